This design comes from an exercise in tuning for small area, a short achievable clock period and few clock cycles per item on the open sky130 flow, not from production work.
In this exercise RTL edits were held to simulation tests only and were not proved equivalent to the original.
Runs are listed by start time; runs that overlapped did not see each other's results, and the first one shown may already differ from the original design.
Not every run is shown, and edits may drop behaviour that the tests do not exercise.

[flow/run.sh]
#!/bin/bash
# synth_recipe.tcl (not shown) runs the flow's synth.tcl, then flattens the netlist and writes it again
# the make line also repeats each setting of config.mk as NAME=value (left out here)
make -C /OpenROAD-flow-scripts/flow DESIGN_CONFIG=/design/flow/config.mk WORK_HOME=/design/flow/orfs CLKGATE_MAP_FILE= SYNTH_SCRIPT=/design/flow/synth_recipe.tcl finish
[flow/config.mk]
export PLATFORM = sky130hd
export DESIGN_NAME = sm3_core
export DESIGN_NICKNAME = sm3_core
export VERILOG_FILES = /design/flow/design.v
export SDC_FILE = /design/flow/constraint.sdc
export NUM_CORES = 4
export LEC_CHECK = 0
export CAP_MARGIN = 20
export CORE_MARGIN = 2
export CORE_UTILIZATION = 40
export SLEW_MARGIN = 20
[flow/constraint.sdc]
create_clock -name core_clock -period 10.0 [get_ports {clk}]
set_input_delay 2.0000 -clock core_clock [delete_from_list [all_inputs] [get_ports {clk}]]
set_output_delay 2.0000 -clock core_clock [all_outputs]
set_load 0.01 [all_outputs]
[flow/design.v]
module sm3_core (
    input  wire         clk,
    input  wire         rst,         
    input  wire         in_valid,
    output wire         in_ready,
    input  wire         in_init,     
    input  wire [511:0] in_block,    
    output reg          out_valid,
    output wire [255:0] out_digest   
);
    localparam [255:0] IV = {32'h7380166f, 32'h4914b2b9, 32'h172442d7, 32'hda8a0600,
                             32'ha96f30bc, 32'h163138aa, 32'he38dee4d, 32'hb0fb0e4e};
    localparam [31:0] T0 = 32'h79cc4519;
    localparam [31:0] T1 = 32'h7a879d8a;
    localparam [1:0] S_IDLE  = 2'd0;
    localparam [1:0] S_ROUND = 2'd1;
    localparam [1:0] S_DONE  = 2'd2;
    function [31:0] rotl;
        input [31:0] x;
        input [4:0]  n;
        begin
            rotl = (x << n) | (x >> (6'd32 - {1'b0, n}));
        end
    endfunction
    function [31:0] p0;
        input [31:0] x;
        begin
            p0 = x ^ rotl(x, 5'd9) ^ rotl(x, 5'd17);
        end
    endfunction
    function [31:0] p1;
        input [31:0] x;
        begin
            p1 = x ^ rotl(x, 5'd15) ^ rotl(x, 5'd23);
        end
    endfunction
    reg [1:0]   state;
    reg [5:0]   round;
    reg [255:0] v;                       
    reg [31:0]  a, b, c, d, e, f, g, h;  
    reg [31:0]  w [0:15];                
    assign in_ready   = (state == S_IDLE);
    assign out_digest = v;
    wire        early = (round < 6'd16);
    wire [31:0] tj    = rotl(early ? T0 : T1, round[4:0]);
    wire [31:0] a12   = rotl(a, 5'd12);
    wire [31:0] ss1   = rotl(a12 + e + tj, 5'd7);
    wire [31:0] ss2   = ss1 ^ a12;
    wire [31:0] ff    = early ? (a ^ b ^ c) : ((a & b) | (a & c) | (b & c));
    wire [31:0] gg    = early ? (e ^ f ^ g) : ((e & f) | (~e & g));
    wire [31:0] wj    = w[0];
    wire [31:0] wpj   = w[0] ^ w[4];     
    wire [31:0] tt1   = ff + d + ss2 + wpj;
    wire [31:0] tt2   = gg + h + ss1 + wj;
    wire [31:0] wnew = p1(w[0] ^ w[7] ^ rotl(w[13], 5'd15)) ^ rotl(w[3], 5'd7) ^ w[10];
    wire [255:0] base = in_init ? IV : v;
    integer i;
    always @(posedge clk) begin
        if (rst) begin
            state     <= S_IDLE;
            round     <= 6'd0;
            v         <= IV;
            out_valid <= 1'b0;
        end else begin
            out_valid <= 1'b0;
            case (state)
                S_IDLE: begin
                    if (in_valid) begin
                        for (i = 0; i < 16; i = i + 1)
                            w[i] <= in_block[511 - 32*i -: 32];
                        v <= base;
                        {a, b, c, d, e, f, g, h} <= base;
                        round <= 6'd0;
                        state <= S_ROUND;
                    end
                end
                S_ROUND: begin
                    a <= tt1;
                    b <= a;
                    c <= rotl(b, 5'd9);
                    d <= c;
                    e <= p0(tt2);
                    f <= e;
                    g <= rotl(f, 5'd19);
                    h <= g;
                    for (i = 0; i < 15; i = i + 1)
                        w[i] <= w[i+1];
                    w[15] <= wnew;
                    round <= round + 6'd1;
                    if (round == 6'd63)
                        state <= S_DONE;
                end
                S_DONE: begin
                    v         <= v ^ {a, b, c, d, e, f, g, h};
                    out_valid <= 1'b1;
                    state     <= S_IDLE;
                end
                default: state <= S_IDLE;
            endcase
        end
    end
endmodule
==> impl_results.md, run 1 <==
- Number of max-cap violations: 0
- H-tree Lvls: 3
- Initial Util: approximately two fifths
- Via density per instance: ~5.6
- RSZ-0062 raised after global routing: no
- Postcts setup bufs: 0
- Clock Sinks: a little over 1000
- CTS Hold Bufs: 0
- Die area: about 150000 um2
- Worst Path Buf+Inv: 8
- Final GP Congestion: about 0.95
- Hpwl dp: 207600 um
- Drc violations: 0
- Critical path fanouts, max: 18
- # setup viols final: 0
- Worst skew pair latency: approximately 800 ps
- First-pass GRT wire length: 375900 um
- Share of the yosys chip area belonging to registers: 47.02%
- Clock slew at reported path FFs: 60 ps
- Primary FF master, synth: edfxtp_1
- Critical R2R Launch: round[0]$_SDFFE_PP0P_
- Setup Skew: roughly 76 ps
- Gate Count Post-Synth: roughly 6700
- Kind of start point of the critical path: flip-flop
- Post-Route Setup TNS: 0 ps
- Max reg flops: around 500
- Worst Path Required: ~11000 ps
- FFs w/ async S/R, synth: 0%
- Most frequent CP cell: buf_4
- Die Wd: 392.4 um
- Routed Antenna Nets: 0
- Worst Setup SP: round[0]$_SDFFE_PP0P_
- Register Area: roughly 28000 um2
- Initial antenna violation count: 19
- Main combinational cell family by area after synthesis: simple AND/OR/NAND/NOR gates
- Core area: 149800 um2
- Fillers: 14230
- Crit-path slowest cell: ha_1
- CP top delay family: compound AO/OA/AOI/OAI gates
- PostCTS Resize Cnt: 0
- Clk root buf: clkbuf_16
- Mean area per synthesized cell: 8.981 um2
- Crit path to: a[28]$_DFFE_PP_
- FMAX: 106.6 MHz
- Biggest registers after layout: w: 512 flops, v: 256 flops
- GRT Total Usage: between 30% and 40%
- Reg2reg end: a[28]$_DFFE_PP_
- Wl on met1: roughly 110000 um
- Final slew viol count: 0
- FF-to-FF path depth: 39
- CP arrival: ~10000 ps
- Cell Area, Placed: ~71000 um2
- Final #Nets: 8175
- Ports: around 770
- Adder-cell share of the synthesized area: about 8.3%
- Simple-gate share of the synthesized area: roughly 18%
- Count of cell types in the netlist: between 70 and 80
- Max clock buf depth: 3
- Area Growth Syn to Fin: 23.53%
- Clock buffer count from CTS: around 120
- Slew headroom: a little under a fifth
- Crit. path cell count: 39
- Compound-gate portion of the synthesized area: ~15%
- Initial DRC count: around 6600
- Syn nets: between 7000 and 8000
- Hold depth: 1
- Crit path time final: approximately 9400 ps
- Die Y-Extent: around 400 um
- DRT Pass-1 Iters: 8
- Largest stage delay, worst path: 540 ps
- YS warnings: 2
- Cell Area, Synth: just over 60000 um2
- Share of post-route cells with drive strength above 1: under 10%
- Met2 routed WL: ~130000 um
- Largest net degree at the start of global routing: 200
- Tcrit/Tclk final: a little over nine tenths
- Post-synthesis xor/xnor area fraction: about 6.7%
- Hold Crit Class: flip-flop to flip-flop
- DR top layer: met5
- Endpoint class of the critical path: flip-flop
- Post-synth EDFFs: 768
- Mux contribution to synthesized area: 0.8544%
- Row count: 142
- Area of the multi-input gates: around 30000 um2
- WL/cell: approximately 29 um
- Met3 wire length: 22920 um
- Gr ovfl total: 0
- Worst-margin pin slew: between 1000 and 1500 ps
- TritonCTS clock tree: done
- Crit Path Category: flip-flop to flip-flop
- Routed WL: 271300 um
- Flop2flop setup slack: 620 ps
- Outcome: complete, no violations
- Largest register by flop count: w
- Vias in the first global route: 50520
- Port bufs: 773
- Final instance area: approximately 75000 um2
- Final Hold Viols: 0
- Synthesis-stage register bit count: about 1000
- Routed vias: ~54000
- Hold Slack: between 400 and 500 ps
## per-layer routing
metal,up-vias,global-route usage [%]
met3,461,6.275
met5,-,0
met1,26250,45.11
li1,24160,-
met2,2748,55.15
met4,10,16.03
## per-stage QoR
step	cells	setup WS (ps)	util [%]
floorplan	6718	-4171	-
global placement	9267	797.6	47.12
detailed placement	9267	723.9	47.13
CTS	9488	642.3	49.74
global route	9495	57.88	49.76
finish	9499	615.5	49.76
## worst min path at each step
stage                                endpoint                start  slack (ps)
final                      v[13]$_SDFFE_PP0P_   v[13]$_SDFFE_PP0P_         500
after global routing      v[147]$_SDFFE_PP1P_  v[147]$_SDFFE_PP1P_         510
after CTS                 w[13][27]$_DFFE_PP_  w[14][27]$_DFFE_PP_         490
after detailed placement  v[235]$_SDFFE_PP0P_  v[235]$_SDFFE_PP0P_         480
after global placement     v[19]$_SDFFE_PP1P_   v[19]$_SDFFE_PP1P_         480
after floorplan             w[0][0]$_DFFE_PP_    w[1][0]$_DFFE_PP_         480
## cell usage after synthesis, types with 100 or more instances
cell,instances,share of area [%]
o21ai_0,313,2.6
o31ai_1,127,1.6
nand3b_1,138,1.7
fa_1,188,6.2
dfxtp_1,265,8.8
nor2_1,278,1.7
a21oi_1,672,5.6
ha_1,100,2.1
inv_1,343,2.1
a211oi_1,157,2.0
edfxtp_1,768,38
clkbuf_1,356,2.2
nand2_1,2055,13
xnor2_1,362,5.3
## layout make-up
type                    count  area share (%)
flip-flops and latches   1033           38.06
inverters                 345           1.739
clock buffers             147           4.229
diodes                     11         0.03693
multi-input cells        4924           39.16
repair buffers            949           12.37
clock inverters            74           1.024
well taps                2016           3.384
## kinds of logic (layout without fill, tap and decap cells)
group | Yosys count | in the layout
AOI/OAI and AO/OA | 1515 | 1515
xor gates and xnor gates | 459 | 459
adders and majority gates | 289 | 289
buffers and inverters | 761 | 1515
DFF | 1033 | 1033
muxes | 51 | 51
other | 0 | 11
and+or+nand+nor | 2610 | 2610
## cell usage in the layout (no fill, tap or decap), drive strengths merged, types with 11 or more instances in the layout
cell,n
a211oi,158
a21o,30
a21oi,672
a22oi,15
a31o,12
a31oi,46
and3,11
buf,178
clkbuf,147
clkdlybuf4s50,771
clkinv,52
dfxtp,265
diode,11
edfxtp,768
fa,188
ha,100
inv,349
mux2i,47
nand2,2055
nand2b,14
nand3,23
nand3b,138
nor2,278
nor2b,20
nor3,45
o21a,12
o21ai,334
o21bai,16
o22ai,18
o31ai,128
xnor2,362
xor2,96
Testbench counts, summed over its fixed seeds: cycles 25,344, items 384.
Power of run 1 is not shown: default switching activity piles up to over one toggle a cycle in this logic, so the estimate is an artifact.
==> run 2, diff against run 1 <==
==> flow/design.v (replaced) <==
module sm3_core (
    input  wire         clk,
    input  wire         rst,         
    input  wire         in_valid,
    output wire         in_ready,
    input  wire         in_init,     
    input  wire [511:0] in_block,    
    output reg          out_valid,
    output wire [255:0] out_digest   
);
    localparam [255:0] IV = {32'h7380166f, 32'h4914b2b9, 32'h172442d7, 32'hda8a0600,
                             32'ha96f30bc, 32'h163138aa, 32'he38dee4d, 32'hb0fb0e4e};
    localparam [31:0] T0 = 32'h79cc4519;
    localparam [31:0] T1 = 32'h7a879d8a;
    function [31:0] rotl;
        input [31:0] x;
        input [4:0]  n;
        begin
            rotl = (x << n) | (x >> (6'd32 - {1'b0, n}));
        end
    endfunction
    function [31:0] p0;
        input [31:0] x;
        begin
            p0 = x ^ rotl(x, 5'd9) ^ rotl(x, 5'd17);
        end
    endfunction
    function [31:0] p1;
        input [31:0] x;
        begin
            p1 = x ^ rotl(x, 5'd15) ^ rotl(x, 5'd23);
        end
    endfunction
    reg          busy;
    reg  [5:0]   cnt;                    
    reg  [31:0]  a, b, c, d, e, f, g, h;  
    reg  [31:0]  tj;                     
    reg  [31:0]  hw;                     
    reg  [31:0]  dw;                     
    reg  [255:0] v;                      
    reg          vflag;                  
    reg  [31:0]  w [0:15];               
    wire last = (cnt == 6'd63);
    assign in_ready   = !busy || last;
    assign out_digest = v;
    wire acc = in_valid && in_ready;
    wire        early = (cnt[5:4] == 2'd0);
    wire [31:0] a12   = rotl(a, 5'd12);
    wire [31:0] ss1   = rotl(a12 + e + tj, 5'd7);
    wire [31:0] ss2   = ss1 ^ a12;
    wire [31:0] ff    = early ? (a ^ b ^ c) : ((a & b) | (a & c) | (b & c));
    wire [31:0] gg    = early ? (e ^ f ^ g) : ((e & f) | (~e & g));
    wire [31:0] x1    = ff + dw;
    wire [31:0] x2    = gg + hw;
    wire [31:0] tt1   = x1 + ss2;
    wire [31:0] tt2   = x2 + ss1;
    wire [255:0] rs   = {tt1, a, rotl(b, 5'd9), c, p0(tt2), e, rotl(f, 5'd19), g};
    wire [31:0] wn = p1(w[0] ^ w[7] ^ rotl(w[13], 5'd15)) ^ rotl(w[3], 5'd7) ^ w[10];
    wire [255:0] v0   = vflag ? IV : v;
    wire [255:0] vnew = v0 ^ (busy ? rs : 256'd0);    
    wire [255:0] base = in_init ? IV : vnew;          
    wire [31:0] blk0 = in_block[511:480];
    wire [31:0] blk4 = in_block[383:352];
    wire [31:0] hw_n = acc ? base[31:0]   + blk0          : g + w[1];
    wire [31:0] dw_n = acc ? base[159:128] + (blk0 ^ blk4) : c + (w[1] ^ w[5]);
    integer i;
    always @(posedge clk) begin
        if (acc) begin
            for (i = 0; i < 16; i = i + 1)
                w[i] <= in_block[511 - 32*i -: 32];
            {a, b, c, d, e, f, g, h} <= base;
            tj <= T0;
        end else begin
            for (i = 0; i < 15; i = i + 1)
                w[i] <= w[i+1];
            w[15] <= wn;
            {a, b, c, d, e, f, g, h} <= rs;
            tj <= (cnt == 6'd15) ? rotl(T1, 5'd16) : rotl(tj, 5'd1);
        end
        hw <= hw_n;
        dw <= dw_n;
        if (busy && last)
            v <= vnew;
        if (rst) begin
            busy      <= 1'b0;
            cnt       <= 6'd0;
            vflag     <= 1'b1;
            out_valid <= 1'b0;
        end else begin
            out_valid <= busy && last;
            if (acc) begin
                busy <= 1'b1;
                cnt  <= 6'd0;
                if (in_init)
                    vflag <= 1'b1;
                else if (busy)
                    vflag <= 1'b0;
            end else begin
                cnt <= cnt + 6'd1;
                if (busy && last) begin
                    busy  <= 1'b0;
                    vflag <= 1'b0;
                end
            end
        end
    end
endmodule
==> impl_results.md, run 2 <==
- Outcome: complete, no violations
- Clock Sinks: approximately 1100
- Hpwl dp: around 220000 um
- Endpoint class of the critical path: flip-flop
- Syn nets: approximately 7600
- Count of cell types in the netlist: just under 90
- First-pass GRT wire length: between 300000 and 400000 um
- Area Growth Syn to Fin: 24.21%
- Initial Util: around two fifths
- # setup viols final: 0
- Synthesis-stage register bit count: about 1100
- Global Route met1 Usage: between 40% and 50%
- RSZ-0062 raised after global routing: no
- Met3 Track Usage GR: 5.954%
- YS warnings: 2
- Port bufs: 773
- Postcts setup bufs: 0
- Die Y-Extent: between 300 and 400 um
- Gate Count Post-Synth: ~6700
- Biggest registers after layout: w: 512 flops, v: 256 flops
- Gr ovfl total: 0
- Max reg flops: around 500
- Row count: between 100 and 150
- Via density per instance: 5.388
- Ports: between 700 and 800
- Crit-path slowest cell: a311oi_1
- Hold depth: 2
- Reg2reg end: e[5]$_DFF_P_
- CP arrival: 8670 ps
- CP top delay family: compound AO/OA/AOI/OAI gates
- Die area: roughly 150000 um2
- H-tree Lvls: 3
- Number of max-cap violations: 0
- Share of post-route cells with drive strength above 1: between 4 and 5%
- Initial antenna violation count: 32
- WL/cell: about 29 um
- Final Hold Viols: 0
- Max clock buf depth: 3
- Critical R2R Launch: a[21]$_DFF_P_
- Top-count cell post-synth: nand2_1
- Vias in the first global route: about 49000
- Share of the yosys chip area belonging to registers: between 40% and 50%
- Worst skew pair latency: 780 ps
- Most common cell after layout, fill and taps aside: nand2_1
- Final slew viol count: 0
- DRT Pass-1 Iters: 6
- Grt peak-use layer: met2
- Largest stage delay, worst path: 660 ps
- Die Wd: between 300 and 400 um
- Primary FF master, synth: dfxtp_1
- FFs w/ async S/R, synth: 0%
- Critical path fanouts, max: 5
- CTS Hold Bufs: 0
- Flop2flop setup slack: ~1900 ps
- Synth top area share: 28.23%
- Core area: 141900 um2
- PostCTS Resize Cnt: 0
- Global-route track usage on met2: 60.74%
- Post-synth EDFFs: 256
- Kind of start point of the critical path: flip-flop
- Worst Path Buf+Inv: 3
- Mean area per synthesized cell: approximately 8.5 um2
- Worst Path Required: 10570 ps
- Top post-synthesis cells by count: nand2_1 (2239), dfxtp_1 (809), xnor2_1 (429)
- Clk root buf: clkbuf_16
- Routed vias: 50640
- Routed WL: between 200000 and 300000 um
- Clock slew at reported path FFs: 60 ps
- TritonCTS clock tree: done
- FMAX: ~120 MHz
- Final GP Congestion: approximately 1
- GRT Total Usage: 35.67%
- Tcrit/Tclk final: just over 80%
- Hold Path Sink: w[8][31]$_DFF_P_
- Slew headroom: approximately a fifth
- Worst-margin pin slew: 1197 ps
- HP Start: w[9][31]$_DFF_P_
- Hold Crit Class: flip-flop to flip-flop
- Drc violations: 0
- Clock buffer count from CTS: 119
- Top post-synthesis cells by area: dfxtp_1 (28%), nand2_1 (15%), edfxtp_1 (13%)
- Crit Path Category: flip-flop to flip-flop
- Cell Area, Synth: 57370 um2
- Post-Route Setup TNS: 0 ps
- Crit path time final: 8101 ps
- Commonest cells after routing, fill and taps aside: nand2_1 (2238), dfxtp_1 (807), clkdlybuf4s50_1 (772)
- Setup Skew: a little under 60 ps
- Largest net degree at the start of global routing: roughly 190
- Synth area leader: dfxtp_1
- Largest register by flop count: w
- Routed Antenna Nets: 0
- Final #Nets: slightly above 8000
- Initial DRC count: slightly below 5000
- FF-to-FF path depth: 27
run 2: per-layer routing:
layer | part of all wire [%] | wire length, um
met1 | 38 | 101700
met2 | 48 | 129300
met3 | 6.7 | 17860
met4 | 7.2 | 19440
met5 | 0.026 | 70
run 2: area by class of cell:
class / count / area [um2]
Inverter: 75 / 290.3
Multi-Input combinational cell: 5291 / 32120
Fill cell: 13590 / 70670
Sequential cell: 1065 / 23890
Clock buffer: 150 / 3359
Timing Repair Buffer: 826 / 8208
Clock inverter: 77 / 960.9
Antenna cell: 25 / 62.56
Tap cell: 1890 / 2365
run 2: how the worst max path moves through the flow:
| stage | from | endpoint | slack (ps) | depth (start not counted) |
|---|---|---|---|---|
| 6_report | a[21]$_DFF_P_ | e[5]$_DFF_P_ | 1900 | 27 |
| 4_1_cts | a[21]$_DFF_P_ | e[5]$_DFF_P_ | 1930 | 27 |
| 5_1_grt | a[21]$_DFF_P_ | e[5]$_DFF_P_ | 1290 | 27 |
| 3_5_place_dp | a[21]$_DFF_P_ | e[5]$_DFF_P_ | 1970 | 27 |
| 3_3_place_gp | a[29]$_DFF_P_ | e[23]$_DFF_P_ | 1520 | 25 |
| 2_1_floorplan | cnt[0]$_SDFF_PP0_ | e[13]$_DFF_P_ | 2880 | 9 |
run 2: logic make-up (layout without fill, tap and decap cells):
kind of cell             after synthesis  in the layout  synth area share (%)
AND/OR/NAND/NOR                     3108           3108                 22.54
flip-flops                          1065           1065                 41.63
AO/OA/AOI/OAI                       1024           1024                 11.19
XOR/XNOR                             791            791                 12.52
buffers and inverters                374           1128                 2.451
adder cells (fa/ha/maj)              347            347                 9.295
multiplexers                          21             21                0.3729
other                                  0             25                     0
run 2: worst reg2reg max path, stage by stage (launching register included):
cell,delay [ps]
dfxtp_1,440
inv_1,120
fa_1,540
inv_1,40
ha_1,210
inv_1,90
fa_1,220
nor2b_1,60
o21a_1,180
o21ai_0,320
a21oi_1,250
o211ai_1,270
nand2_1,180
o21ai_0,380
o2111ai_1,180
a21oi_1,280
xor2_1,300
fa_1,480
ha_1,240
a211o_1,320
o2111ai_1,300
a31oi_2,240
a211o_1,420
a211oi_1,500
o211ai_1,240
a21oi_1,320
o21ai_0,140
a311oi_1,660
run 2: per-stage QoR:
step / utilization, % / std cells / setup WS [ps] / hold WS [ps] / area [um2]
2_1_floorplan: - / 6730 / 2882 / 398.8 / 57370
3_3_place_gp: 47.11 / 9147 / 1521 / 402.4 / 66870
3_5_place_dp: 47.12 / 9147 / 1974 / 404.7 / 66880
4_1_cts: 50.16 / 9374 / 1929 / 392.8 / 71200
5_1_grt: 50.18 / 9384 / 1290 / 411.0 / 71220
6_report: 50.21 / 9399 / 1899 / 391.9 / 71260
Testbench counts for the RTL of run 2, summed over its fixed seeds: cycles 24,584, items 384.
Power of run 2 is left out for the same reason.
==> run 3, diff against run 2 <==
--- a/flow/config.mk
+++ b/flow/config.mk
@@ -9,3 +9,4 @@
 export CORE_MARGIN = 2
 export CORE_UTILIZATION = 40
+export SETUP_SLACK_MARGIN = 4
 export SLEW_MARGIN = 20
==> impl_results.md, run 3 <==
- Outcome: complete, no violations
- Synthesis-stage register bit count: 1065
- Via density per instance: ~5.4
- Number of max-cap violations: 0
- DRT Pass-1 Iters: 6
- Hold depth: 2
- Setup ws final: between 3000 and 4000 ps
- Kind of start point of the critical path: flip-flop
- Reg2reg end: e[3]$_DFF_P_
- Endpoint class of the critical path: flip-flop
- Synth area leader: dfxtp_1
- CP top delay family: compound AO/OA/AOI/OAI gates
- Most common cell after layout, fill and taps aside: nand2_1
- Crit path time final: between 6000 and 7000 ps
- Crit Path Category: flip-flop to flip-flop
- Flop2flop setup slack: about 3400 ps
- Initial antenna violation count: 39
- Ports: just under 800
- Mean area per synthesized cell: 8.525 um2
- Final slew viol count: 0
- Worst-margin pin slew: roughly 1100 ps
- Final #Nets: around 8300
- Crit-path slowest cell: fa_2
- FF-to-FF path depth: 28
- Worst Path Required: around 11000 ps
- Drc violations: 0
- Core area: between 100000 and 150000 um2
- Clock buffer count from CTS: between 100 and 150
- Top post-synthesis cells by area: dfxtp_1 (28%), nand2_1 (15%), edfxtp_1 (13%)
- Gate Count Post-Synth: 6730
- Global-route track usage on met2: between 50% and 60%
- Tcrit/Tclk final: between 60% and 70%
- Vias in the first global route: roughly 48000
- Worst Path Buf+Inv: 4
- Initial DRC count: around 4800
- Most frequent CP cell: inv_2
- Hold Slack: 406.4 ps
- # setup viols final: 0
- Clock Sinks: approximately 1100
- Largest register by flop count: w
- FMAX: 152.2 MHz
- Largest stage delay, worst path: approximately 560 ps
- Final Hold Viols: 0
- Die area: around 150000 um2
- Hold Path Sink: w[5][17]$_DFF_P_
- Hold Crit Class: flip-flop to flip-flop
- Commonest cells after routing, fill and taps aside: nand2_1 (2219), clkdlybuf4s50_1 (772), dfxtp_1 (764)
- Setup Skew: around 57 ps
- WL/cell: ~28 um
- Critical R2R Launch: e[1]$_DFF_P_
- Hpwl dp: around 210000 um
- Place WS: about 2500 ps
- Die Wd: roughly 380 um
- Final GP Congestion: 0.9808
- Routed Antenna Nets: 0
- Max clock buf depth: 3
- Critical path fanouts, max: 5
- Routed WL: between 200000 and 300000 um
- TritonCTS clock tree: done
- Slew headroom: about a quarter
- Clk root buf: clkbuf_16
- Top-count cell post-synth: nand2_1
- Max reg flops: 512
- Area Growth Syn to Fin: 28.81%
- Met3 Track Usage GR: under 10%
- HP Start: w[6][17]$_DFF_P_
- Grt peak-use layer: met2
- Syn nets: ~7600
- Row count: around 140
- Share of the yosys chip area belonging to registers: a little over two fifths
- CP arrival: 7180 ps
- Die Y-Extent: about 380 um
- Largest net degree at the start of global routing: between 200 and 250
- Port bufs: around 770
- H-tree Lvls: 3
- Initial Util: 40.42%
- Cell Area, Synth: ~57000 um2
- GRT Total Usage: a little over a third
- Routed vias: between 50000 and 60000
- First-pass GRT wire length: approximately 360000 um
- RSZ-0062 raised after global routing: yes
- Gr ovfl total: 0
- Share of post-route cells with drive strength above 1: roughly a tenth
- Count of cell types in the netlist: between 80 and 90
- Global Route met1 Usage: 44.04%
- Clock slew at reported path FFs: 70 ps
- Post-Route Setup TNS: 0 ps
- Biggest registers after layout: w: 512 flops, v: 256 flops
- YS warnings: 2
- Primary FF master, synth: dfxtp_1
- FFs w/ async S/R, synth: 0%
- Worst skew pair latency: ~790 ps
- Top post-synthesis cells by count: nand2_1 (2239), dfxtp_1 (809), xnor2_1 (429)
- Synth top area share: 28.23%
- Post-synth EDFFs: 256
run 3: cell counts after synthesis:
No cell type changed its count.
run 3: worst max-delay path by stage:
stage                        from            end  cells past startpoint
floorplan            e[1]$_DFF_P_  e[29]$_DFF_P_                     27
global placement    a[21]$_DFF_P_   e[3]$_DFF_P_                     27
detailed placement  a[21]$_DFF_P_   e[3]$_DFF_P_                     27
CTS                  e[1]$_DFF_P_  e[26]$_DFF_P_                     28
global route         e[1]$_DFF_P_  e[31]$_DFF_P_                     29
finish               e[1]$_DFF_P_   e[3]$_DFF_P_                     28
run 3: metrics by stage:
| step | cells | util [%] | cell area, um2 |
|---|---|---|---|
| 4_1_cts | 9424 | 51.32 | 72830 |
| 3_5_place_dp | 9141 | 47.14 | 66900 |
| 3_3_place_gp | 9141 | 47.13 | 66890 |
| 5_1_grt | 9478 | 52.06 | 73880 |
| 6_report | 9484 | 52.07 | 73900 |
| 2_1_floorplan | 6730 | - | 57450 |
run 3: logic make-up after synthesis:
logic type / synth area share [%]
adders and majority gates: 9.295
and+or+nand+nor: 22.54
DFF: 41.63
xor gates and xnor gates: 12.52
buffers and inverters: 2.451
AOI/OAI and AO/OA: 11.19
muxes: 0.3729
run 3: layout make-up:
| cell class | count | area, um2 |
|---|---|---|
| Antenna cell | 22 | 55.05 |
| Clock buffer | 161 | 3367 |
| Clock inverter | 60 | 721.9 |
| Fill cell | 13430 | 68030 |
| Inverter | 75 | 297.8 |
| Multi-Input combinational cell | 5291 | 34110 |
| Sequential cell | 1065 | 23980 |
| Tap cell | 1890 | 2365 |
| Timing Repair Buffer | 920 | 9009 |
run 3: worst min-delay path, cell delays in order, from the launching register on:
cell	delay, ps
dfxtp_1	300
nand2_1	50
nand2_1	40
run 3: timing repair:
item	CTS	global route
hold buffers	0	0
setup buffers	62	38
pin swaps	144	127
endpoints found under the setup margin	124	119
gates resized for setup	277	141
run 3: per-layer routing:
metal / routed length (um) / vias up
li1: - / 23810
met1: 105500 / 24510
met2: 124500 / 2204
met3: 18100 / 467
met4: 15470 / 16
met5: 106 / -
Power of run 3 is left out for the same reason.
==> run 4, diff against run 3 <==
--- a/flow/design.v
+++ b/flow/design.v
@@ -39,8 +39,10 @@
     reg  [31:0]  dw;                     
     reg  [255:0] v;                      
+    reg  [2:0]   ph;                     
     reg          vflag;                  
     reg  [31:0]  w [0:15];               
     wire last = (cnt == 6'd63);
-    assign in_ready   = !busy || last;
+    wire fin  = busy && last;
+    assign in_ready   = (ph == 3'd7) && (!busy || last);
     assign out_digest = v;
     wire acc = in_valid && in_ready;
@@ -57,10 +59,11 @@
     wire [255:0] rs   = {tt1, a, rotl(b, 5'd9), c, p0(tt2), e, rotl(f, 5'd19), g};
     wire [31:0] wn = p1(w[0] ^ w[7] ^ rotl(w[13], 5'd15)) ^ rotl(w[3], 5'd7) ^ w[10];
-    wire [255:0] v0   = vflag ? IV : v;
-    wire [255:0] vnew = v0 ^ (busy ? rs : 256'd0);    
+    wire [255:0] vrot = {v[223:0], v[255:224]};       
+    wire [255:0] v0   = vflag ? IV : vrot;            
+    wire [255:0] vnew = v0 ^ (fin ? rs : 256'd0);     
     wire [255:0] base = in_init ? IV : vnew;          
     wire [31:0] blk0 = in_block[511:480];
     wire [31:0] blk4 = in_block[383:352];
-    wire [31:0] hw_n = acc ? base[31:0]   + blk0          : g + w[1];
+    wire [31:0] hw_n = acc ? base[31:0]   + blk0          : g + ~w[1];
     wire [31:0] dw_n = acc ? base[159:128] + (blk0 ^ blk4) : c + (w[1] ^ w[5]);
     integer i;
@@ -68,10 +71,10 @@
         if (acc) begin
             for (i = 0; i < 16; i = i + 1)
-                w[i] <= in_block[511 - 32*i -: 32];
+                w[i] <= in_block[511 - 32*i -: 32] ^ {32{i[0]}};
             {a, b, c, d, e, f, g, h} <= base;
             tj <= T0;
         end else begin
             for (i = 0; i < 15; i = i + 1)
-                w[i] <= w[i+1];
+                w[i] <= ~w[i+1];
             w[15] <= wn;
             {a, b, c, d, e, f, g, h} <= rs;
@@ -80,13 +83,14 @@
         hw <= hw_n;
         dw <= dw_n;
-        if (busy && last)
-            v <= vnew;
+        v <= vnew;
         if (rst) begin
             busy      <= 1'b0;
             cnt       <= 6'd0;
+            ph        <= 3'd7;
             vflag     <= 1'b1;
             out_valid <= 1'b0;
         end else begin
-            out_valid <= busy && last;
+            ph        <= ph + 3'd1;
+            out_valid <= fin;
             if (acc) begin
                 busy <= 1'b1;
@@ -98,5 +102,5 @@
             end else begin
                 cnt <= cnt + 6'd1;
-                if (busy && last) begin
+                if (fin) begin
                     busy  <= 1'b0;
                     vflag <= 1'b0;
--- a/flow/config.mk
+++ b/flow/config.mk
@@ -9,4 +9,4 @@
 export CORE_MARGIN = 2
 export CORE_UTILIZATION = 40
-export SETUP_SLACK_MARGIN = 4
+export SETUP_SLACK_MARGIN = 5
 export SLEW_MARGIN = 20
==> impl_results.md, run 4 <==
- H-tree Lvls: 3
- Crit Path Category: flip-flop to flip-flop
- Final slew viol count: 0
- Cell Area, Synth: roughly 53000 um2
- CTS Hold Bufs: 0
- Clock Sinks: 1068
- WL/cell: around 33 um
- Routed Antenna Nets: 0
- Syn nets: between 6000 and 7000
- Main combinational cell family by area after synthesis: compound AO/OA/AOI/OAI gates
- Setup Skew: roughly 43 ps
- Slew headroom: between 10% and 20%
- Initial DRC count: 5090
- RSZ-0062 raised after global routing: yes
- Clock buffer count from CTS: around 110
- Largest stage delay, worst path: between 500 and 600 ps
- Top-count cell post-synth: dfxtp_1
- Hpwl dp: approximately 220000 um
- Row count: around 130
- Final #Nets: around 7400
- TritonCTS clock tree: done
- Post-synthesis xor/xnor area fraction: a little over an eighth
- Commonest cells after routing, fill and taps aside: dfxtp_1 (1060), clkdlybuf4s50_1 (766), nand2_1 (732)
- Crit path time final: 7058 ps
- # placed instances: roughly 8000
- Post-synth EDFFs: 0
- Non-Filler Instances: 8407
- DRT Pass-1 Iters: 6
- Simple-gate share of the synthesized area: 13.97%
- Final GP Congestion: 1.016
- Mux contribution to synthesized area: roughly 4.5%
- Vias in the first global route: approximately 44000
- Mean area per synthesized cell: 9.286 um2
- Top post-synthesis cells by count: dfxtp_1 (1068), nand2_1 (751), xnor2_1 (450)
- Final Hold Viols: 0
- Worst Path Required: approximately 11000 ps
- Initial Util: just over 40%
- Fillers: 11890
- Initial antenna violation count: 46
- Place WS: 2467 ps
- Core area: between 100000 and 150000 um2
- Max clock buf depth: 3
- GRT Total Usage: between 30 and 40%
- Synth area leader: dfxtp_1
- Clk root buf: clkbuf_16
- FMAX: approximately 140 MHz
- Tcrit/Tclk final: just over 70%
- Top post-synthesis cells by area: dfxtp_1 (40%), xnor2_1 (7.4%), xor2_1 (5.8%)
- Ports: 774
- Largest register by flop count: w
- Clock slew at reported path FFs: approximately 70 ps
- Area Growth Syn to Fin: 33.75%
- Gr ovfl total: 0
- CP arrival: 7700 ps
- Routed WL: between 200000 and 300000 um
- # setup viols final: 0
- Synth top area share: 40.35%
- Primary FF master, synth: dfxtp_1
- Count of cell types in the netlist: 84
- Critical path fanouts, max: 5
- First-pass GRT wire length: around 360000 um
- Compound-gate portion of the synthesized area: roughly 15%
- Die Wd: roughly 370 um
- Most common cell after layout, fill and taps aside: dfxtp_1
- YS warnings: 2
- Setup ws final: ~2900 ps
- Adder-cell share of the synthesized area: 10.11%
- Die Y-Extent: 368.0 um
- Crit-path slowest cell: fa_2
- Post-Route Setup TNS: 0 ps
- Routed vias: 46890
- Worst skew pair latency: around 780 ps
- Synthesis-stage register bit count: 1068
- Share of the yosys chip area belonging to registers: 40.35%
- Biggest registers after layout: w: 512 flops, v: 256 flops
- Max reg flops: 512
- Die area: around 140000 um2
- Largest net degree at the start of global routing: approximately 160
- Hold Crit Class: flip-flop to flip-flop
- Outcome: complete, no violations
- Number of max-cap violations: 0
- Share of post-route cells with drive strength above 1: between 10% and 20%
- Port bufs: 773
- FFs w/ async S/R, synth: 0%
- Drc violations: 0
- Worst-margin pin slew: roughly 1200 ps
- Endpoint class of the critical path: flip-flop
- Kind of start point of the critical path: flip-flop
- Via density per instance: roughly 5.6
- Gate Count Post-Synth: 5706
==> run 4: changes by cell type after synthesis, moves of 45 or more <==
cell / before / now
nand2_1: 2239 / 751
edfxtp_1: 256 / 0
o22a_1: 6 / 66
o21ai_0: 342 / 410
a22o_1: 10 / 69
mux2i_1: 18 / 231
clkbuf_1: 278 / 226
a21oi_1: 241 / 286
dfxtp_1: 809 / 1068
==> run 4: final cells by class <==
type                    instances  area, um2  share of cell area (%)
diodes                         19      47.55                 0.06709
clock buffers                 154       3233                   4.562
clock inverters                59      860.8                   1.215
inverters                      92      350.3                  0.4943
multi-input cells            4283      32920                   46.46
flip-flops and latches       1068      21400                   30.20
well taps                    1755       2196                   3.098
repair buffers                977       9856                   13.91
==> run 4: repair_timing <==
item / 4_1_cts / 5_1_grt
endpoints found under the setup margin: 166 / 138
pin swaps: 131 / 136
gates resized for setup: 253 / 153
cloned: 3 / 2
setup buffers: 97 / 49
==> run 4: final timing paths <==
path,startpoint,endpoint,slack (ps),cells past startpoint
setup reg to reg,a[21]$_DFF_P_,e[16]$_DFF_P_,2940,29
hold reg to reg,w[14][1]$_DFF_P_,w[13][1]$_DFF_P_,400,1
setup / recovery,a[21]$_DFF_P_,e[16]$_DFF_P_,2940,29
hold / removal,w[14][1]$_DFF_P_,w[13][1]$_DFF_P_,400,1
==> run 4: worst max-delay path: cells and delay by family, from the launching register on <==
family	cells	cell delay, ps
xor+xnor	3	480
compound gates	15	3250
buf+inv	4	340
simple gates	3	940
flops	1	370
fa+ha+maj	4	1550
==> run 4: kinds of logic after synthesis <==
| group | count (synthesis) |
|---|---|
| xor gates and xnor gates | 810 |
| muxes | 236 |
| buffers and inverters | 355 |
| and+or+nand+nor | 1637 |
| adders and majority gates | 349 |
| DFF | 1068 |
| AOI/OAI and AO/OA | 1251 |
==> run 4: metrics by stage <==
step           utilization (%)  hold slack (ps)  cell area [um2]
2_1_floorplan                -            374.6            53530
3_3_place_gp             47.90            382.5            62980
3_5_place_dp             47.90            386.4            62980
4_1_cts                  52.91            392.4            69550
5_1_grt                  53.89            404.5            70850
6_report                 53.91            397.4            70870
==> run 4: layer usage <==
layer | global-route usage, % | routed length, um | up-vias | share of wire [%]
li1 | - | - | 21170 | -
met1 | 47.96 | 107900 | 22830 | 39
met2 | 61.93 | 123900 | 2294 | 45
met3 | 9.122 | 22890 | 565 | 8.3
met4 | 23.33 | 19230 | 30 | 7.0
met5 | 0 | 217 | - | 0.079
Testbench counts for the RTL of run 4, summed over its fixed seeds: cycles 24,640, items 384.
Power of run 4 is left out for the same reason.
==> run 5, diff against run 4 <==
--- a/flow/design.v
+++ b/flow/design.v
@@ -32,10 +32,39 @@
         end
     endfunction
+    function [31:0] ks_add;
+        input [31:0] x;
+        input [31:0] y;
+        reg [31:0] gn, pn, gk, pk;
+        integer l, n;
+        begin
+            gk = x & y;
+            pk = x ^ y;
+            for (l = 1; l < 32; l = l * 2) begin
+                gn = gk;
+                pn = pk;
+                for (n = l; n < 32; n = n + 1) begin
+                    gn[n] = gk[n] | (pk[n] & gk[n-l]);
+                    pn[n] = pk[n] & pk[n-l];
+                end
+                gk = gn;
+                pk = pn;
+            end
+            ks_add = x ^ y ^ {gk[30:0], 1'b0};
+        end
+    endfunction
+    function [31:0] ks_add3;
+        input [31:0] x;
+        input [31:0] y;
+        input [31:0] z;
+        reg [31:0] cy;
+        begin
+            cy      = (x & y) | (x & z) | (y & z);
+            ks_add3 = ks_add(x ^ y ^ z, {cy[30:0], 1'b0});
+        end
+    endfunction
     reg          busy;
     reg  [5:0]   cnt;                    
     reg  [31:0]  a, b, c, d, e, f, g, h;  
     reg  [31:0]  tj;                     
-    reg  [31:0]  hw;                     
-    reg  [31:0]  dw;                     
     reg  [255:0] v;                      
     reg  [2:0]   ph;                     
@@ -53,6 +82,6 @@
     wire [31:0] ff    = early ? (a ^ b ^ c) : ((a & b) | (a & c) | (b & c));
     wire [31:0] gg    = early ? (e ^ f ^ g) : ((e & f) | (~e & g));
-    wire [31:0] x1    = ff + dw;
-    wire [31:0] x2    = gg + hw;
+    wire [31:0] x1    = ks_add3(ff, d, w[0] ^ w[4]);
+    wire [31:0] x2    = ks_add3(gg, h, w[0]);
     wire [31:0] tt1   = x1 + ss2;
     wire [31:0] tt2   = x2 + ss1;
@@ -63,8 +92,4 @@
     wire [255:0] vnew = v0 ^ (fin ? rs : 256'd0);     
     wire [255:0] base = in_init ? IV : vnew;          
-    wire [31:0] blk0 = in_block[511:480];
-    wire [31:0] blk4 = in_block[383:352];
-    wire [31:0] hw_n = acc ? base[31:0]   + blk0          : g + ~w[1];
-    wire [31:0] dw_n = acc ? base[159:128] + (blk0 ^ blk4) : c + (w[1] ^ w[5]);
     integer i;
     always @(posedge clk) begin
@@ -81,6 +106,4 @@
             tj <= (cnt == 6'd15) ? rotl(T1, 5'd16) : rotl(tj, 5'd1);
         end
-        hw <= hw_n;
-        dw <= dw_n;
         v <= vnew;
         if (rst) begin
--- a/flow/config.mk
+++ b/flow/config.mk
@@ -6,7 +6,9 @@
 export NUM_CORES = 4
 export LEC_CHECK = 0
+export ABC_AREA = 1
 export CAP_MARGIN = 20
 export CORE_MARGIN = 2
-export CORE_UTILIZATION = 40
+export CORE_UTILIZATION = 65
+export PLACE_DENSITY = 0.75
 export SETUP_SLACK_MARGIN = 5
 export SLEW_MARGIN = 20
==> impl_results.md, run 5 <==
- Outcome: stopped before the end
- Stop stage: global routing
- First Err: [ERROR GRT-0116] Global routing finished with congestion. Check the congestion regions in the DRC Viewer.
- Synth area leader: dfxtp_1
- Count of cell types in the netlist: between 50 and 60
- FFs w/ async S/R, synth: 0%
- Vias in the first global route: between 60000 and 70000
- Synth top area share: 41.38%
- H-tree Lvls: 3
- Ports: approximately 770
- Clk root buf: clkbuf_16
- Clock buffer count from CTS: ~100
- Max clock buf depth: 3
- Synthesis-stage register bit count: about 1100
- Initial Util: approximately two thirds
- Clock Sinks: about 1100
- Top post-synthesis cells by area: dfxtp_1 (41%), nand2_1 (12%), xor2_1 (6.4%)
- Row count: between 100 and 150
- Hpwl dp: around 200000 um
- Syn nets: between 7000 and 8000
- Post-synth EDFFs: 0
- Top post-synthesis cells by count: nand2_1 (1686), dfxtp_1 (1068), inv_1 (588)
- Die Wd: about 290 um
- First-pass GRT wire length: about 470000 um
- YS warnings: 2
- Mean area per synthesized cell: about 8 um2
- Share of the yosys chip area belonging to registers: between 40% and 50%
- Die Y-Extent: 285.9 um
- Final GP Congestion: roughly 1.2
- Port bufs: 773
- Gate Count Post-Synth: between 6000 and 7000
- Gr ovfl total: 152
- # placed instances: ~8000
- Top-count cell post-synth: nand2_1
- GRT Total Usage: about four fifths
- Primary FF master, synth: dfxtp_1
- Largest net degree at the start of global routing: 178
- Cell Area, Synth: ~52000 um2
[run 5: cell count changes after synthesis, sizes merged, moves of 109 or more]
cell   change
nand2    +945
inv      +502
nand3    +293
nor2b    -211
xnor2    -209
o21ai    +144
a21oi    -109
[run 5: worst max path at each step]
stage	end	start	slack, ps	cells after the start
4_1_cts	e[8]$_DFF_P_	cnt[5]$_SDFF_PP0_	4520	33
2_1_floorplan	v[111]$_DFF_P_	cnt[4]$_SDFF_PP0_	5010	32
3_3_place_gp	e[7]$_DFF_P_	cnt[4]$_SDFF_PP0_	2650	32
3_5_place_dp	e[7]$_DFF_P_	cnt[4]$_SDFF_PP0_	2630	32
[run 5: layer usage]
metal / track usage (%) / GRT overflow
met1: 79.50 / 3
met5: 44.07 / 0
met4: 81.18 / 56
met3: 70.42 / 4
met2: 94.47 / 89
[run 5: cells by family after synthesis]
group	Yosys count	synth area share, %
mux	224	4.340
fa+ha+maj	285	8.791
xor+xnor	624	10.66
compound gates	847	8.747
flops	1068	41.38
buf+inv	829	6.253
simple gates	2489	19.83
[run 5: metrics by stage]
step                setup slack (ps)  utilization, %  cell area (um2)
floorplan                       5011               -            51690
global placement                2650           76.19            60090
detailed placement              2635           76.19            60090
CTS                             4516           87.02            68640
[run 5: timing repair]
item / CTS
endpoints found under the setup margin: 119
cloned: 6
resized for setup: 870
pin swaps: 282
setup buffers: 135
hold buffers: 0
Testbench counts for the RTL of run 5, summed over its fixed seeds: cycles 24,640, items 384.
==> run 6, diff against run 5 <==
--- a/flow/design.v
+++ b/flow/design.v
@@ -67,4 +67,5 @@
     reg  [31:0]  a, b, c, d, e, f, g, h;  
     reg  [31:0]  tj;                     
+    reg          early;                  
     reg  [255:0] v;                      
     reg  [2:0]   ph;                     
@@ -76,5 +77,4 @@
     assign out_digest = v;
     wire acc = in_valid && in_ready;
-    wire        early = (cnt[5:4] == 2'd0);
     wire [31:0] a12   = rotl(a, 5'd12);
     wire [31:0] ss1   = rotl(a12 + e + tj, 5'd7);
@@ -99,4 +99,5 @@
             {a, b, c, d, e, f, g, h} <= base;
             tj <= T0;
+            early <= 1'b1;
         end else begin
             for (i = 0; i < 15; i = i + 1)
@@ -105,4 +106,6 @@
             {a, b, c, d, e, f, g, h} <= rs;
             tj <= (cnt == 6'd15) ? rotl(T1, 5'd16) : rotl(tj, 5'd1);
+            if (cnt == 6'd15)
+                early <= 1'b0;
         end
         v <= vnew;
==> flow/flow/run.sh (new file) <==
#!/bin/bash
# The standard layout (standard.sh: ORFS synthesis to final layout,
# unchanged), except that the port buffers buffer_ports inserts during
# placement are the platform's smallest buffer, buf_1, instead of its default
# choice. Every input and output port still gets its own buffer; the resizer
# may size them up later like any other cell.
set -euo pipefail
export BUFFER_PORTS_ARGS="-buffer_cell sky130_fd_sc_hd__buf_1"
bash standard.sh > standard.log 2>&1
==> flow/standard.sh (new file) <==
#!/bin/bash
# synth_recipe.tcl (not shown) runs the flow's synth.tcl, then flattens the netlist and writes it again
# the make line also repeats each setting of config.mk as NAME=value (left out here)
make -C /OpenROAD-flow-scripts/flow DESIGN_CONFIG=/design/flow/config.mk WORK_HOME=/design/flow/orfs CLKGATE_MAP_FILE= SYNTH_SCRIPT=/design/flow/synth_recipe.tcl "${@:-finish}"
--- a/flow/config.mk
+++ b/flow/config.mk
@@ -9,6 +9,5 @@
 export CAP_MARGIN = 20
 export CORE_MARGIN = 2
-export CORE_UTILIZATION = 65
-export PLACE_DENSITY = 0.75
+export CORE_UTILIZATION = 50
 export SETUP_SLACK_MARGIN = 5
 export SLEW_MARGIN = 20
removed: flow/run.sh
==> impl_results.md, run 6 <==
- Share of post-route cells with drive strength above 1: 21.18%
- Worst Path Required: 10620 ps
- Port bufs: 773
- Largest net degree at the start of global routing: 188
- Reg2reg end: v[124]$_DFF_P_
- Setup Skew: around 44 ps
- Synth top area share: 41.50%
- Kind of start point of the critical path: flip-flop
- Flop2flop setup slack: between 4000 and 5000 ps
- Max reg flops: roughly 510
- Mux contribution to synthesized area: under 10%
- Gr ovfl total: 0
- Synth area leader: dfxtp_1
- Critical R2R Launch: e[8]$_DFF_P_
- Commonest cells after routing, fill and taps aside: nand2_1 (1436), dfxtp_1 (1002), buf_1 (773)
- Primary FF master, synth: dfxtp_1
- First-pass GRT wire length: between 300000 and 400000 um
- Largest register by flop count: w
- Crit path time final: 5446 ps
- Final slew viol count: 0
- Slew headroom: around a fifth
- Die Wd: around 330 um
- Hold depth: 1
- Top post-synthesis cells by count: nand2_1 (1721), dfxtp_1 (1069), inv_1 (570)
- Biggest registers after layout: w: 512 flops, v: 256 flops
- Finished Core Util: between 60% and 70%
- Mean area per synthesized cell: roughly 8.1 um2
- Clock Sinks: 1069
- HP Start: w[6][0]$_DFF_P_
- Area Growth Syn to Fin: 32.91%
- Die area: between 100000 and 150000 um2
- TritonCTS clock tree: done
- Core area: between 100000 and 150000 um2
- Count of cell types in the netlist: 56
- Hold Path Sink: w[5][0]$_DFF_P_
- Cell Area, Synth: about 52000 um2
- # setup viols final: 0
- Final #Nets: roughly 8000
- Place WS: 2951 ps
- Gate Count Post-Synth: 6344
- Routed Antenna Nets: 0
- Routed vias: 50770
- Area of the multi-input gates: approximately 33000 um2
- # placed instances: 8282
- Worst skew pair latency: 750 ps
- Initial Util: about half
- Vias in the first global route: ~47000
- Endpoint class of the critical path: flip-flop
- Main combinational cell family by area after synthesis: simple AND/OR/NAND/NOR gates
- Crit-path slowest cell: fa_1
- CP arrival: around 6100 ps
- Synthesis-stage register bit count: ~1100
- Most common cell after layout, fill and taps aside: nand2_1
- Simple-gate share of the synthesized area: roughly a fifth
- Clk root buf: clkbuf_16
- Max clock buf depth: 3
- Ports: 774
- Clock slew at reported path FFs: approximately 70 ps
- DRT Pass-1 Iters: 7
- Tcrit/Tclk final: roughly 54%
- H-tree Lvls: 3
- Row count: 117
- Worst-margin pin slew: ~1200 ps
- Hpwl dp: about 210000 um
- GRT Total Usage: a little under half
- FFs w/ async S/R, synth: 0%
- Routed WL: approximately 260000 um
- Setup ws final: approximately 4600 ps
- Final Hold Viols: 0
- Top post-synthesis cells by area: dfxtp_1 (41%), nand2_1 (13%), xor2_1 (6.6%)
- Non-Filler Instances: around 9000
- Die Y-Extent: approximately 330 um
- Initial DRC count: approximately 6300
- Largest stage delay, worst path: 490 ps
- Syn nets: 7145
- Initial antenna violation count: 40
- Register Area: roughly 22000 um2
- Crit Path Category: flip-flop to flip-flop
- Share of the yosys chip area belonging to registers: 41.50%
- Top-count cell post-synth: nand2_1
- YS warnings: 2
- Clock buffer count from CTS: about 110
- Outcome: complete, no violations
- WL/cell: about 30 um
- Post-synthesis xor/xnor area fraction: roughly a tenth
- FMAX: between 150 and 200 MHz
- Post-Route Setup TNS: 0 ps
- Most frequent CP cell: nand2_2
- Critical path fanouts, max: 6
- Final GP Congestion: about 1.1
- Hold Crit Class: flip-flop to flip-flop
- Fillers: 8506
- Drc violations: 0
- Number of max-cap violations: 0
- Compound-gate portion of the synthesized area: under 10%
- Post-synth EDFFs: 0
- Via density per instance: around 5.8
- Adder-cell share of the synthesized area: between 8 and 9%
- FF-to-FF path depth: 36
- RSZ-0062 raised after global routing: yes
-- run 6: cell count changes after synthesis, sizes merged, moves of 16 or more --
cell and change:
o21ai -40, xnor2 -24, nand2 +35, a21oi +23
nor2 -16, inv -20
-- run 6: metal layers --
metal,vias to the layer above,routed length (um),global-route usage (%)
li1,22190,-,-
met1,24380,96350,58.22
met2,3338,112100,70.62
met3,858,30420,13.45
met4,16,24730,36.47
met5,-,103,0
-- run 6: logic make-up (layout without fill, tap and decap cells) --
kind of cell	count (synthesis)	after routing
flip-flops	1069	1069
AO/OA/AOI/OAI	837	837
adder cells (fa/ha/maj)	285	285
other	0	25
multiplexers	224	224
AND/OR/NAND/NOR	2505	2505
buffers and inverters	810	1883
XOR/XNOR	614	614
-- run 6: worst max path at each step --
stage,start,cells past startpoint,endpoint
2_1_floorplan,early$_SDFFE_PP1P_,37,v[127]$_DFF_P_
3_3_place_gp,early$_SDFFE_PP1P_,26,a[29]$_DFF_P_
3_5_place_dp,early$_SDFFE_PP1P_,26,a[29]$_DFF_P_
4_1_cts,a[17]$_DFF_P_,25,a[29]$_DFF_P_
5_1_grt,e[8]$_DFF_P_,34,e[9]$_DFF_P_
6_report,e[8]$_DFF_P_,36,v[124]$_DFF_P_
-- run 6: what timing repair did --
item	in CTS	in global routing
pin swaps	277	396
hold buffers	0	0
resized for setup	886	651
setup buffers	172	116
endpoints found under the hold margin	0	0
cloned	6	0
endpoints found under the setup margin	124	119
-- run 6: layout make-up --
cell class / count / share of cell area, %
clock buffers: 158 / 4.750
clock inverters: 51 / 1.022
repair buffers: 1099 / 8.777
diodes: 25 / 0.09127
well taps: 1368 / 2.497
multi-input cells: 4465 / 48.11
inverters: 575 / 3.260
flip-flops and latches: 1069 / 31.49
-- run 6: worst max-delay path: cells and delay by family, from the launching register on --
kind,cells,cell delay (ps)
simple gates,23,2370
fa+ha+maj,4,1450
compound gates,3,500
flops,1,480
buf+inv,5,430
xor+xnor,1,100
-- run 6: stage by stage --
stage	area [um2]	hold WS (ps)
CTS	64690	406.7
floorplan	51590	369.5
global route	68510	411.7
global placement	55550	384.8
detailed placement	55550	390.1
finish	68540	406.6
Testbench counts for the RTL of run 6, summed over its fixed seeds: cycles 24,640, items 384.
Power of run 6 is left out for the same reason.
==> run 7, diff against run 6 <==
--- a/flow/config.mk
+++ b/flow/config.mk
@@ -10,4 +10,5 @@
 export CORE_MARGIN = 2
 export CORE_UTILIZATION = 50
+export CTS_BUF_LIST = sky130_fd_sc_hd__clkbuf_4 sky130_fd_sc_hd__clkbuf_8
 export SETUP_SLACK_MARGIN = 5
 export SLEW_MARGIN = 20
==> impl_results.md, run 7 <==
- Outcome: complete, no violations
- Endpoint class of the critical path: flip-flop
- Largest register by flop count: w
- Routed vias: ~51000
- Share of post-route cells with drive strength above 1: 22.48%
- Number of max-cap violations: 0
- Synthesis-stage register bit count: 1069
- Initial antenna violation count: 47
- Post-synth EDFFs: 0
- Setup ws final: 4654 ps
- Die Wd: about 330 um
- Top post-synthesis cells by area: dfxtp_1 (41%), nand2_1 (13%), xor2_1 (6.6%)
- Clock Sinks: between 1000 and 1500
- Crit path time final: between 5000 and 6000 ps
- Gate Count Post-Synth: around 6300
- Post-Route Setup TNS: 0 ps
- FFs w/ async S/R, synth: 0%
- GRT Total Usage: between 40% and 50%
- Hold depth: 1
- CP arrival: roughly 6000 ps
- Crit-path slowest cell: fa_1
- Max reg flops: about 510
- Crit Path Category: flip-flop to flip-flop
- Primary FF master, synth: dfxtp_1
- Final Hold Viols: 0
- Routed WL: around 260000 um
- Clock slew at reported path FFs: around 70 ps
- Most frequent CP cell: nand2_4
- Critical path fanouts, max: 6
- FMAX: approximately 190 MHz
- Synth top area share: between 40% and 50%
- Mean area per synthesized cell: between 8 and 9 um2
- Vias in the first global route: 47600
- Worst skew pair latency: around 900 ps
- Final #Nets: 8178
- Die Y-Extent: 325.2 um
- FF-to-FF path depth: 34
- Tcrit/Tclk final: between 50% and 60%
- Die area: between 100000 and 150000 um2
- Share of the yosys chip area belonging to registers: about two fifths
- Largest stage delay, worst path: 560 ps
- Biggest registers after layout: w: 512 flops, v: 256 flops
- Syn nets: 7145
- CTS Hold Bufs: 0
- Place WS: ~3000 ps
- Synth area leader: dfxtp_1
- Initial DRC count: 6336
- H-tree Lvls: 4
- Hold Crit Class: flip-flop to flip-flop
- Drc violations: 0
- Clk root buf: clkbuf_8
- Clock buffer count from CTS: ~170
- Top post-synthesis cells by count: nand2_1 (1721), dfxtp_1 (1069), inv_1 (570)
- Max clock buf depth: 3
- Commonest cells after routing, fill and taps aside: nand2_1 (1429), dfxtp_1 (1001), buf_1 (773)
- Top-count cell post-synth: nand2_1
- Worst-margin pin slew: around 1300 ps
- Hold Slack: between 300 and 400 ps
- TritonCTS clock tree: done
- Critical R2R Launch: early$_SDFFE_PP1P_
- Setup Skew: around 44 ps
- DRT Pass-1 Iters: 7
- Row count: approximately 120
- Hpwl dp: a little over 200000 um
- First-pass GRT wire length: ~350000 um
- Core area: around 100000 um2
- Port bufs: about 770
- WL/cell: slightly below 30 um
- RSZ-0062 raised after global routing: yes
- Hold Path Sink: w[13][0]$_DFF_P_
- # setup viols final: 0
- Count of cell types in the netlist: 56
- Largest net degree at the start of global routing: between 150 and 200
- HP Start: w[14][0]$_DFF_P_
- Routed Antenna Nets: 0
- Gr ovfl total: 0
- Most common cell after layout, fill and taps aside: nand2_1
- YS warnings: 2
- Final slew viol count: 0
- Final GP Congestion: 1.106
- Ports: 774
- Cell Area, Synth: slightly above 50000 um2
- Area Growth Syn to Fin: 32.45%
- Worst Path Required: around 11000 ps
- Via density per instance: roughly 5.7
- Reg2reg end: e[15]$_DFF_P_
- Initial Util: between 50% and 60%
- Slew headroom: 15.32%
- Flop2flop setup slack: approximately 4700 ps
- Kind of start point of the critical path: flip-flop
## run 7: cell counts after synthesis
No cell type changed its count.
## run 7: worst max path at each step
stage | from | to | slack, ps | cells past startpoint
CTS | a[17]$_DFF_P_ | a[29]$_DFF_P_ | 4630 | 25
global route | early$_SDFFE_PP1P_ | v[101]$_DFF_P_ | 4440 | 36
global placement | early$_SDFFE_PP1P_ | a[29]$_DFF_P_ | 2910 | 26
finish | early$_SDFFE_PP1P_ | e[15]$_DFF_P_ | 4650 | 34
floorplan | early$_SDFFE_PP1P_ | v[127]$_DFF_P_ | 5050 | 37
detailed placement | early$_SDFFE_PP1P_ | a[29]$_DFF_P_ | 2950 | 26
## run 7: per-layer routing
layer	vias to the layer above	part of all wire, %	global-route usage, %
li1	22330	-	-
met1	24540	36	58.27
met2	3343	42	70.56
met3	898	12	13.37
met4	26	9.3	35.82
met5	-	0.067	0
## run 7: per-stage QoR
stage / instance area (um2) / util, % / instances
global route: 68290 / 66.92 / 8897
finish: 68310 / 66.94 / 8905
floorplan: 51590 / - / 6344
global placement: 55550 / 54.44 / 8282
detailed placement: 55550 / 54.44 / 8282
CTS: 64550 / 63.27 / 8765
## run 7: cell type report
| cell class | instances | area (um2) |
|---|---|---|
| Antenna cell | 22 | 55.05 |
| Clock buffer | 273 | 3482 |
| Clock inverter | 41 | 452.9 |
| Fill cell | 8625 | 33730 |
| Inverter | 575 | 2238 |
| Multi-Input combinational cell | 4465 | 32850 |
| Sequential cell | 1069 | 21580 |
| Tap cell | 1368 | 1712 |
| Timing Repair Buffer | 1091 | 5928 |
| Timing Repair inverter | 1 | 11.26 |
## run 7: cells by family after synthesis
logic type	count (synthesis)	synth area share, %
AOI/OAI and AO/OA	837	8.729
xor gates and xnor gates	614	10.51
adders and majority gates	285	8.807
buffers and inverters	810	6.136
DFF	1069	41.50
muxes	224	4.348
and+or+nand+nor	2505	19.97
## run 7: critical path, delay by kind of cell, from the launching register on
family,cells,cell delay [ps]
simple gates,15,1430
fa+ha+maj,3,1130
compound gates,6,920
buf+inv,7,790
xor+xnor,3,580
flops,1,390
## run 7: timing repair
item	CTS	global route
pin swaps	283	428
gates cloned	2	1
setup endpoints to repair	124	119
setup buffers	167	117
resized for setup	908	614
Power of run 7 is left out for the same reason.
==> run 8, diff against run 7 <==
--- a/flow/config.mk
+++ b/flow/config.mk
@@ -7,8 +7,9 @@
 export LEC_CHECK = 0
 export ABC_AREA = 1
-export CAP_MARGIN = 20
+export CAP_MARGIN = 35
 export CORE_MARGIN = 2
 export CORE_UTILIZATION = 50
 export CTS_BUF_LIST = sky130_fd_sc_hd__clkbuf_4 sky130_fd_sc_hd__clkbuf_8
 export SETUP_SLACK_MARGIN = 5
-export SLEW_MARGIN = 20
+export SLEW_MARGIN = 35
+export TNS_END_PERCENT = 0
==> impl_results.md, run 8 <==
- Outcome: complete, no violations
- Crit-path slowest cell: fa_1
- Clock Sinks: ~1100
- Most common cell after layout, fill and taps aside: nand2_1
- Initial antenna violation count: 39
- Crit path time final: 5382 ps
- Port bufs: 773
- Routed vias: 49990
- Area of the multi-input gates: between 20000 and 30000 um2
- First-pass GRT wire length: ~340000 um
- Row count: roughly 120
- Gr ovfl total: 0
- Worst skew pair latency: ~930 ps
- Number of max-cap violations: 0
- Initial Util: between 50% and 60%
- Critical path fanouts, max: 7
- Final slew viol count: 0
- Count of cell types in the netlist: 56
- Biggest registers after layout: w: 512 flops, v: 256 flops
- Slew headroom: 28.72%
- Clock slew at reported path FFs: approximately 60 ps
- GRT Total Usage: between 40% and 50%
- Top post-synthesis cells by count: nand2_1 (1721), dfxtp_1 (1069), inv_1 (570)
- Kind of start point of the critical path: flip-flop
- Register Area: between 20000 and 25000 um2
- Via density per instance: 5.717
- Post-synth EDFFs: 0
- Die Y-Extent: 325.2 um
- Top-count cell post-synth: nand2_1
- Drc violations: 0
- Top post-synthesis cells by area: dfxtp_1 (41%), nand2_1 (13%), xor2_1 (6.6%)
- TritonCTS clock tree: done
- Initial DRC count: 6340
- Primary FF master, synth: dfxtp_1
- Core area: 102000 um2
- HP Start: w[14][4]$_DFF_P_
- Reg2reg end: e[14]$_DFF_P_
- Die area: between 100000 and 150000 um2
- CP top delay family: compound AO/OA/AOI/OAI gates
- Max clock buf depth: 3
- Die Wd: about 330 um
- Ports: 774
- # setup viols final: 0
- Synth top area share: between 40 and 50%
- DRT Pass-1 Iters: 9
- Largest net degree at the start of global routing: ~190
- FFs w/ async S/R, synth: 0%
- Finished Core Util: slightly above 60%
- Crit Path Category: flip-flop to flip-flop
- Final GP Congestion: 1.106
- Routed WL: between 200000 and 300000 um
- Worst Path Buf+Inv: 5
- Cell Area, Synth: roughly 52000 um2
- Synth area leader: dfxtp_1
- CTS Hold Bufs: 0
- Final Hold Viols: 0
- Synthesis-stage register bit count: 1069
- Routed Antenna Nets: 0
- Share of post-route cells with drive strength above 1: 14.26%
- Vias in the first global route: approximately 46000
- Largest register by flop count: w
- Gate Count Post-Synth: around 6300
- Setup Skew: about 60 ps
- Clock buffer count from CTS: 175
- Endpoint class of the critical path: flip-flop
- FMAX: 185.8 MHz
- WL/cell: about 29 um
- Hpwl dp: 206200 um
- Critical R2R Launch: early$_SDFFE_PP1P_
- H-tree Lvls: 4
- Area Growth Syn to Fin: 22.94%
- Post-Route Setup TNS: 0 ps
- Fillers: ~9200
- Clk root buf: clkbuf_8
- CP arrival: a little over 6000 ps
- RSZ-0062 raised after global routing: yes
- Syn nets: 7145
- Flop2flop setup slack: around 4600 ps
- Hold depth: 1
- Largest stage delay, worst path: 590 ps
- Max reg flops: just over 500
- Final #Nets: ~8000
- Mean area per synthesized cell: slightly above 8 um2
- Most frequent CP cell: nand2_2
- Share of the yosys chip area belonging to registers: about 41%
- FF-to-FF path depth: 29
- Hold Crit Class: flip-flop to flip-flop
- Hold Path Sink: w[13][4]$_DFF_P_
- Worst-margin pin slew: around 1100 ps
- Commonest cells after routing, fill and taps aside: nand2_1 (1602), dfxtp_1 (1006), buf_1 (772)
- YS warnings: 2
- Crit. path cell count: 29
- Tcrit/Tclk final: between 50 and 60%
- Worst Path Required: about 11000 ps
## run 8: cell types whose count changed in the layout (fill, tap and decap cells not counted), moves of 28 or more
cell     change
nand2_4     -68
nand2_1    +173
xor2_1      +31
inv_1       +40
a21oi_4     -28
ha_1        +28
nand3_2     -41
buf_4       -95
a21oi_1     +33
nand2_2     -99
inv_2       -30
nand3_1     +58
buf_6       -52
## run 8: cells by family (layout without fill, tap and decap cells)
kind of cell / count (synthesis) / in the layout / share of synthesized area (%)
and+or+nand+nor: 2505 / 2505 / 19.97
DFF: 1069 / 1069 / 41.50
AOI/OAI and AO/OA: 837 / 837 / 8.729
buffers and inverters: 810 / 1820 / 6.136
xor gates and xnor gates: 614 / 614 / 10.51
adders and majority gates: 285 / 285 / 8.807
muxes: 224 / 224 / 4.348
other: 0 / 22 / 0
## run 8: worst max-delay path by stage
stage | start | to | slack (ps)
2_1_floorplan | early$_SDFFE_PP1P_ | v[127]$_DFF_P_ | 5050
3_3_place_gp | early$_SDFFE_PP1P_ | a[29]$_DFF_P_ | 2910
3_5_place_dp | early$_SDFFE_PP1P_ | a[29]$_DFF_P_ | 2990
4_1_cts | a[5]$_DFF_P_ | a[29]$_DFF_P_ | 4640
5_1_grt | early$_SDFFE_PP1P_ | e[31]$_DFF_P_ | 4450
6_report | early$_SDFFE_PP1P_ | e[14]$_DFF_P_ | 4620
## run 8: final cells by class
class | instances | area share (%)
Timing Repair Buffer | 928 | 6.803
Clock buffer | 287 | 5.550
Multi-Input combinational cell | 4465 | 46.87
Clock inverter | 30 | 0.5407
Tap cell | 1368 | 2.700
Antenna cell | 22 | 0.08683
Inverter | 575 | 3.454
Sequential cell | 1069 | 34.00
## run 8: stage by stage
step	cell area, um2	cells	hold WS (ps)	worst slack (ps)
6_report	63400	8744	390.5	4618
5_1_grt	63370	8733	413.2	4451
4_1_cts	61270	8657	393.1	4641
3_5_place_dp	55560	8282	391.3	2992
3_3_place_gp	55550	8282	384.8	2908
2_1_floorplan	51590	6344	369.5	5046
## run 8: worst reg2reg max path: cells and delay by family (launching register included)
kind,cells,cell delay (ps)
XOR/XNOR,3,650
AO/OA/AOI/OAI,9,1610
flip-flops,1,380
AND/OR/NAND/NOR,9,830
adder cells (fa/ha/maj),3,1230
buffers and inverters,5,590
## run 8: timing repair
action,in CTS,in global routing
setup buffers,57,63
pin swaps,83,182
gates resized for setup,350,367
gates cloned,1,1
endpoints found under the setup margin,123,122
hold endpoints to repair,0,0
## run 8: layer usage
metal  vias up  GRT usage, %  share of wire [%]
li1      22000             -                  -
met2      3340         70.34                 43
met1     23830         58.11                 37
met3       803         11.92                 12
met5         -             0              0.038
met4        14         32.93                8.7
Power of run 8 is left out for the same reason.
==> run 9, diff against run 8 <==
--- a/flow/design.v
+++ b/flow/design.v
@@ -53,14 +53,4 @@
         end
     endfunction
-    function [31:0] ks_add3;
-        input [31:0] x;
-        input [31:0] y;
-        input [31:0] z;
-        reg [31:0] cy;
-        begin
-            cy      = (x & y) | (x & z) | (y & z);
-            ks_add3 = ks_add(x ^ y ^ z, {cy[30:0], 1'b0});
-        end
-    endfunction
     reg          busy;
     reg  [5:0]   cnt;                    
@@ -68,4 +58,6 @@
     reg  [31:0]  tj;                     
     reg          early;                  
+    reg  [31:0]  hw;                     
+    reg  [31:0]  dw;                     
     reg  [255:0] v;                      
     reg  [2:0]   ph;                     
@@ -82,6 +74,6 @@
     wire [31:0] ff    = early ? (a ^ b ^ c) : ((a & b) | (a & c) | (b & c));
     wire [31:0] gg    = early ? (e ^ f ^ g) : ((e & f) | (~e & g));
-    wire [31:0] x1    = ks_add3(ff, d, w[0] ^ w[4]);
-    wire [31:0] x2    = ks_add3(gg, h, w[0]);
+    wire [31:0] x1    = ks_add(ff, dw);
+    wire [31:0] x2    = ks_add(gg, hw);
     wire [31:0] tt1   = x1 + ss2;
     wire [31:0] tt2   = x2 + ss1;
@@ -92,4 +84,9 @@
     wire [255:0] vnew = v0 ^ (fin ? rs : 256'd0);     
     wire [255:0] base = in_init ? IV : vnew;          
+    wire        sel  = !busy || last;
+    wire [31:0] blk0 = in_block[511:480];
+    wire [31:0] blk4 = in_block[383:352];
+    wire [31:0] hw_n = (sel ? base[31:0]    : g) + (sel ? blk0          : ~w[1]);
+    wire [31:0] dw_n = (sel ? base[159:128] : c) + (sel ? (blk0 ^ blk4) : (w[1] ^ w[5]));
     integer i;
     always @(posedge clk) begin
@@ -110,4 +107,6 @@
         end
         v <= vnew;
+        hw <= hw_n;
+        dw <= dw_n;
         if (rst) begin
             busy      <= 1'b0;
==> impl_results.md, run 9 <==
- H-tree Lvls: 4
- Crit path time final: 5196 ps
- Synth area leader: dfxtp_1
- # setup viols final: 0
- Gate Count Post-Synth: between 6000 and 7000
- Port bufs: 773
- Max clock buf depth: 3
- Top-count cell post-synth: nand2_1
- Mux contribution to synthesized area: 4.164%
- Most common cell after layout, fill and taps aside: nand2_1
- Largest register by flop count: w
- Slew headroom: between 20% and 30%
- Simple-gate share of the synthesized area: roughly 21%
- Compound-gate portion of the synthesized area: a little over 10%
- Main combinational cell family by area after synthesis: simple AND/OR/NAND/NOR gates
- Row count: 120
- YS warnings: 2
- Die area: approximately 110000 um2
- Synthesis-stage register bit count: roughly 1100
- Primary FF master, synth: dfxtp_1
- Routed WL: roughly 260000 um
- FFs w/ async S/R, synth: 0%
- Top post-synthesis cells by count: nand2_1 (1817), dfxtp_1 (1069), o21ai_0 (588)
- Endpoint class of the critical path: flip-flop
- Clock slew at reported path FFs: ~60 ps
- Hpwl dp: approximately 210000 um
- Initial Util: 50.37%
- Post-Route Setup TNS: 0 ps
- Share of post-route cells with drive strength above 1: 10.24%
- Final Hold Viols: 0
- Setup Skew: 53.93 ps
- Share of the yosys chip area belonging to registers: between 30% and 40%
- Initial antenna violation count: 47
- Die Wd: approximately 330 um
- Via density per instance: 5.690
- Final instance area: between 60000 and 70000 um2
- Final #Nets: around 8500
- Top post-synthesis cells by area: dfxtp_1 (40%), nand2_1 (13%), xor2_1 (6.7%)
- Max reg flops: a little over 500
- Flop2flop setup slack: just under 5000 ps
- Kind of start point of the critical path: flip-flop
- Mean area per synthesized cell: 7.867 um2
- Gr ovfl total: 0
- Drc violations: 0
- Crit Path Category: flip-flop to flip-flop
- Synth top area share: 39.74%
- WL/cell: between 20 and 30 um
- Area Growth Syn to Fin: 19.01%
- Clock Sinks: about 1100
- Post-synthesis xor/xnor area fraction: roughly 11%
- Non-Filler Instances: about 9000
- Post-synth EDFFs: 0
- Hold Crit Class: flip-flop to flip-flop
- Adder-cell share of the synthesized area: slightly below 8%
- Worst skew pair latency: between 900 and 1000 ps
- Clk root buf: clkbuf_8
- Number of max-cap violations: 0
- Core area: between 100000 and 150000 um2
- Routed vias: around 52000
- Routed Antenna Nets: 0
- Tcrit/Tclk final: between 50 and 60%
- RSZ-0062 raised after global routing: yes
- Final GP Congestion: approximately 1.1
- Critical path fanouts, max: 6
- TritonCTS clock tree: done
- First-pass GRT wire length: 356900 um
- Largest net degree at the start of global routing: approximately 220
- GRT Total Usage: roughly 46%
- CP arrival: roughly 6000 ps
- Ports: 774
- Clock buffer count from CTS: 177
- Final slew viol count: 0
- Vias in the first global route: between 40000 and 50000
- Biggest registers after layout: w: 512 flops, v: 256 flops
- CTS Hold Bufs: 0
- # placed instances: 8825
- Syn nets: 7650
- Die Y-Extent: roughly 330 um
- Count of cell types in the netlist: 53
- Outcome: complete, no violations
- Commonest cells after routing, fill and taps aside: nand2_1 (1737), dfxtp_1 (1015), buf_1 (773)
- FMAX: 192.5 MHz
- DRT Pass-1 Iters: 9
- Initial DRC count: ~6200
- Worst-margin pin slew: approximately 1100 ps
- Cell Area, Synth: about 54000 um2
- Worst Path Required: around 11000 ps
- Cell Area, Placed: between 50000 and 60000 um2
run 9: timing repair:
item | 4_1_cts | 5_1_grt
setup buffers | 22 | 25
pin swaps | 40 | 65
setup endpoints to repair | 143 | 139
cloned | 1 | 1
gates resized for setup | 262 | 184
run 9: area by class of cell:
cell class / instances / area, um2
clock inverter: 40 / 471.7
multi-input combinational: 4969 / 31000
timing repair buffer: 871 / 3792
inverter: 563 / 2141
sequential: 1069 / 21530
antenna: 39 / 97.59
tap: 1403 / 1755
clock buffer: 261 / 3298
fill: 10010 / 42810
run 9: per-stage QoR:
step,utilization [%],hold slack [ps],setup WS (ps)
global route,59.91,407.6,4631
CTS,58.91,398.5,4918
global placement,54.19,382.3,3522
floorplan,-,369.5,4988
finish,59.95,395.4,4804
detailed placement,54.21,384.2,3573
run 9: final timing paths:
path | startpoint | to | cells past startpoint
hold reg to reg | ph[0]$_SDFF_PP1_ | ph[0]$_SDFF_PP1_ | 1
setup / recovery | e[27]$_DFF_P_ | e[20]$_DFF_P_ | 22
setup reg to reg | e[27]$_DFF_P_ | e[20]$_DFF_P_ | 22
hold / removal | ph[0]$_SDFF_PP1_ | ph[0]$_SDFF_PP1_ | 1
run 9: metal layers:
| layer | routed length [um] | track usage (%) |
|---|---|---|
| met3 | 29920 | 12.21 |
| met5 | 105 | 0 |
| met1 | 96210 | 55.18 |
| met4 | 24390 | 36.39 |
| met2 | 111800 | 69.46 |
run 9: cells by family after synthesis:
group	Yosys count
buffers and inverters	807
flip-flops	1069
XOR/XNOR	703
adder cells (fa/ha/maj)	289
AO/OA/AOI/OAI	1030
multiplexers	224
AND/OR/NAND/NOR	2723
run 9: critical path, cell delays in order, from the launching register on:
cell	delay (ps)
dfxtp_1	670
fa_1	560
ha_1	510
nand2_1	160
nor2_1	160
nand2_1	90
inv_1	70
nand4_1	90
nand2_1	170
xor2_4	270
ha_1	400
nand2_1	140
nand2_1	110
nand3_1	130
nand3_4	130
a21o_1	180
nand2_1	220
nand2_2	160
xor2_2	190
xor2_2	330
nand3b_1	130
nand3_1	110
nand2_1	80
Testbench counts for the RTL of run 9, summed over its fixed seeds: cycles 24,640, items 384.
Power of run 9 is left out for the same reason.
==> run 10, diff against run 9 <==
--- a/flow/config.mk
+++ b/flow/config.mk
@@ -9,5 +9,5 @@
 export CAP_MARGIN = 35
 export CORE_MARGIN = 2
-export CORE_UTILIZATION = 50
+export CORE_UTILIZATION = 58
 export CTS_BUF_LIST = sky130_fd_sc_hd__clkbuf_4 sky130_fd_sc_hd__clkbuf_8
 export SETUP_SLACK_MARGIN = 5
==> impl_results.md, run 10 <==
- DRT Pass-1 Iters: 9
- Routed vias: between 50000 and 60000
- Slew headroom: 26.71%
- Vias in the first global route: between 40000 and 50000
- WL/cell: roughly 28 um
- Clock Sinks: 1069
- H-tree Lvls: 4
- Row count: 111
- Synth area leader: dfxtp_1
- Number of max-cap violations: 0
- Commonest cells after routing, fill and taps aside: nand2_1 (1758), dfxtp_1 (1017), buf_1 (772)
- Clock buffer count from CTS: between 150 and 200
- Port bufs: just under 800
- CP arrival: around 6000 ps
- Max reg flops: about 510
- Gr ovfl total: 0
- Cell Area, Synth: 53850 um2
- Area Growth Syn to Fin: 18.34%
- Worst-margin pin slew: between 1000 and 1500 ps
- Mean area per synthesized cell: between 7 and 8 um2
- Setup Skew: about 73 ps
- Largest stage delay, worst path: 710 ps
- Clk root buf: clkbuf_8
- Final #Nets: between 8000 and 9000
- Endpoint class of the critical path: flip-flop
- # setup viols final: 0
- Routed WL: roughly 260000 um
- Critical path fanouts, max: 5
- RSZ-0062 raised after global routing: yes
- Simple-gate share of the synthesized area: 20.79%
- Final slew viol count: 0
- Biggest registers after layout: w: 512 flops, v: 256 flops
- Top-count cell post-synth: nand2_1
- Core area: between 90000 and 100000 um2
- YS warnings: 2
- Hpwl dp: around 200000 um
- GRT Total Usage: about half
- Top post-synthesis cells by count: nand2_1 (1817), dfxtp_1 (1069), o21ai_0 (588)
- Initial antenna violation count: 41
- Largest net degree at the start of global routing: a little over 200
- Largest register by flop count: w
- Die Y-Extent: approximately 300 um
- Post-synth EDFFs: 0
- Mux contribution to synthesized area: under 10%
- Kind of start point of the critical path: flip-flop
- Crit-path slowest cell: xor2_1
- First-pass GRT wire length: 347700 um
- Worst Path Required: around 11000 ps
- Worst skew pair latency: between 900 and 1000 ps
- Final Hold Viols: 0
- Crit path time final: 5313 ps
- Die area: approximately 95000 um2
- Die Wd: 308.7 um
- Primary FF master, synth: dfxtp_1
- Share of the yosys chip area belonging to registers: roughly 40%
- Adder-cell share of the synthesized area: just under 8%
- Initial DRC count: around 7400
- Count of cell types in the netlist: between 50 and 60
- Via density per instance: approximately 6
- Syn nets: 7650
- FFs w/ async S/R, synth: 0%
- Hold Crit Class: flip-flop to flip-flop
- Post-Route Setup TNS: 0 ps
- Synthesis-stage register bit count: around 1100
- Crit Path Category: flip-flop to flip-flop
- Main combinational cell family by area after synthesis: simple AND/OR/NAND/NOR gates
- Top post-synthesis cells by area: dfxtp_1 (40%), nand2_1 (13%), xor2_1 (6.7%)
- TritonCTS clock tree: done
- FMAX: ~190 MHz
- Most frequent CP cell: nand2_1
- Share of post-route cells with drive strength above 1: roughly a tenth
- Drc violations: 0
- Initial Util: between 50% and 60%
- CTS Hold Bufs: 0
- Final GP Congestion: between 1 and 1.5
- Synth top area share: around 40%
- Ports: between 700 and 800
- Tcrit/Tclk final: 53.13%
- Routed Antenna Nets: 0
- Most common cell after layout, fill and taps aside: nand2_1
- Clock slew at reported path FFs: around 70 ps
- Max clock buf depth: 3
- Gate Count Post-Synth: roughly 6800
- Compound-gate portion of the synthesized area: about a tenth
- Outcome: complete, no violations
- Post-synthesis xor/xnor area fraction: about 11%
-- run 10: cell counts after synthesis --
Identical to the previous run, type by type.
-- run 10: final timing paths --
| kind | startpoint | to | slack, ps | depth (start not counted) |
|---|---|---|---|---|
| hold / removal | w[2][8]$_DFF_P_ | w[1][8]$_DFF_P_ | 380 | 1 |
| hold reg to reg | w[2][8]$_DFF_P_ | w[1][8]$_DFF_P_ | 380 | 1 |
| setup reg to reg | a[21]$_DFF_P_ | a[25]$_DFF_P_ | 4690 | 29 |
| setup / recovery | a[21]$_DFF_P_ | a[25]$_DFF_P_ | 4690 | 29 |
-- run 10: cell type report --
type                    instances  area, um2
clock inverters                45      581.8
diodes                         31      77.57
well taps                    1243       1555
inverters                     563       2132
multi-input cells            4969      30770
repair buffers                858       3816
flip-flops and latches       1069      21510
clock buffers                 260       3291
fillers                      7495      28070
-- run 10: per-layer routing --
layer	wire, um	global-route usage [%]	part of all wire (%)	vias up
li1	-	-	-	23720
met1	88770	59.09	35	24890
met2	104300	74.60	41	4018
met3	32700	18.09	13	1128
met4	30380	51.48	12	22
met5	147	0	0.057	-
-- run 10: timing repair --
item                                    CTS  global route
setup buffers                            18            21
gates resized for setup                 205           188
pin swaps                                35            61
cloned                                    3             2
hold endpoints to repair                  0             0
endpoints found under the setup margin  150           141
-- run 10: logic make-up (layout without fill, tap and decap cells) --
family                     Yosys count  after routing
adders and majority gates          289            289
other                                0             31
and+or+nand+nor                   2723           2723
AOI/OAI and AO/OA                 1030           1030
muxes                              224            224
buffers and inverters              807           1726
DFF                               1069           1069
xor gates and xnor gates           703            703
-- run 10: metrics by stage --
step	hold WS (ps)	util (%)	worst slack [ps]	cells	instance area, um2
final	381.0	69.42	4687	9038	63730
after global routing	411.3	69.39	4604	9026	63700
after CTS	394.4	68.20	4871	8982	62610
after detailed placement	390.2	62.86	3541	8656	57710
after global placement	379.3	62.82	3567	8654	57670
after floorplan	369.5	-	4988	6845	53860
-- run 10: critical path, delay by kind of cell (launching register included) --
kind	cells	cell delay (ps)
adder cells (fa/ha/maj)	4	1480
XOR/XNOR	4	1240
AND/OR/NAND/NOR	13	1040
AO/OA/AOI/OAI	5	860
flip-flops	1	350
buffers and inverters	3	160
Power of run 10 is left out for the same reason.
==> run 11, diff against run 10 <==
--- a/flow/config.mk
+++ b/flow/config.mk
@@ -10,5 +10,7 @@
 export CORE_MARGIN = 2
 export CORE_UTILIZATION = 58
-export CTS_BUF_LIST = sky130_fd_sc_hd__clkbuf_4 sky130_fd_sc_hd__clkbuf_8
+export CTS_BUF_LIST = sky130_fd_sc_hd__clkbuf_16
+export CTS_CLUSTER_DIAMETER = 80
+export CTS_CLUSTER_SIZE = 20
 export SETUP_SLACK_MARGIN = 5
 export SLEW_MARGIN = 35
==> impl_results.md, run 11 <==
- Number of max-cap violations: 0
- Top post-synthesis cells by count: nand2_1 (1817), dfxtp_1 (1069), o21ai_0 (588)
- Crit-path slowest cell: xor2_1
- Vias in the first global route: about 49000
- Gate Count Post-Synth: 6845
- Largest register by flop count: w
- Final Hold Viols: 0
- Max clock buf depth: 3
- Row count: 111
- Area Growth Syn to Fin: 15.04%
- Post-synth EDFFs: 0
- Final #Nets: between 8000 and 9000
- H-tree Lvls: 3
- Largest stage delay, worst path: between 700 and 800 ps
- Initial DRC count: 7601
- Critical path fanouts, max: 5
- # setup viols final: 0
- FMAX: 187.0 MHz
- Crit path time final: ~5300 ps
- Clock Sinks: 1069
- Endpoint class of the critical path: flip-flop
- Top-count cell post-synth: nand2_1
- Die Y-Extent: roughly 300 um
- Via density per instance: ~6
- Worst-margin pin slew: 1042 ps
- Biggest registers after layout: w: 512 flops, v: 256 flops
- Port bufs: slightly below 800
- Hold Crit Class: flip-flop to flip-flop
- Top post-synthesis cells by area: dfxtp_1 (40%), nand2_1 (13%), xor2_1 (6.7%)
- Routed vias: 52800
- Setup Skew: 41.30 ps
- Worst skew pair latency: 710 ps
- Count of cell types in the netlist: between 50 and 60
- Worst Setup SP: a[21]$_DFF_P_
- Reg2reg end: a[25]$_DFF_P_
- Cell Area, Synth: 53850 um2
- Max reg flops: between 500 and 600
- Clock buffer count from CTS: between 60 and 70
- Kind of start point of the critical path: flip-flop
- GRT Total Usage: between 50% and 60%
- Synth area leader: dfxtp_1
- Clock slew at reported path FFs: 100 ps
- Crit path to: a[25]$_DFF_P_
- Synth top area share: around 40%
- Final slew viol count: 0
- Drc violations: 0
- Die area: between 90000 and 100000 um2
- CP arrival: 5900 ps
- Synthesis-stage register bit count: 1069
- Most frequent CP cell: nand2_1
- Routed Antenna Nets: 0
- Flop2flop setup slack: approximately 4700 ps
- Mean area per synthesized cell: 7.867 um2
- First-pass GRT wire length: 343400 um
- WL/cell: around 29 um
- Syn nets: between 7000 and 8000
- Slew headroom: just under 30%
- Critical R2R Launch: a[21]$_DFF_P_
- Commonest cells after routing, fill and taps aside: nand2_1 (1748), dfxtp_1 (1018), buf_1 (772)
- Crit Path Category: flip-flop to flip-flop
- Post-Route Setup TNS: 0 ps
- Most common cell after layout, fill and taps aside: nand2_1
- RSZ-0062 raised after global routing: yes
- Initial Util: between 50 and 60%
- Share of post-route cells with drive strength above 1: between 7 and 8%
- FFs w/ async S/R, synth: 0%
- Initial antenna violation count: 31
- Die Wd: ~300 um
- Final GP Congestion: approximately 1.1
- DRT Pass-1 Iters: 10
- Hpwl dp: approximately 200000 um
- TritonCTS clock tree: done
- Worst Path Required: about 11000 ps
- Core area: roughly 92000 um2
- Routed WL: about 250000 um
- Tcrit/Tclk final: about 53%
- Clk root buf: clkbuf_16
- Largest net degree at the start of global routing: around 200
- Primary FF master, synth: dfxtp_1
- Share of the yosys chip area belonging to registers: 39.74%
- Outcome: complete, no violations
- Gr ovfl total: 0
- Fillers: slightly below 8000
- FF-to-FF path depth: 29
- Ports: about 770
- YS warnings: 2
## run 11: cells by family after synthesis
group	synth area share, %
flip-flops	39.74
multiplexers	4.164
AND/OR/NAND/NOR	20.79
XOR/XNOR	11.48
buffers and inverters	5.829
adder cells (fa/ha/maj)	7.691
AO/OA/AOI/OAI	10.31
## run 11: per-layer routing
metal  GRT usage, %  wire (um)  up-vias
li1               -          -    23410
met1          58.87      87130    24560
met2          74.01     103000     3778
met3          16.69      31850     1038
met4          50.14      30610       10
met5              0         62        -
## run 11: timing repair
| action | 4_1_cts | 5_1_grt |
|---|---|---|
| gates cloned | 3 | 2 |
| endpoints found under the setup margin | 160 | 138 |
| pin swaps | 45 | 65 |
| setup buffers | 24 | 24 |
| resized for setup | 224 | 186 |
| hold buffers | 0 | 0 |
## run 11: layout make-up
cell class / count / area [um2] / share of cell area, %
Tap cell: 1243 / 1555 / 2.510
Sequential cell: 1069 / 21500 / 34.71
Clock buffer: 68 / 1702 / 2.747
Antenna cell: 27 / 67.56 / 0.1091
Multi-Input combinational cell: 4969 / 30830 / 49.76
Inverter: 563 / 2135 / 3.446
Clock inverter: 21 / 261.5 / 0.4221
Timing Repair Buffer: 867 / 3900 / 6.295
## run 11: per-stage QoR
stage / instances / hold WS [ps] / setup slack (ps) / cell area [um2] / util [%]
3_5_place_dp: 8656 / 390.2 / 3541 / 57710 / 62.86
2_1_floorplan: 6845 / 369.5 / 4988 / 53860 / -
4_1_cts: 8772 / 383.5 / 4884 / 60780 / 66.21
5_1_grt: 8816 / 410.6 / 4544 / 61920 / 67.45
3_3_place_gp: 8654 / 379.3 / 3567 / 57670 / 62.82
6_report: 8827 / 380.3 / 4654 / 61950 / 67.48
## run 11: worst min-delay path by stage
| stage | cells past startpoint | slack [ps] | start | end |
|---|---|---|---|---|
| 2_1_floorplan | 1 | 370 | ph[0]$_SDFF_PP1_ | ph[0]$_SDFF_PP1_ |
| 3_3_place_gp | 1 | 380 | ph[0]$_SDFF_PP1_ | ph[0]$_SDFF_PP1_ |
| 4_1_cts | 1 | 380 | w[6][31]$_DFF_P_ | w[5][31]$_DFF_P_ |
| 5_1_grt | 1 | 410 | w[2][31]$_DFF_P_ | w[1][31]$_DFF_P_ |
| 3_5_place_dp | 1 | 390 | ph[0]$_SDFF_PP1_ | ph[0]$_SDFF_PP1_ |
| 6_report | 1 | 380 | w[6][31]$_DFF_P_ | w[5][31]$_DFF_P_ |
## run 11: critical path, delay by kind of cell, from the launching register on
kind / cells / cell delay, ps
adders and majority gates: 4 / 1490
xor gates and xnor gates: 4 / 1240
and+or+nand+nor: 13 / 1060
AOI/OAI and AO/OA: 5 / 850
DFF: 1 / 360
buffers and inverters: 3 / 150
Power of run 11 is left out for the same reason.
==> run 12, diff against run 11 <==
--- a/flow/config.mk
+++ b/flow/config.mk
@@ -9,5 +9,5 @@
 export CAP_MARGIN = 35
 export CORE_MARGIN = 2
-export CORE_UTILIZATION = 58
+export CORE_UTILIZATION = 50
 export CTS_BUF_LIST = sky130_fd_sc_hd__clkbuf_16
 export CTS_CLUSTER_DIAMETER = 80
==> impl_results.md, run 12 <==
- Outcome: complete, no violations
- Routed Antenna Nets: 0
- Largest register by flop count: w
- Row count: 120
- TritonCTS clock tree: done
- Largest net degree at the start of global routing: approximately 220
- Final GP Congestion: between 1 and 1.5
- Die Y-Extent: roughly 330 um
- Compound-gate portion of the synthesized area: 10.31%
- Number of max-cap violations: 0
- Adder-cell share of the synthesized area: under 10%
- Biggest registers after layout: w: 512 flops, v: 256 flops
- Mux contribution to synthesized area: between 4 and 5%
- Routed vias: 51510
- Simple-gate share of the synthesized area: 20.79%
- Syn nets: around 7700
- Flop2flop setup slack: roughly 4800 ps
- FMAX: approximately 190 MHz
- Clk root buf: clkbuf_16
- Worst Path Required: between 10000 and 15000 ps
- Largest stage delay, worst path: ~530 ps
- Crit path time final: around 5200 ps
- Hold Crit Class: flip-flop to flip-flop
- DR top layer: met5
- Tcrit/Tclk final: 52.19%
- Synth top area share: 39.74%
- Hold depth: 1
- Share of the yosys chip area belonging to registers: 39.74%
- Met3 wire length: around 29000 um
- Post-Route Setup TNS: 0 ps
- Cell Area, Synth: between 50000 and 60000 um2
- H-tree Lvls: 3
- Slew headroom: between 20% and 30%
- Crit-path slowest cell: xor2_1
- Gr ovfl total: 0
- Hold Path Sink: w[13][31]$_DFF_P_
- Count of cell types in the netlist: between 50 and 60
- Finished Core Util: 58.44%
- Vias in the first global route: 47310
- FF-to-FF path depth: 21
- Final #Nets: about 8300
- Clock buffer count from CTS: ~70
- Initial antenna violation count: 47
- Wl on met1: between 90000 and 100000 um
- Commonest cells after routing, fill and taps aside: nand2_1 (1732), dfxtp_1 (1014), buf_1 (772)
- Main combinational cell family by area after synthesis: simple AND/OR/NAND/NOR gates
- Reg2reg end: a[22]$_DFF_P_
- Register Area: 21540 um2
- Final slew viol count: 0
- Critical-path cell list: buf_4, fa_1, ha_1, nand2_1, nor2_1, nand3_1, nand2_2, a21oi_2, o21bai_1, xor2_1, xor2_1, ha_1, nand2_1, nor4_4, nand3_2, nand3_2, buf_4, xor2_2, nand2_1, xor2_1, a22o_1
- Post-synthesis xor/xnor area fraction: a little under an eighth
- Share of post-route cells with drive strength above 1: about 8%
- Drc violations: 0
- Worst skew pair latency: just over 700 ps
- Worst Path Buf+Inv: 2
- Setup Skew: ~44 ps
- Die Wd: between 300 and 400 um
- Critical R2R Launch: a[27]$_DFF_P_
- CP top delay family: simple AND/OR/NAND/NOR gates
- Initial Util: approximately 50%
- Endpoint class of the critical path: flip-flop
- Max clock buf depth: 3
- Fillers: approximately 10000
- Worst-margin pin slew: around 1100 ps
- Area Growth Syn to Fin: 16.01%
- RSZ-0062 raised after global routing: yes
- # setup viols final: 0
- Kind of start point of the critical path: flip-flop
- Core area: roughly 110000 um2
- HP Start: w[14][31]$_DFF_P_
- WL/cell: 28.87 um
- Crit Path Category: flip-flop to flip-flop
- Synth area leader: dfxtp_1
- Port bufs: approximately 770
- Initial DRC count: about 5900
- Clock slew at reported path FFs: approximately 80 ps
- Via density per instance: about 5.7
- Routed WL: ~260000 um
- Die area: ~110000 um2
- Final Hold Viols: 0
- FFs w/ async S/R, synth: 0%
- Max reg flops: between 500 and 600
- Top post-synthesis cells by area: dfxtp_1 (40%), nand2_1 (13%), xor2_1 (6.7%)
- Top-count cell post-synth: nand2_1
- CP arrival: between 5000 and 6000 ps
- Ports: between 700 and 800
- Post-synth EDFFs: 0
- YS warnings: 2
- DRT Pass-1 Iters: 7
- Most common cell after layout, fill and taps aside: nand2_1
- Critical path fanouts, max: 5
- Mean area per synthesized cell: a little under 8 um2
- First-pass GRT wire length: 353300 um
- Hpwl dp: around 210000 um
- GRT Total Usage: between 40% and 50%
- Synthesis-stage register bit count: 1069
- Primary FF master, synth: dfxtp_1
- Gate Count Post-Synth: between 6000 and 7000
- Met2 routed WL: about 110000 um
- Top post-synthesis cells by count: nand2_1 (1817), dfxtp_1 (1069), o21ai_0 (588)
- Clock Sinks: around 1100
- Area of the multi-input gates: around 31000 um2
[run 12: cell families after synthesis]
group,count (synthesis)
AO/OA/AOI/OAI,1030
adder cells (fa/ha/maj),289
buffers and inverters,807
AND/OR/NAND/NOR,2723
flip-flops,1069
multiplexers,224
XOR/XNOR,703
[run 12: how the worst max path moves through the flow]
stage | startpoint | endpoint | cells after the start
final | a[27]$_DFF_P_ | a[22]$_DFF_P_ | 21
after floorplan | a[21]$_DFF_P_ | v[119]$_DFF_P_ | 35
after global routing | e[1]$_DFF_P_ | e[13]$_DFF_P_ | 40
after global placement | in_init | hw[23]$_DFF_P_ | 18
after detailed placement | in_init | hw[21]$_DFF_P_ | 18
after CTS | early$_SDFFE_PP1P_ | v[125]$_DFF_P_ | 24
[run 12: layer usage]
metal | vias up | global-route usage [%]
met4 | 26 | 35.63
li1 | 23440 | -
met3 | 717 | 12.39
met2 | 3020 | 68.90
met5 | - | 0
met1 | 24300 | 54.64
[run 12: area by class of cell]
type	count	area share (%)
clock buffers	70	2.804
multi-input cells	4969	49.74
flip-flops and latches	1069	34.48
repair buffers	871	6.087
repair inverters	1	0.008011
well taps	1403	2.810
inverters	563	3.423
clock inverters	25	0.5127
diodes	34	0.1362
[run 12: metrics by stage]
step                      cell area (um2)  hold WS (ps)  worst slack, ps  instances
after floorplan                     53860         369.5             4988       6845
after global placement              57930         382.3             3522       8824
after detailed placement            57950         384.2             3573       8825
after CTS                           61450         401.1             4940       8950
after global routing                62430         408.8             4661       8990
final                               62470         400.1             4781       9005
[run 12: worst reg2reg max path: stages (launching register included)]
cell and delay (ps):
dfxtp_1 310, buf_4 200, fa_1 500, ha_1 380
nand2_1 110, nor2_1 100, nand3_1 100, nand2_2 190
a21oi_2 100, o21bai_1 270, xor2_1 530, xor2_1 170
ha_1 470, nand2_1 210, nor4_4 360, nand3_2 110
nand3_2 120, buf_4 130, xor2_2 260, nand2_1 110
xor2_1 270, a22o_1 170
[run 12: repair_timing]
item,4_1_cts,5_1_grt
pin swaps,48,66
setup buffers,28,20
endpoints found under the setup margin,158,132
cloned,2,1
resized for setup,287,183
hold buffers,0,0
Power of run 12 is left out for the same reason.
==> run 13, diff against run 12 <==
--- a/flow/config.mk
+++ b/flow/config.mk
@@ -11,6 +11,6 @@
 export CORE_UTILIZATION = 50
 export CTS_BUF_LIST = sky130_fd_sc_hd__clkbuf_16
-export CTS_CLUSTER_DIAMETER = 80
-export CTS_CLUSTER_SIZE = 20
+export CTS_CLUSTER_DIAMETER = 100
+export CTS_CLUSTER_SIZE = 26
 export SETUP_SLACK_MARGIN = 5
 export SLEW_MARGIN = 35
==> impl_results.md, run 13 <==
- Row count: 120
- Via density per instance: about 5.7
- Finished Core Util: between 50 and 60%
- TritonCTS clock tree: done
- Setup Skew: ~30 ps
- Slew headroom: a little under a third
- Primary FF master, synth: dfxtp_1
- Die Wd: roughly 330 um
- Max clock buf depth: 3
- Final Hold Viols: 0
- Critical path fanouts, max: 5
- Vias in the first global route: ~47000
- Initial antenna violation count: 37
- Global Route met1 Usage: 54.66%
- Post-synth EDFFs: 0
- Worst-margin pin slew: between 1000 and 1500 ps
- Crit-path slowest cell: fa_1
- Endpoint class of the critical path: flip-flop
- FFs w/ async S/R, synth: 0%
- Area Growth Syn to Fin: 14.97%
- Die Y-Extent: ~330 um
- Clock Sinks: between 1000 and 1500
- H-tree Lvls: 2
- Most common cell after layout, fill and taps aside: nand2_1
- WL/cell: 28.89 um
- Final GP Congestion: about 1.1
- Routed vias: a little over 50000
- Drc violations: 0
- Global-route track usage on met2: roughly two thirds
- Top post-synthesis cells by area: dfxtp_1 (40%), nand2_1 (13%), xor2_1 (6.7%)
- Final slew viol count: 0
- Crit Path Category: flip-flop to flip-flop
- Max reg flops: just over 500
- Die area: between 100000 and 150000 um2
- # placed instances: roughly 8800
- GRT Total Usage: a little under half
- Worst skew pair latency: around 730 ps
- CTS Hold Bufs: 0
- Number of max-cap violations: 0
- Largest net degree at the start of global routing: about 220
- Initial DRC count: about 6100
- First-pass GRT wire length: approximately 350000 um
- Synth area leader: dfxtp_1
- Largest register by flop count: w
- Port bufs: 773
- Biggest registers after layout: w: 512 flops, v: 256 flops
- Met3 Track Usage GR: about an eighth
- Cell Area, Synth: around 54000 um2
- Mean area per synthesized cell: slightly below 8 um2
- Largest stage delay, worst path: between 500 and 600 ps
- DRT Pass-1 Iters: 6
- Final #Nets: 8325
- Gr ovfl total: 0
- Hpwl dp: 211400 um
- Gate Count Post-Synth: between 6000 and 7000
- Tcrit/Tclk final: a little over half
- Ports: 774
- Fillers: a little over 10000
- Kind of start point of the critical path: flip-flop
- YS warnings: 2
- Worst Path Required: around 11000 ps
- Core area: approximately 110000 um2
- Routed Antenna Nets: 0
- Top-count cell post-synth: nand2_1
- Syn nets: approximately 7700
- CP arrival: roughly 5800 ps
- # setup viols final: 0
- Hold Slack: between 400 and 500 ps
- Grt peak-use layer: met2
- Crit path time final: around 5200 ps
- Hold Crit Class: flip-flop to flip-flop
- Post-Route Setup TNS: 0 ps
- Count of cell types in the netlist: 53
- Outcome: complete, no violations
- RSZ-0062 raised after global routing: yes
- Commonest cells after routing, fill and taps aside: nand2_1 (1732), dfxtp_1 (1016), buf_1 (772)
- Synth top area share: between 30 and 40%
- Clock slew at reported path FFs: around 110 ps
- Clk root buf: clkbuf_16
- Synthesis-stage register bit count: roughly 1100
- Share of the yosys chip area belonging to registers: between 30% and 40%
- Share of post-route cells with drive strength above 1: 7.640%
- Routed WL: 259500 um
- FMAX: ~190 MHz
- Clock buffer count from CTS: 51
- Non-Filler Instances: ~9000
- Top post-synthesis cells by count: nand2_1 (1817), dfxtp_1 (1069), o21ai_0 (588)
- Initial Util: 50.37%
[run 13: cell counts after synthesis]
No cell type changed its count.
[run 13: metal layers]
| layer | vias to the layer above | wire [um] |
|---|---|---|
| met1 | 24130 | 96130 |
| met5 | - | 56 |
| met4 | 8 | 23890 |
| met3 | 679 | 28530 |
| li1 | 23390 | - |
| met2 | 3076 | 110900 |
[run 13: what timing repair did]
item | CTS | global route
pin swaps | 33 | 68
setup buffers | 19 | 24
resized for setup | 229 | 239
setup endpoints to repair | 156 | 141
cloned | 1 | 1
[run 13: final cells by class]
| class | instances | area [um2] | area share, % |
|---|---|---|---|
| inverter | 563 | 2145 | 3.464 |
| clock inverter | 20 | 240.2 | 0.3880 |
| clock buffer | 52 | 1301 | 2.102 |
| tap | 1403 | 1755 | 2.835 |
| timing repair buffer | 866 | 3761 | 6.075 |
| antenna | 38 | 95.09 | 0.1536 |
| sequential | 1069 | 21530 | 34.77 |
| multi-input combinational | 4969 | 31090 | 50.21 |
[run 13: critical path, delay by kind of cell (launching register included)]
family	cells	cell delay, ps
compound gates	5	780
buf+inv	4	260
xor+xnor	4	1130
simple gates	13	1070
flops	1	380
fa+ha+maj	4	1460
[run 13: final timing paths]
kind	start	to	slack, ps	cells after the start
hold / removal	w[6][3]$_DFF_P_	w[5][3]$_DFF_P_	400	1
hold reg to reg	w[6][3]$_DFF_P_	w[5][3]$_DFF_P_	400	1
setup / recovery	e[1]$_DFF_P_	a[25]$_DFF_P_	4790	30
setup reg to reg	e[1]$_DFF_P_	a[25]$_DFF_P_	4790	30
[run 13: kinds of logic after synthesis]
logic type	share of synthesized area (%)
adders and majority gates	7.691
muxes	4.164
DFF	39.74
and+or+nand+nor	20.79
xor gates and xnor gates	11.48
AOI/OAI and AO/OA	10.31
buffers and inverters	5.829
[run 13: metrics by stage]
stage	cell area (um2)	setup WS, ps
finish	61910	4793
CTS	60570	4837
detailed placement	57950	3573
global route	61860	4668
floorplan	53860	4988
global placement	57930	3522
Power of run 13 is left out for the same reason.
==> run 14, diff against run 13 <==
--- a/flow/config.mk
+++ b/flow/config.mk
@@ -11,6 +11,7 @@
 export CORE_UTILIZATION = 50
 export CTS_BUF_LIST = sky130_fd_sc_hd__clkbuf_16
-export CTS_CLUSTER_DIAMETER = 100
-export CTS_CLUSTER_SIZE = 26
+export CTS_CLUSTER_DIAMETER = 80
+export CTS_CLUSTER_SIZE = 20
+export PLACE_DENSITY = 0.68
 export SETUP_SLACK_MARGIN = 5
 export SLEW_MARGIN = 35
==> impl_results.md, run 14 <==
- Most common cell after layout, fill and taps aside: nand2_1
- Tcrit/Tclk final: between 50% and 60%
- Non-Filler Instances: around 9000
- H-tree Lvls: 3
- Routed WL: ~260000 um
- Share of post-route cells with drive strength above 1: under 10%
- Adder-cell share of the synthesized area: ~7.7%
- Primary FF master, synth: dfxtp_1
- First-pass GRT wire length: approximately 360000 um
- FMAX: between 150 and 200 MHz
- TritonCTS clock tree: done
- Clock Sinks: 1069
- Final slew viol count: 0
- Crit Path Category: flip-flop to flip-flop
- Top-count cell post-synth: nand2_1
- Ports: between 700 and 800
- Crit path time final: 5265 ps
- Endpoint class of the critical path: flip-flop
- Post-synth EDFFs: 0
- Via density per instance: between 5 and 6
- # setup viols final: 0
- Number of max-cap violations: 0
- Core area: between 100000 and 150000 um2
- Synth top area share: between 30% and 40%
- Count of cell types in the netlist: between 50 and 60
- Cell Area, Synth: 53850 um2
- Mux contribution to synthesized area: 4.164%
- Clk root buf: clkbuf_16
- Outcome: complete, no violations
- Worst-margin pin slew: 1067 ps
- Synthesis-stage register bit count: ~1100
- Hold Crit Class: flip-flop to flip-flop
- Drc violations: 0
- CP arrival: 5840 ps
- Routed vias: 51790
- Critical path fanouts, max: 4
- Top post-synthesis cells by area: dfxtp_1 (40%), nand2_1 (13%), xor2_1 (6.7%)
- Die Wd: between 300 and 400 um
- CTS Hold Bufs: 0
- Top post-synthesis cells by count: nand2_1 (1817), dfxtp_1 (1069), o21ai_0 (588)
- Mean area per synthesized cell: 7.867 um2
- Synth area leader: dfxtp_1
- Max reg flops: slightly above 500
- FFs w/ async S/R, synth: 0%
- Initial antenna violation count: 40
- # placed instances: about 8800
- Initial DRC count: 6356
- Hpwl dp: about 220000 um
- Kind of start point of the critical path: flip-flop
- Port bufs: 773
- Final Hold Viols: 0
- Clock buffer count from CTS: 68
- Slew headroom: about 29%
- Die Y-Extent: 332.2 um
- Die area: roughly 110000 um2
- Max clock buf depth: 3
- Worst Path Required: 10580 ps
- Final GP Congestion: between 1 and 1.5
- Area Growth Syn to Fin: 15.59%
- Row count: 120
- Simple-gate share of the synthesized area: about a fifth
- Worst skew pair latency: roughly 700 ps
- Gate Count Post-Synth: between 6000 and 7000
- Compound-gate portion of the synthesized area: between 10% and 20%
- Gr ovfl total: 0
- Final #Nets: between 8000 and 9000
- Setup Skew: 33.47 ps
- Largest register by flop count: w
- Post-Route Setup TNS: 0 ps
- RSZ-0062 raised after global routing: yes
- GRT Total Usage: 46.37%
- Post-synthesis xor/xnor area fraction: 11.48%
- Syn nets: 7650
- Largest net degree at the start of global routing: 250
- Clock slew at reported path FFs: roughly 90 ps
- Biggest registers after layout: w: 512 flops, v: 256 flops
- Initial Util: between 50% and 60%
- YS warnings: 2
- Share of the yosys chip area belonging to registers: 39.74%
- DRT Pass-1 Iters: 6
- Commonest cells after routing, fill and taps aside: nand2_1 (1755), dfxtp_1 (1012), buf_1 (772)
- WL/cell: 29.39 um
- Vias in the first global route: 47710
- Main combinational cell family by area after synthesis: simple AND/OR/NAND/NOR gates
- Routed Antenna Nets: 0
[run 14: cell counts after synthesis]
No cell type changed its count.
[run 14: layout make-up]
cell class                 count  area [um2]
inverter                     563        2152
antenna                       30       75.07
multi-input combinational   4969       30900
clock inverter                26       304.0
fill                       10130       44660
timing repair buffer         869        3776
clock buffer                  69        1727
tap                         1403        1755
sequential                  1069       21550
[run 14: critical path: stages (launching register included)]
cell and delay, ps:
dfxtp_1 330, inv_1 420, o21ai_0 220, xnor2_1 500
ha_1 420, a21oi_1 160, inv_1 80, a21oi_1 220
o211a_1 200, nand3_2 180, nand2_1 110, nand3_1 110
xor2_2 340, ha_1 330, inv_1 160, nor3_2 80
a211oi_2 410, nand2_1 170, inv_1 100, nand3_1 120
nand3_1 160, nand4_1 130, and2_1 200
[run 14: path summary, 6_finish.rpt]
kind | start | to | slack (ps) | cells past startpoint
worst min register to register | ph[0]$_SDFF_PP1_ | ph[0]$_SDFF_PP1_ | 400 | 1
worst max register to register | g[21]$_DFF_P_ | v[104]$_DFF_P_ | 4730 | 22
worst min-delay path | ph[0]$_SDFF_PP1_ | ph[0]$_SDFF_PP1_ | 400 | 1
worst max-delay path | g[21]$_DFF_P_ | v[104]$_DFF_P_ | 4730 | 22
[run 14: timing repair]
item / in CTS / in global routing
setup buffers: 22 / 23
endpoints found under the setup margin: 170 / 150
hold endpoints to repair: 0 / 0
gates resized for setup: 262 / 180
pin swaps: 38 / 42
[run 14: through the flow]
stage / worst slack (ps) / cell area [um2] / utilization, % / hold WS (ps)
final: 4735 / 62250 / 58.23 / 403.0
after global routing: 4580 / 62210 / 58.19 / 414.4
after CTS: 4842 / 61180 / 57.23 / 401.7
after detailed placement: 3187 / 57950 / 54.21 / 385.5
after global placement: 3149 / 57940 / 54.19 / 382.7
after floorplan: 4988 / 53860 / - / 369.5
[run 14: cells by family after synthesis]
logic type / after synthesis
compound gates: 1030
buf+inv: 807
flops: 1069
xor+xnor: 703
fa+ha+maj: 289
simple gates: 2723
mux: 224
[run 14: layer usage]
metal	vias up	part of all wire (%)	wire [um]	global-route usage [%]
li1	23450	-	-	-
met3	656	12	30840	13.94
met5	-	0.047	125	0
met1	24510	37	98850	56.83
met2	3153	42	111300	68.69
met4	20	8.8	23260	34.58
Power of run 14 is left out for the same reason.

-- what the ideal ports hide --
The flow's constraints put no driver on any port. The routed layouts listed below were extracted and timed again, unchanged, in two steps.
Step 1, drivers: a clkbuf_16 drives clk and a buf_2 each remaining input, both assumed.
Step 2 also shifts input and output timing later by t, the mid clock arrival at the registers, as if the neighbouring blocks saw the same clock.
Slacks: ideal ports / drivers / drivers and shift; pairs: ideal ports / drivers.
run	t (ns)	setup slack, ns	latest minus earliest clock arrival (ns)	slew at the worst register clock pin (ns)	pins driven straight from the clock port
run 1	0.852	0.615 / 0.615 / 0.615	0.077 / 0.076	0.07 / 0.07	1
run 2	0.845	1.899 / 1.899 / 1.899	0.061 / 0.061	0.07 / 0.07	1
run 3	0.851	3.428 / 3.428 / 3.428	0.059 / 0.060	0.07 / 0.07	1
run 4	0.852	2.942 / 2.942 / 2.942	0.057 / 0.056	0.08 / 0.08	1
run 6	0.801	4.554 / 4.554 / 4.554	0.044 / 0.044	0.07 / 0.07	1
run 7	0.954	4.654 / 4.654 / 4.636	0.044 / 0.043	0.08 / 0.08	1
run 8	0.975	4.618 / 4.618 / 4.618	0.061 / 0.062	0.07 / 0.07	1
run 9	0.967	4.804 / 4.804 / 3.953	0.057 / 0.058	0.07 / 0.07	1
run 10	0.988	4.687 / 4.687 / 4.015	0.074 / 0.073	0.07 / 0.07	1
run 11	0.768	4.654 / 4.654 / 4.184	0.042 / 0.041	0.10 / 0.10	1
run 12	0.761	4.781 / 4.781 / 4.233	0.045 / 0.044	0.10 / 0.10	1
run 13	0.794	4.793 / 4.793 / 4.240	0.030 / 0.029	0.11 / 0.11	1
run 14	0.761	4.735 / 4.735 / 4.073	0.036 / 0.036	0.10 / 0.10	1
After both steps setup and hold are still met in every run listed. The setup slack of run 9, which loses most, moves by 0.000 ns with the drivers and by -0.851 ns with both steps.
